Source: an optimization exercise on an open RTL-to-GDS flow (aim: small area, a short achievable clock period and few clock cycles). Production flows keep margins and buffers that such runs may drop.
At most, simulation tests tie the RTL to the original design; equivalence was not proved.
Runs are listed by start time; runs that overlapped did not see each other's results, and the first one shown may already differ from the original design.
Some runs may be left out. An edit can pass the tests and still lose a function that they never use.
Only the layout flow was run in run 16; the RTL was not checked for function there.

### flow/constraint.sdc
create_clock -name core_clock -period 27.0 [get_ports {clk}]
set_input_delay 5.4000 -clock core_clock [delete_from_list [all_inputs] [get_ports {clk}]]
set_output_delay 5.4000 -clock core_clock [all_outputs]
set_load 0.01 [all_outputs]
### flow/config.mk
export PLATFORM = sky130hd
export DESIGN_NAME = env_mad
export DESIGN_NICKNAME = env_mad
export VERILOG_FILES = /design/flow/design.v
export SDC_FILE = /design/flow/constraint.sdc
export NUM_CORES = 4
export LEC_CHECK = 0
export CAP_MARGIN = 20
export CORE_MARGIN = 2
export CORE_UTILIZATION = 40
export SLEW_MARGIN = 20
### flow/run.sh
#!/bin/bash
# synth_recipe.tcl (not shown) runs the flow's synth.tcl, then flattens the netlist and writes it again
# the make line also repeats each setting of config.mk as NAME=value (left out here)
make -C /OpenROAD-flow-scripts/flow DESIGN_CONFIG=/design/flow/config.mk WORK_HOME=/design/flow/orfs CLKGATE_MAP_FILE= SYNTH_SCRIPT=/design/flow/synth_recipe.tcl finish
### flow/design.v
module env_mad (
    input  wire        clk,
    input  wire        rst,         
    input  wire        in_valid,
    input  wire        in_op,       
    input  wire [15:0] in_data,
    output wire        in_ready,
    output reg         out_valid,
    output reg  [15:0] out_data
);
    localparam [15:0] BASELINE = 16'd512;
    reg       filling;
    reg [3:0] fcnt;
    reg       rdy;
    always @(posedge clk) begin
        if (rst) begin
            filling <= 1'b1;
            rdy     <= 1'b0;
            fcnt    <= 4'd0;
        end else if (filling) begin
            fcnt <= fcnt + 4'd1;
            if (fcnt == 4'd14)
                rdy <= 1'b1;
            if (fcnt == 4'd15)
                filling <= 1'b0;
        end
    end
    assign in_ready = rdy;
    reg        c_valid;
    reg        c_op;
    reg [15:0] c_data;
    always @(posedge clk) begin
        c_valid <= in_valid && rdy && !rst;
        c_op    <= in_op;
        c_data  <= in_data;
    end
    wire do_push = c_valid && !c_op;
    wire do_int  = c_valid &&  c_op;
    reg [15:0] b [0:15];
    reg [19:0] sum;
    integer i;
    always @(posedge clk) begin
        if (filling || do_push) begin
            b[0] <= filling ? BASELINE : c_data;
            for (i = 1; i < 16; i = i + 1)
                b[i] <= b[i-1];
        end
        if (filling)
            sum <= 20'd16 * BASELINE;
        else if (do_push)
            sum <= sum + {4'd0, c_data} - {4'd0, b[15]};
    end
    wire [15:0] mean = sum[19:4];
    wire [2:0]  rem2 = sum[3:1];
    reg [15:0] lt;
    reg        cy;
    integer j, n;
    always @* begin
        for (j = 0; j < 16; j = j + 1) begin
            cy = 1'b0;
            for (n = 0; n < 16; n = n + 1)
                cy = (mean[n] & ~b[j][n]) | (mean[n] & cy) | (~b[j][n] & cy);
            lt[j] = cy;
        end
    end
    reg        a_valid;
    reg [15:0] a_lt;
    always @(posedge clk) begin
        a_valid <= do_int && !rst;
        a_lt    <= lt;
    end
    reg [18:0] r [0:17];
    integer k;
    always @* begin
        for (k = 0; k < 16; k = k + 1)
            r[k] = {3'd0, ~(a_lt[k] ? b[k] : mean)};
        r[16] = {mean[14:0], 1'b0, rem2};
        r[17] = 19'd16;
    end
    function [37:0] csa;
        input [18:0] x, y, z;
        reg   [18:0] s, c;
        begin
            s = x ^ y ^ z;
            c = (x & y) | (x & z) | (y & z);
            csa = {c[17:0], 1'b0, s};
        end
    endfunction
    wire [18:0] l1 [0:11];
    wire [18:0] l2 [0:7];
    wire [18:0] l3 [0:5];
    wire [18:0] l4 [0:3];
    wire [18:0] l5 [0:2];
    wire [18:0] l6 [0:1];
    genvar g;
    generate
        for (g = 0; g < 6; g = g + 1) begin : t1
            assign {l1[2*g+1], l1[2*g]} = csa(r[3*g], r[3*g+1], r[3*g+2]);
        end
        for (g = 0; g < 4; g = g + 1) begin : t2
            assign {l2[2*g+1], l2[2*g]} = csa(l1[3*g], l1[3*g+1], l1[3*g+2]);
        end
        for (g = 0; g < 2; g = g + 1) begin : t3
            assign {l3[2*g+1], l3[2*g]} = csa(l2[3*g], l2[3*g+1], l2[3*g+2]);
        end
        assign l3[4] = l2[6];
        assign l3[5] = l2[7];
        for (g = 0; g < 2; g = g + 1) begin : t4
            assign {l4[2*g+1], l4[2*g]} = csa(l3[3*g], l3[3*g+1], l3[3*g+2]);
        end
        assign {l5[1], l5[0]} = csa(l4[0], l4[1], l4[2]);
        assign l5[2] = l4[3];
        assign {l6[1], l6[0]} = csa(l5[0], l5[1], l5[2]);
    endgenerate
    wire [18:0] total = l6[0] + l6[1];
    always @(posedge clk) begin
        if (rst)
            out_valid <= 1'b0;
        else
            out_valid <= a_valid;
        out_data <= total[18:3];
    end
endmodule
==> results of run 1 <==
-- layout by cell type, fill, tap and decap left out, types with 21 or more instances in the layout --
cell / instances
nor2b_1: 45
o22ai_1: 25
nand2b_1: 56
clkbuf_16: 42
a21oi_1: 54
clkdlybuf4s50_1: 37
xnor2_1: 21
edfxtp_1: 256
maj3_1: 51
dfxtp_1: 78
nand2_1: 151
o21ai_0: 109
mux2i_1: 194
nor2_1: 74
inv_1: 302
ha_1: 61
buf_4: 45
fa_1: 252
-- path summary, 6_finish.rpt --
| path | startpoint | endpoint | slack, ns | depth (start not counted) |
|---|---|---|---|---|
| worst max-delay path | sum[8]$_SDFFE_PP0P_ | out_data[15]$_DFF_P_ | 19.34 | 19 |
| worst min-delay path | a_valid$_DFF_P_ | out_valid$_SDFF_PP0_ | 0.43 | 1 |
| worst max register to register | sum[8]$_SDFFE_PP0P_ | out_data[15]$_DFF_P_ | 19.34 | 19 |
| worst min register to register | a_valid$_DFF_P_ | out_valid$_SDFF_PP0_ | 0.43 | 1 |
-- cell usage after synthesis (all sizes together), types with 7 or more instances --
library cell and instances:
nand2b 56, nor2 74, edfxtp 256, fa 252
o22ai 25, a2111oi 8, xnor2 21, inv 305
a22o 9, nor3 20, o311a 7, maj3 71
a211oi 13, o21ai 112, nand3 20, xor2 9
o2111ai 16, a21o 10, dfxtp 78, clkbuf 92
buf 21, nand4 7, nand2 152, a31oi 15
o31ai 9, o211ai 13, a222oi 10, o21a 12
mux2i 194, ha 61, nor2b 45, a21oi 54
-- layer usage --
| layer | wire [um] | vias up |
|---|---|---|
| met5 | 10 | - |
| met4 | 1707 | 2 |
| met3 | 3300 | 103 |
| met2 | 30010 | 446 |
| met1 | 27810 | 8256 |
| li1 | - | 7423 |
-- logic make-up after synthesis --
kind of cell	after synthesis
AO/OA/AOI/OAI	377
XOR/XNOR	30
adder cells (fa/ha/maj)	384
buffers and inverters	422
flip-flops	334
multiplexers	194
AND/OR/NAND/NOR	399
-- registers in the layout (all words and copies together) (netlist names) --
name / count
a_lt: 16
a_valid: 1
b: 256
c_data: 16
c_op: 1
c_valid: 1
fcnt: 4
filling: 1
out_data: 16
out_valid: 1
rdy: 1
sum: 20
-- through the flow --
step,utilization (%),instance area (um^2)
floorplan,-,24050
global placement,42.73,25320
detailed placement,42.73,25320
CTS,44.90,26600
global route,44.90,26600
finish,44.90,26600
-- worst max-delay path, stage by stage (launching register included) --
cell and delay (ns):
dfxtp_1 0.70, clkinv_1 0.85, o21ai_0 0.49, fa_1 0.50
fa_1 0.57, fa_1 0.43, fa_1 0.46, fa_1 0.49
inv_1 0.05, fa_1 0.44, ha_1 0.35, a21oi_1 0.14
o21ai_0 0.13, a21oi_1 0.22, o21ai_0 0.26, a221o_1 0.48
a2111oi_0 0.55, o21bai_1 0.15, a21oi_1 0.20, xnor2_1 0.13
-- cell type report --
| cell class | count | area (um^2) |
|---|---|---|
| fill | 5488 | 32640 |
| clock inverter | 12 | 103.9 |
| tap | 773 | 967.2 |
| timing repair buffer | 83 | 719.4 |
| clock buffer | 60 | 1179 |
| sequential | 334 | 9249 |
| inverter | 309 | 1160 |
| multi-input combinational | 1384 | 13220 |
==> flow_summary.ini, run 1 <==
[run_status]
status = finished clean

[yosys]
yosys_warnings = 3
yosysTopAreaCell = edfxtp_1
syn_nets = 2473
synth-async-reset-ratio_pct = 0
synth.cell_area_mm2 = 0.02405
synthXorXnorAreaFrac_pct = 1.092
synth_top_area_share_pct = 31.96
synth_compound_area_share_pct = 10.70
synth.area.top_cells = edfxtp_1 32%, fa_1 21%, mux2i_1 8.1%
ys_seq_area_share_pct = 38.45
synth_ff_type = edfxtp_1
synthMuxAreaShare_pct = 8.073
synth_cells = 2140
avgSynthCellArea_um2 = 11.24
synth_comb_area_leader = adder cells
synth.distinct_cells = 71
synth_edf_count = 256
synth_adder_area_share_pct = 27.20
synth-simple-area-share_pct = 7.875
ys_seq_elements = 334

[clock_network]
clock-sinks = 334
htree_levels = 2
post-cts-setup-buffers = 0
postCtsResizedCells = 0
clk_latency_ns = 0.59
clk_pin_slew_ns = 0.06
cts_tree = done
cts_buffers = 40
clockBufferDepth = 3
cts-root-buf = clkbuf_16
postCtsHoldBufs = 0

[die]
io-pin-count = 38
start_util_pct = 40.60
die_x_um = 249.2
die-area_mm2 = 0.06211
die_h_um = 249.2
core_area_mm2 = 0.05924
core.rowCount = 89

[layout]
layout-drive-gt1-share_pct = 6.370
syn2layout_area_growth_pct = 10.59
diodes = 0
nNetsFinal = 2485
fin_cells = 2955

[worst_setup_path]
endpoint_kind = register
worstPathArrival_ns = 8.17
start_kind = register
path_class = reg -> reg
required_ns = 27.50
path_max_fanout = 27

[sta]
finalSetupTns_ns = 0
relSlewSlack_pct = 30.49
rsz0062_at_grt = false
tightest_slew_ns = 1.043
fin_crit_ns = 7.664
skew_ns = 0.03457
finalHoldViolations = 0
drv_slew = 0
setup_ws_ns = 19.34
whs_ns = 0.4312
period_share_pct = 28.39
fmax_mhz = 130.5
setup_violations = 0

[placed_design]
hpwl_mm = 46.19
dp_cells = 2883
pre_cts_slack_ns = 19.33
gp_congestion = 0.8687
port_buffers = 37

[route]
routedWlPerCell_um = 21.27
avgViaCountPerCell = 5.492
drc_errors = 0
drt_iter0_drc = 1269
ant_nets = 0
drt-total-wl_mm = 62.85
dr.pass1.iters = 5
vias = 16230

[global_routing]
met1_usage_pct = 28.11
grt_pass1_vias = 17090
grt_start_max_net_pins = 89
grt.met2_usage_pct = 34.18
grt_pass1_wl_mm = 100.1
grt.busiest_layer = met2
grtUsageTotal_pct = 20.67
grtUsageMet3_pct = 3.020
overflow = 0
antenna_found_initial = 1

[job]
drv_cap = 0

[hold_path]
hp-class = reg -> reg
Testbench counts, summed over its fixed seeds: cycles 16,125.
Power of run 1 is not shown: the default activity estimate is doubtful for this run.
==> run 2, diff against run 1 <==
==> flow/flow/run.sh (new file) <==
#!/bin/bash
# Own layout flow: the standard flow (standard.sh, unchanged synthesis,
# floorplan, placement, CTS and routing) at the design's clock period and
# constraints, with two settings changed:
#  - the port buffers that global placement inserts are plain buffers
#    (buf_2) rather than the delay-buffer cell buffer_ports picks by default;
set -euo pipefail
export BUFFER_PORTS_ARGS="-buffer_cell sky130_fd_sc_hd__buf_2"
export SETUP_SLACK_MARGIN=20.5
bash standard.sh > flow_make.log 2>&1
==> flow/standard.sh (new file) <==
#!/bin/bash
# synth_recipe.tcl (not shown) runs the flow's synth.tcl, then flattens the netlist and writes it again
# the make line also repeats each setting of config.mk as NAME=value (left out here)
make -C /OpenROAD-flow-scripts/flow DESIGN_CONFIG=/design/flow/config.mk WORK_HOME=/design/flow/orfs CLKGATE_MAP_FILE= SYNTH_SCRIPT=/design/flow/synth_recipe.tcl "${@:-finish}"
removed: flow/run.sh
==> run 2 against run 1 <==
  * Core utilization rose by 0.10 points
  * Fmax rose by 19%
  * Synthesized cell count did not move
  * Register-to-register slack improved by 1.3 ns
  * Critical path type is now reg -> out
  * Wire length rose by 0.21%
  * Via count rose by 0.38%
  * Hold slack improved by 0.0072 ns
==> flow_summary.ini, run 2 <==
[layout]
utilization_pct = 45.01
final_cell_mix = 299 x inv_1, 256 x edfxtp_1, 252 x fa_1
diodes = 0
nNetsFinal = 2496
reg_top3 = b (256), sum (20)
layout_commonest_cell = inv_1
syn2layout_area_growth_pct = 10.85
nFillCells = 5499
largest_register_ff_count = 256
layout-drive-gt1-share_pct = 9.456
regMostFlops = b

[worst_setup_path]
rr_worst_depth = 20
crit_cells = 1
required_ns = 21.60
path_class = reg -> out
worstPathArrival_ns = 1.04
path_max_fanout = 1
endpoint_kind = primary output
rr_endpoint = out_data[15]$_DFF_P_
critPathSlowestCell = dfxtp_2
critPathBufInv = 1
start_kind = register
crit_chain = buf_2
critPathTopFamily = flip-flops
r2r-start = a_lt[7]$_DFF_P_
cp-startpoint = out_data[13]$_DFF_P_
max_stage_delay_ns = 0.35
rrSetupSlack_ns = 20.66

[clock_network]
clock-sinks = 334
cts_buffers = 38
clk_pin_slew_ns = 0.07
clk_latency_ns = 0.57
cts_tree = done
clockBufferDepth = 3
cts-root-buf = clkbuf_16
htree_levels = 2

[route]
drt-total-wl_mm = 62.98
avgViaCountPerCell = 5.500
vias = 16290
ant_nets = 0
drc_errors = 0
drt_iter0_drc = 1160
dr.pass1.iters = 5
routedWlPerCell_um = 21.26

[sta]
finalSetupTns_ns = 0
rsz0062_at_grt = true
whs_ns = 0.4384
finalHoldViolations = 0
period_share_pct = 23.86
relSlewSlack_pct = 29.84
fin_crit_ns = 6.442
skew_ns = 0.02770
drv_slew = 0
tightest_slew_ns = 1.052
setup_violations = 0
fmax_mhz = 155.2
setup_ws_ns = 20.56

[global_routing]
grtUsageTotal_pct = 20.48
grt_pass1_wl_mm = 99.00
overflow = 0
grt_pass1_vias = 16810
grt_start_max_net_pins = 140
antenna_found_initial = 0

[job]
drv_cap = 0

[placed_design]
pre_cts_slack_ns = 19.20
port_buffers = 37
hpwl_mm = 45.62
gp_congestion = 0.8395

[yosys]
synth.area.top_cells = edfxtp_1 32%, fa_1 21%, mux2i_1 8.1%
synth.distinct_cells = 71
synthMostInstantiatedCell = inv_1
avgSynthCellArea_um2 = 11.24
synth_top_area_share_pct = 31.96
synth_edf_count = 256
yosys_warnings = 3
yosysTopAreaCell = edfxtp_1
synth_ff_type = edfxtp_1
ys_seq_area_share_pct = 38.45
syn_nets = 2473
synth.cell_area_mm2 = 0.02405
synth-async-reset-ratio_pct = 0
synth_cells = 2140
ys_seq_elements = 334
yosys-top-cells-count = 302 x inv_1, 256 x edfxtp_1, 252 x fa_1, 194 x mux2i_1, 152 x nand2_1

[run_status]
status = finished clean

[hold_path]
hp-class = reg -> reg
min_delay_worst_endpoint = out_valid$_SDFF_PP0_
hold_start = a_valid$_DFF_P_
hold_depth = 1

[die]
die-area_mm2 = 0.06211
io-pin-count = 38
core.rowCount = 89
die_h_um = 249.2
die_x_um = 249.2
start_util_pct = 40.60
core_area_mm2 = 0.05924
==> run 2: cell count changes in the layout (fill, tap and decap cells not counted), moves of 8 or more <==
| cell | delta |
|---|---|
| clkdlybuf4s50_1 | -37 |
| o21ai_1 | +11 |
| buf_6 | +9 |
| buf_2 | +37 |
| dfxtp_1 | -8 |
| o21ai_0 | -14 |
==> run 2: what timing repair did <==
item,in CTS,in global routing
setup endpoints to repair,13,6
hold endpoints to repair,0,0
pin swaps,0,2
gates cloned,0,1
gates resized for setup,28,47
hold buffers,0,0
setup buffers,1,11
==> run 2: cells by family after synthesis <==
group                      synth area share, %
AOI/OAI and AO/OA                        10.70
xor gates and xnor gates                 1.092
adders and majority gates                27.20
buffers and inverters                    6.606
DFF                                      38.45
muxes                                    8.073
and+or+nand+nor                          7.875
==> run 2: worst max path at each step <==
stage | to
after floorplan | out_data[15]$_DFF_P_
after global placement | out_data[15]$_DFF_P_
after detailed placement | out_data[15]$_DFF_P_
after CTS | out_data[15]$_DFF_P_
after global routing | out_data[15]$_DFF_P_
final | out_data[13]
==> run 2: through the flow <==
step | instances | instance area (um^2)
2_1_floorplan | 2140 | 24060
3_3_place_gp | 2883 | 25150
3_5_place_dp | 2883 | 25150
4_1_cts | 2950 | 26420
5_1_grt | 2962 | 26660
6_report | 2962 | 26660
==> run 2: layout make-up <==
cell class	count	area, um^2	share of cell area [%]
timing repair buffer	96	753.2	2.825
tap	773	967.2	3.627
clock buffer	45	998.5	3.745
multi-input combinational	1384	13290	49.85
clock inverter	21	185.2	0.6945
sequential	334	9269	34.76
inverter	309	1199	4.496
==> run 2: per-layer routing <==
layer / wire (um) / GRT usage, %
met1: 27820 / 27.64
met2: 30520 / 34.29
met3: 3139 / 3.281
met4: 1503 / 5.404
met5: 0 / 0
Power of run 2 is not shown: the default activity estimate is doubtful for this run.
==> run 3, diff against run 2 <==
--- a/flow/config.mk
+++ b/flow/config.mk
@@ -9,3 +9,6 @@
 export CORE_MARGIN = 2
 export CORE_UTILIZATION = 40
+export CTS_BUF_LIST = sky130_fd_sc_hd__clkbuf_8
+export CTS_CLUSTER_DIAMETER = 50
+export CTS_CLUSTER_SIZE = 16
 export SLEW_MARGIN = 20
==> run 3 against run 2 <==
  * Still clean
  * Synthesized area stayed put
  * Fmax decreased by 1.2%
  * Via count decreased by 0.52%
  * Sequential share of layout area is 0.31 points higher
  * Non-clock buffer count up 7
  * Worst setup slack lost 0.078 ns
  * Hold slack better by 0.0067 ns
  * Global-route usage barely moved
  * Synthesized cell count is the same
  * Clock skew up 0.013 ns
  * Critical path depth unchanged
==> flow_summary.ini, run 3 <==
[placed_design]
postPlaceCellArea_mm2 = 0.02515
hpwl_mm = 45.62
port_buffers = 37
gp_congestion = 0.8395

[route]
drc_errors = 0
avgViaCountPerCell = 5.446
vias = 16210
routedWlPerCell_um = 21.04
dr.pass1.iters = 5
drt-total-wl_mm = 62.63
ant_nets = 0
drt_iter0_drc = 1295

[sta]
relSlewSlack_pct = 32.12
fmax_mhz = 153.4
setup_violations = 0
skew_ns = 0.04087
rsz0062_at_grt = true
drv_slew = 0
fin_crit_ns = 6.520
finalHoldViolations = 0
period_share_pct = 24.15
finalSetupTns_ns = 0
tightest_slew_ns = 1.017

[worst_setup_path]
crit_chain = buf_6
start_kind = register
critPathBufInv = 1
worstPathArrival_ns = 1.12
path_class = reg -> out
required_ns = 21.60
critPathSlowestCell = dfxtp_2
critPathTopFamily = flip-flops
max_stage_delay_ns = 0.37
endpoint_kind = primary output
path_max_fanout = 1

[yosys]
synth_top_area_share_pct = 31.96
synth.cell_area_mm2 = 0.02405
ys_seq_elements = 334
syn_nets = 2473
synth-async-reset-ratio_pct = 0
yosysTopAreaCell = edfxtp_1
synth_ff_type = edfxtp_1
synthMostInstantiatedCell = inv_1
synth.distinct_cells = 71
ys_seq_area_share_pct = 38.45
synth.area.top_cells = edfxtp_1 32%, fa_1 21%, mux2i_1 8.1%
synth_cells = 2140
synth_edf_count = 256
yosys-top-cells-count = 302 x inv_1, 256 x edfxtp_1, 252 x fa_1, 194 x mux2i_1, 152 x nand2_1
avgSynthCellArea_um2 = 11.24
yosys_warnings = 3

[clock_network]
clk_pin_slew_ns = 0.10
clockBufferDepth = 3
cts_buffers = 39
cts_tree = done
clock-sinks = 334
cts-root-buf = clkbuf_8
postCtsHoldBufs = 0
clk_latency_ns = 0.64
htree_levels = 2

[global_routing]
grt_start_max_net_pins = 140
grt_pass1_wl_mm = 98.81
overflow = 0
grtUsageTotal_pct = 20.47
grt_pass1_vias = 16770
antenna_found_initial = 1

[layout]
final_cell_mix = 302 x inv_1, 256 x edfxtp_1, 251 x fa_1
utilization_pct = 44.65
regMostFlops = b
largest_register_ff_count = 256
reg_top3 = b (256), sum (20)
syn2layout_area_growth_pct = 9.966
design_area_mm2 = 0.02645
layout_commonest_cell = inv_1
nNetsFinal = 2504
layout-drive-gt1-share_pct = 10.81

[die]
die_x_um = 249.2
die_h_um = 249.2
io-pin-count = 38
core.rowCount = 89
core_area_mm2 = 0.05924
die-area_mm2 = 0.06211
start_util_pct = 40.60

[hold_path]
hp-class = reg -> reg

[run_status]
status = finished clean

[job]
drv_cap = 0
[run 3: worst register-to-register path, delay by kind of cell (launching register included)]
kind            cells  cell delay (ns)
buf+inv             4             0.52
fa+ha+maj           7             3.28
xor+xnor            1             0.14
compound gates      9             1.93
flops               1             0.35
[run 3: logic make-up after synthesis]
family	after synthesis	synth area share [%]
buf+inv	422	6.606
compound gates	377	10.70
simple gates	399	7.875
xor+xnor	30	1.092
fa+ha+maj	384	27.20
flops	334	38.45
mux	194	8.073
[run 3: area by class of cell]
class,count,area [um^2]
tap,773,967.2
multi-input combinational,1384,13310
inverter,309,1191
sequential,334,9276
timing repair buffer,103,882.1
antenna,2,5.005
clock buffer,41,564.3
clock inverter,30,259.0
fill,5531,32790
[run 3: metrics by stage]
stage                     setup slack [ns]  cells  hold slack [ns]
after CTS                            20.43   2956           0.4483
after detailed placement             19.20   2883           0.4294
after global routing                 20.44   2976           0.4751
after global placement               19.35   2883           0.4167
final                                20.48   2976           0.4452
after floorplan                      20.53   2140           0.4138
[run 3: timing repair]
item                                    in CTS  in global routing
endpoints found under the hold margin        0                  0
gates resized for setup                     35                 66
pin swaps                                    0                  3
setup buffers                                2                 18
endpoints found under the setup margin      25                 16
[run 3: metal layers]
layer	up-vias	wire length, um	GRT usage [%]
met3	88	3235	3.521
met1	8219	27720	27.61
met2	421	30210	34.09
met5	-	0	0
li1	7480	-	-
met4	0	1461	5.491
[run 3: final timing paths]
path,to,from,slack [ns],cells after the start
min reg2reg,a_valid$_DFF_P_,c_valid$_DFF_P_,0.45,2
min,a_valid$_DFF_P_,c_valid$_DFF_P_,0.45,2
max reg2reg,out_data[15]$_DFF_P_,sum[8]$_SDFFE_PP0P_,20.70,21
max,out_data[13],out_data[13]$_DFF_P_,20.48,1
Power of run 3 is not shown: the default activity estimate is doubtful for this run.
==> run 4, diff against run 3 <==
--- a/flow/config.mk
+++ b/flow/config.mk
@@ -9,6 +9,6 @@
 export CORE_MARGIN = 2
 export CORE_UTILIZATION = 40
-export CTS_BUF_LIST = sky130_fd_sc_hd__clkbuf_8
-export CTS_CLUSTER_DIAMETER = 50
-export CTS_CLUSTER_SIZE = 16
+export CTS_BUF_LIST = sky130_fd_sc_hd__clkbuf_16
+export CTS_CLUSTER_DIAMETER = 100
+export CTS_CLUSTER_SIZE = 24
 export SLEW_MARGIN = 20
==> run 4 against run 3 <==
  * Highest routed layer unchanged
  * Die area unchanged
  * Still clean
  * Hold slack barely moved
  * Wire length shrank 0.55%
  * Via count down 0.50%
==> flow_summary.ini, run 4 <==
[run_status]
status = finished clean

[route]
dr.pass1.iters = 5
drt_iter0_drc = 1212
routedWlPerCell_um = 21.28
avgViaCountPerCell = 5.510
ant_nets = 0
drc_errors = 0
vias = 16130
drt-total-wl_mm = 62.28

[sta]
period_share_pct = 23.88
tightest_slew_ns = 1.011
skew_ns = 0.04122
finalSetupTns_ns = 0
relSlewSlack_pct = 32.59
setup_violations = 0
fin_crit_ns = 6.448
finalHoldViolations = 0
rsz0062_at_grt = true
fmax_mhz = 155.1
drv_slew = 0

[placed_design]
port_buffers = 37
hpwl_mm = 45.62
postPlaceCellArea_mm2 = 0.02515
gp_congestion = 0.8395

[layout]
layout-drive-gt1-share_pct = 8.171
regMostFlops = b
layout_commonest_cell = inv_1
diodes = 0
nNetsFinal = 2475
largest_register_ff_count = 256
register_area_mm2 = 0.009266
nFillCells = 5554
design_area_mm2 = 0.02605
final_cell_mix = 309 x inv_1, 256 x edfxtp_1, 252 x fa_1
syn2layout_area_growth_pct = 8.276
reg_top3 = b (256), sum (20)
multi_input_area_mm2 = 0.01330

[yosys]
synth_ff_type = edfxtp_1
syn_nets = 2473
yosys_warnings = 3
yosys-top-cells-count = 302 x inv_1, 256 x edfxtp_1, 252 x fa_1, 194 x mux2i_1, 152 x nand2_1
ys_seq_area_share_pct = 38.45
synth.distinct_cells = 71
synth_edf_count = 256
synth.area.top_cells = edfxtp_1 32%, fa_1 21%, mux2i_1 8.1%
synth_cells = 2140
ys_seq_elements = 334
synthMostInstantiatedCell = inv_1
yosysTopAreaCell = edfxtp_1
synth-async-reset-ratio_pct = 0
synth.cell_area_mm2 = 0.02405
synth_top_area_share_pct = 31.96
avgSynthCellArea_um2 = 11.24

[worst_setup_path]
crit_chain = buf_2
path_max_fanout = 1
max_stage_delay_ns = 0.37
path_class = reg -> out
critPathTopFamily = flip-flops
worstPathArrival_ns = 1.05
r2r-start = a_lt[0]$_DFF_P_
endpoint_kind = primary output
critPathBufInv = 1
rrSetupSlack_ns = 20.68
cp-startpoint = out_data[13]$_DFF_P_
required_ns = 21.60
start_kind = register
critPathSlowestCell = dfxtp_2

[clock_network]
clk_pin_slew_ns = 0.11
clk_latency_ns = 0.55
clock-sinks = 334
cts-root-buf = clkbuf_16
postCtsHoldBufs = 0
cts_tree = done
cts_buffers = 18
htree_levels = 1
clockBufferDepth = 3

[die]
start_util_pct = 40.60
core.rowCount = 89
die_h_um = 249.2
core_area_mm2 = 0.05924
die_x_um = 249.2
die-area_mm2 = 0.06211
io-pin-count = 38

[global_routing]
grt_pass1_vias = 16660
grt_pass1_wl_mm = 98.64
antenna_found_initial = 0
grtUsageTotal_pct = 20.23
grt_start_max_net_pins = 140
overflow = 0

[job]
drv_cap = 0

[hold_path]
hp-class = reg -> reg
hold_start = c_valid$_DFF_P_
## run 4: cell count changes in the layout (fill, tap and decap cells not counted), moves of 7 or more
| cell | before | now |
|---|---|---|
| clkbuf_16 | 0 | 19 |
| buf_6 | 23 | 10 |
| buf_2 | 27 | 37 |
| dfxtp_1 | 62 | 70 |
| clkbuf_8 | 41 | 0 |
| inv_1 | 302 | 309 |
| dfxtp_2 | 13 | 5 |
| clkinv_4 | 8 | 1 |
## run 4: area by class of cell
cell class | instances | share of cell area, %
timing repair buffer | 95 | 2.902
clock buffer | 19 | 1.826
multi-input combinational | 1384 | 51.05
tap | 773 | 3.713
clock inverter | 13 | 0.3507
sequential | 334 | 35.58
inverter | 309 | 4.583
## run 4: timing repair
action	4_1_cts	5_1_grt
resized for setup	22	57
pin swaps	0	2
setup endpoints to repair	13	6
setup buffers	2	10
## run 4: path summary, 6_finish.rpt
kind / endpoint / cells past startpoint
hold reg to reg: a_valid$_DFF_P_ / 2
hold / removal: a_valid$_DFF_P_ / 2
setup / recovery: out_data[13] / 1
setup reg to reg: out_data[15]$_DFF_P_ / 20
## run 4: stage by stage
stage	instances	worst slack [ns]	hold slack [ns]	util (%)
3_3_place_gp	2883	19.35	0.4167	42.46
5_1_grt	2927	20.42	0.4766	43.96
6_report	2927	20.55	0.4455	43.96
3_5_place_dp	2883	19.20	0.4294	42.46
4_1_cts	2917	20.49	0.4497	43.52
2_1_floorplan	2140	20.53	0.4138	-
## run 4: kinds of logic (layout without fill, tap and decap cells)
logic type	after synthesis	in the layout	share of synthesized area [%]
AO/OA/AOI/OAI	377	377	10.70
XOR/XNOR	30	30	1.092
adder cells (fa/ha/maj)	384	384	27.20
buffers and inverters	422	436	6.606
flip-flops	334	334	38.45
multiplexers	194	194	8.073
AND/OR/NAND/NOR	399	399	7.875
## run 4: metal layers
| layer | wire [um] | GRT usage (%) |
|---|---|---|
| met1 | 27710 | 27.84 |
| met2 | 30340 | 34.30 |
| met3 | 3014 | 2.685 |
| met4 | 1218 | 4.010 |
| met5 | 0 | 0 |
Power of run 4 is not shown: the default activity estimate is doubtful for this run.
==> run 5, diff against run 4 <==
==> flow/flow/run.sh (replaced) <==
#!/bin/bash
# Own layout flow: the standard flow (standard.sh) at the design's clock
# period and constraints, with these changes:
#  - after the standard synthesis, flow/polarity.py re-chooses the polarity
#    of the full-adder cells (a full adder is self-dual), which removes
#    inverters between adders; registers and all other cells are unchanged;
#  - the port buffers that global placement inserts are plain buffers
#    (buf_2) rather than the delay-buffer cell buffer_ports picks by default;
set -euo pipefail
export BUFFER_PORTS_ARGS="-buffer_cell sky130_fd_sc_hd__buf_2"
export SETUP_SLACK_MARGIN=20.5
res=orfs/results/sky130hd/env_mad/base
bash standard.sh "$PWD/$res/1_2_yosys.v" > flow_synth.log 2>&1
cp "$res/1_2_yosys.v" "$res/1_2_yosys.std.v"
python3 flow/polarity.py "$res/1_2_yosys.std.v" "$res/1_2_yosys.v" > flow_polarity.log 2>&1
bash standard.sh > flow_make.log 2>&1
==> flow/flow/polarity.py (new file) <==
#!/usr/bin/env python3
"""Re-choose the polarity of full-adder cells in a flat gate netlist so that
fewer inverters are needed between them.

A full adder is self-dual: FA(~a, ~b, ~c) = (~sum, ~cout). So any fa cell can
be "flipped" (take the complement of its inputs and deliver the complement of
its outputs) without changing what the netlist computes. Yosys's extract_fa
picks each adder's polarity locally, which leaves many inverters between
adders. This script treats each signal (a driver plus the tree of inverters
it feeds) as a group, picks flips by local search to minimise the number of
groups that need an inverter, and rewrites every touched group with at most
one inverter. Registers, ports and all other cells are left as they are.

usage: polarity.py in.v out.v
"""
import re
import sys
import random

OUT_PINS = {"X", "Y", "Q", "Q_N", "SUM", "COUT", "HI", "LO"}
FA_IN = ("A", "B", "CIN")
FA_OUT = ("SUM", "COUT")


def esc(n):
    return n + " " if n.startswith("\\") else n


def is_inv(t):
    return re.match(r"sky130_fd_sc_hd__(clk)?inv_\d+$", t) is not None


def main(src, dst):
    text = open(src).read()
    cell_re = re.compile(r"^(\s*)(sky130_fd_sc_hd__\w+)\s+(\S+)\s*\((.*?)\);\n", re.S | re.M)
    pin_re = re.compile(r"\.(\w+)\(([^()]*?)\s*\)")
    cells = []  # [type, name, {pin: net}, (start, end)]
    for m in cell_re.finditer(text):
        pins = {p: n.strip() for p, n in pin_re.findall(m.group(4))}
        cells.append([m.group(2), m.group(3), pins, (m.start(), m.end())])

    # ports
    head = text[: text.index(";") + 1]
    outputs = set()
    for m in re.finditer(r"^\s*output\s+(\[\d+:\d+\]\s*)?(\S+);", text, re.M):
        if m.group(1):
            hi, lo = map(int, re.findall(r"\d+", m.group(1)))
            for i in range(lo, hi + 1):
                outputs.add(f"{m.group(2)}[{i}]")
        else:
            outputs.add(m.group(2))

    driver = {}
    loads = {}
    for ci, (t, name, pins, _) in enumerate(cells):
        for p, n in pins.items():
            if p in OUT_PINS:
                driver[n] = (ci, p)
            else:
                loads.setdefault(n, []).append((ci, p))

    # groups: root net -> list of consumers (ci, pin, parity) and inverters
    inv_cells = {ci for ci, c in enumerate(cells) if is_inv(c[0])}
    groups = []
    seen_inv = set()
    for n in set(list(driver) + list(loads)):
        d = driver.get(n)
        if d is not None and d[0] in inv_cells:
            continue  # not a root
        cons, invs, nets = [], [], [(n, 0)]
        frozen = n in outputs
        stack = [(n, 0)]
        while stack:
            net, par = stack.pop()
            for ci, p in loads.get(net, []):
                if ci in inv_cells:
                    invs.append(ci)
                    seen_inv.add(ci)
                    on = cells[ci][2]["Y"]
                    nets.append((on, par ^ 1))
                    if on in outputs:
                        frozen = True
                    stack.append((on, par ^ 1))
                else:
                    cons.append((ci, p, par))
        groups.append(dict(root=n, drv=d, cons=cons, invs=invs, nets=nets, frozen=frozen))
    assert seen_inv == inv_cells, "inverter not reached from a root"

    fa = [ci for ci, c in enumerate(cells) if re.match(r"sky130_fd_sc_hd__fa_\d+$", c[0])]
    fa_set = set(fa)
    # groups touching each fa
    touch = {ci: [] for ci in fa}
    for gi, g in enumerate(groups):
        if g["drv"] is not None and g["drv"][0] in fa_set:
            touch[g["drv"][0]].append(gi)
        for ci, p, par in g["cons"]:
            if ci in fa_set:
                touch[ci].append(gi)
    for ci in fa:
        touch[ci] = sorted(set(touch[ci]))
    frozen_fa = {ci for ci in fa if any(groups[gi]["frozen"] for gi in touch[ci])}

    flip = {ci: 0 for ci in fa}

    def gcost(g):
        if not g["cons"]:
            return 0
        prov = flip.get(g["drv"][0], 0) if g["drv"] is not None else 0
        for ci, p, par in g["cons"]:
            need = par ^ flip.get(ci, 0)
            if need != prov:
                return 1
        return 0

    def total():
        return sum(gcost(g) for g in groups)

    before_groups = total()
    before_invs = len(inv_cells)
    free = [ci for ci in fa if ci not in frozen_fa]
    rnd = random.Random(1)
    # simulated annealing over single flips, keeping the best assignment
    cur = before_groups
    best = cur
    best_flip = dict(flip)
    if free:
        steps = 4000 * len(free)
        for st in range(steps):
            temp = 0.6 * (1 - st / steps) + 0.02
            ci = free[rnd.randrange(len(free))]
            old = sum(gcost(groups[gi]) for gi in touch[ci])
            flip[ci] ^= 1
            new = sum(gcost(groups[gi]) for gi in touch[ci])
            d = new - old
            if d <= 0 or rnd.random() < pow(2.718, -d / temp):
                cur += d
                if cur < best:
                    best = cur
                    best_flip = dict(flip)
            else:
                flip[ci] ^= 1
    flip = best_flip
    after = total()

    # rewrite touched groups (those with a flipped fa, or with >1 inverter)
    new_pins = {}  # ci -> {pin: net}
    drop = set()
    add = []  # (type, name, A, Y)
    new_wires = []
    k = 0
    for gi, g in enumerate(groups):
        if g["frozen"]:
            continue
        touched = (g["drv"] is not None and flip.get(g["drv"][0], 0)) or any(
            flip.get(ci, 0) for ci, p, par in g["cons"]) or len(g["invs"]) > 1
        if not touched:
            continue
        prov = flip.get(g["drv"][0], 0) if g["drv"] is not None else 0
        root = g["root"]
        inv_net = None
        need_inv = [c for c in g["cons"] if (c[2] ^ flip.get(c[0], 0)) != prov]
        for ci in g["invs"]:
            drop.add(ci)
        if need_inv:
            # reuse an old inverter's output net and name when there is one
            if g["invs"]:
                keep = g["invs"][0]
                inv_net = cells[keep][2]["Y"]
                name = cells[keep][1]
                drop.discard(keep)
                new_pins.setdefault(keep, {})["A"] = root
            else:
                inv_net = f"_polinv{k}_"
                name = f"_polinv_cell{k}_"
                k += 1
                new_wires.append(inv_net)
                add.append(("sky130_fd_sc_hd__inv_1", name, root, inv_net))
        for ci, p, par in g["cons"]:
            need = par ^ flip.get(ci, 0)
            new_pins.setdefault(ci, {})[p] = root if need == prov else inv_net

    # emit
    out = []
    pos = 0
    for ci, (t, name, pins, (s, e)) in enumerate(cells):
        out.append(text[pos:s])
        pos = e
        if ci in drop:
            continue
        if ci in new_pins:
            pins = dict(pins)
            pins.update(new_pins[ci])
        body = ",\n".join(f"    .{p}({esc(n)})" for p, n in pins.items())
        out.append(f"  {t} {name} (\n{body}\n  );\n")
    out.append(text[pos:])
    res = "".join(out)
    decl = "".join(f"  wire {w};\n" for w in new_wires)
    inst = "".join(f"  {t} {name} (\n    .A({esc(a)}),\n    .Y({esc(y)})\n  );\n" for t, name, a, y in add)
    i = res.rindex("endmodule")
    res = res[:i] + inst + res[i:]
    j = res.index("\n", res.index("wire ")) + 1
    res = res[:j] + decl + res[j:]
    open(dst, "w").write(res)
    n_inv_after = before_invs - len(drop) + len(add)
    print(f"fa cells {len(fa)} (frozen {len(frozen_fa)}), flipped {sum(flip.values())}; "
          f"groups needing an inverter {before_groups} -> {after}; inverter cells {before_invs} -> {n_inv_after}")


if __name__ == "__main__":
    main(sys.argv[1], sys.argv[2])
==> run 5 against run 4 <==
  * Hold slack better by 0.0011 ns
  * Synthesized area down 2.4%
  * Die area down 2.4%
  * Non-clock buffer count up 8
  * Sequential share of layout area up 0.87 points
  * Sequential cell count unchanged
==> flow_summary.ini, run 5 <==
[worst_setup_path]
max_stage_delay_ns = 0.37
worstPathArrival_ns = 1.05
crit_chain = buf_2
critPathBufInv = 1
path_max_fanout = 1
start_kind = register
required_ns = 21.60
endpoint_kind = primary output
path_class = reg -> out
critPathTopFamily = flip-flops
critPathSlowestCell = dfxtp_1

[clock_network]
clk_pin_slew_ns = 0.11
clk_latency_ns = 0.55
cts_buffers = 17
cts-root-buf = clkbuf_16
clock-sinks = 334
cts_tree = done
htree_levels = 1
clockBufferDepth = 3

[sta]
fin_crit_ns = 6.451
period_share_pct = 23.89
finalHoldViolations = 0
rsz0062_at_grt = false
drv_slew = 0
finalSetupTns_ns = 0
tightest_slew_ns = 1.061
fmax_mhz = 155.0
skew_ns = 0.02390
setup_violations = 0
relSlewSlack_pct = 29.29

[global_routing]
grt_pass1_wl_mm = 96.17
grt_pass1_vias = 16160
grtUsageTotal_pct = 20.49
overflow = 0
grt_start_max_net_pins = 112
antenna_found_initial = 1

[die]
die_h_um = 246.2
io-pin-count = 38
core_area_mm2 = 0.05781
die-area_mm2 = 0.06063
start_util_pct = 40.61
die_x_um = 246.2
core.rowCount = 88

[route]
drt-total-wl_mm = 60.72
dr.pass1.iters = 8
ant_nets = 0
drt_iter0_drc = 1223
avgViaCountPerCell = 5.630
drc_errors = 0
routedWlPerCell_um = 21.92
vias = 15590

[layout]
nNetsFinal = 2327
largest_register_ff_count = 256
final_cell_mix = 256 x edfxtp_1, 251 x fa_1, 187 x mux2i_1
layout_commonest_cell = edfxtp_1
syn2layout_area_growth_pct = 8.236
regMostFlops = b
layout-drive-gt1-share_pct = 8.733
reg_top3 = b (256), sum (20)

[run_status]
status = finished clean

[yosys]
synth.cell_area_mm2 = 0.02347
synth_cells = 1985
avgSynthCellArea_um2 = 11.82
syn_nets = 2318
yosys_warnings = 3

[placed_design]
hpwl_mm = 44.68
port_buffers = 37
gp_congestion = 0.8779

[hold_path]
hp-class = reg -> reg

[job]
drv_cap = 0
run 5: layer usage:
layer  routed length, um  global-route usage (%)
met3                3117                   2.625
met4                1436                   4.652
met5                   0                       0
met2               29180                   33.75
met1               26990                   28.82
run 5: worst paths after layout:
check | depth (start not counted) | endpoint | startpoint | slack [ns]
min | 2 | a_valid$_DFF_P_ | c_valid$_DFF_P_ | 0.45
min reg2reg | 2 | a_valid$_DFF_P_ | c_valid$_DFF_P_ | 0.45
max | 1 | out_data[9] | out_data[9]$_DFF_P_ | 20.55
max reg2reg | 19 | out_data[15]$_DFF_P_ | a_lt[8]$_DFF_P_ | 20.76
run 5: layout make-up:
cell class	instances	area, um^2
Timing Repair Buffer	103	808.3
Clock buffer	17	425.4
Multi-Input combinational cell	1384	13310
Sequential cell	334	9260
Inverter	154	594.3
Clock inverter	12	45.04
Tap cell	765	957.2
Antenna cell	1	2.502
Fill cell	5338	32400
run 5: per-stage QoR:
| stage | instance area, um^2 | hold WS (ns) | util (%) | instances | worst slack (ns) |
|---|---|---|---|---|---|
| 3_3_place_gp | 24580 | 0.4174 | 42.52 | 2724 | 20.07 |
| 6_report | 25410 | 0.4466 | 43.95 | 2770 | 20.55 |
| 5_1_grt | 25400 | 0.4674 | 43.95 | 2769 | 20.50 |
| 2_1_floorplan | 23480 | 0.4138 | - | 1985 | 20.55 |
| 4_1_cts | 25110 | 0.4494 | 43.44 | 2754 | 20.51 |
| 3_5_place_dp | 24580 | 0.4279 | 42.52 | 2724 | 19.88 |
run 5: timing repair:
action / CTS / global route
endpoints found under the setup margin: 5 / 3
setup buffers: 1 / 14
resized for setup: 18 / 52
gates cloned: 0 / 1
hold buffers: 0 / 0
pin swaps: 1 / 5
Power of run 5 is not shown: the default activity estimate is doubtful for this run.
==> run 6, diff against run 5 <==
--- a/flow/config.mk
+++ b/flow/config.mk
@@ -6,5 +6,5 @@
 export NUM_CORES = 4
 export LEC_CHECK = 0
-export CAP_MARGIN = 20
+export CAP_MARGIN = 0
 export CORE_MARGIN = 2
 export CORE_UTILIZATION = 40
@@ -12,3 +12,3 @@
 export CTS_CLUSTER_DIAMETER = 100
 export CTS_CLUSTER_SIZE = 24
-export SLEW_MARGIN = 20
+export SLEW_MARGIN = 0
==> run 6 against run 5 <==
  * Non-clock buffer count unchanged
  * Fmax rose by 0.31%
  * Critical path depth is the same
  * Via count is 0.17% lower
  * Global-route usage fell by 0.084 points
  * Core utilization barely moved
  * Clock skew grew 0.011 ns
  * Highest routed layer unchanged
  * Synthesized cell count unchanged
  * Cell area decreased by 0.11%
  * Sequential cell count stayed put
  * First-iteration DRC count is 0.33% higher
  * Still clean
  * Wire length about the same
  * Largest cell class unchanged
  * Critical endpoint unchanged
==> flow_summary.ini, run 6 <==
[route]
vias = 15570
dr.pass1.iters = 6
ant_nets = 0
routedWlPerCell_um = 21.93
drt-total-wl_mm = 60.73
drt_iter0_drc = 1227
drc_errors = 0
avgViaCountPerCell = 5.622

[worst_setup_path]
path_class = reg -> out
endpoint_kind = primary output
max_stage_delay_ns = 0.36
rr_worst_depth = 18
crit_chain = buf_2
critPathTopFamily = flip-flops
required_ns = 21.60
start_kind = register
critPathSlowestCell = dfxtp_2
critPathBufInv = 1
path_max_fanout = 1
worstPathArrival_ns = 1.03
crit_cells = 1

[sta]
drv_slew = 0
skew_ns = 0.03474
fmax_mhz = 155.5
finalSetupTns_ns = 0
period_share_pct = 23.82
setup_violations = 0
fin_crit_ns = 6.431
relSlewSlack_pct = 30.69
tightest_slew_ns = 1.038
finalHoldViolations = 0
rsz0062_at_grt = false

[die]
core.rowCount = 88
die_h_um = 246.2
die_x_um = 246.2
die-area_mm2 = 0.06063
start_util_pct = 40.61
core_area_mm2 = 0.05781
io-pin-count = 38

[global_routing]
grt_pass1_wl_mm = 95.72
overflow = 0
antenna_found_initial = 0
grtUsageTotal_pct = 20.41
grt_start_max_net_pins = 73
grt_pass1_vias = 15720

[placed_design]
hpwl_mm = 45.00
port_buffers = 37
postPlaceCellArea_mm2 = 0.02457
gp_congestion = 0.8610

[clock_network]
clock-sinks = 334
cts_tree = done
postCtsHoldBufs = 0
htree_levels = 1
clockBufferDepth = 3
clk_pin_slew_ns = 0.11
cts-root-buf = clkbuf_16
cts_buffers = 17
clk_latency_ns = 0.56

[yosys]
avgSynthCellArea_um2 = 11.82
synth.cell_area_mm2 = 0.02347
syn_nets = 2318
yosys_warnings = 3
synth_cells = 1985

[layout]
nNetsFinal = 2327
final_cell_mix = 256 x edfxtp_1, 252 x fa_1, 186 x mux2i_1
diodes = 0
reg_top3 = b (256), sum (20)
largest_register_ff_count = 256
regMostFlops = b
design_area_mm2 = 0.02538
layout_commonest_cell = edfxtp_1
syn2layout_area_growth_pct = 8.118
layout-drive-gt1-share_pct = 8.733

[hold_path]
hold_depth = 2
hp-class = reg -> reg

[job]
drv_cap = 0

[run_status]
status = finished clean
## run 6: through the flow
| stage | std cells | hold WS (ns) | util, % | setup slack [ns] |
|---|---|---|---|---|
| after global routing | 2769 | 0.4859 | 43.90 | 20.52 |
| after CTS | 2753 | 0.4493 | 43.43 | 20.52 |
| final | 2769 | 0.4468 | 43.90 | 20.57 |
| after floorplan | 1985 | 0.4138 | - | 20.55 |
| after global placement | 2723 | 0.4161 | 42.51 | 20.06 |
| after detailed placement | 2723 | 0.4314 | 42.51 | 19.90 |
## run 6: area by class of cell
cell class              count  area (um^2)
clock inverters            12        45.04
flip-flops and latches    334         9263
multi-input cells        1384        13290
well taps                 765        957.2
repair buffers            103        807.0
clock buffers              17        425.4
fillers                  5295        32430
inverters                 154        588.1
## run 6: final timing paths
path / from / endpoint / slack (ns)
min reg2reg: c_valid$_DFF_P_ / a_valid$_DFF_P_ / 0.45
max reg2reg: a_lt[6]$_DFF_P_ / out_data[15]$_DFF_P_ / 20.71
min: c_valid$_DFF_P_ / a_valid$_DFF_P_ / 0.45
max: out_data[9]$_DFF_P_ / out_data[9] / 20.57
## run 6: metal layers
metal	global-route usage [%]	part of all wire, %	vias up
li1	-	-	7094
met3	1.808	5.0	61
met5	0	0	-
met1	29.91	46	7941
met4	4.403	2.1	0
met2	32.91	47	472
## run 6: what timing repair did
item,in CTS,in global routing
pin swaps,1,5
setup endpoints to repair,6,5
setup buffers,1,16
resized for setup,20,48
Power of run 6 is not shown: the default activity estimate is doubtful for this run.
==> run 7, diff against run 6 <==
--- a/flow/config.mk
+++ b/flow/config.mk
@@ -8,5 +8,5 @@
 export CAP_MARGIN = 0
 export CORE_MARGIN = 2
-export CORE_UTILIZATION = 40
+export CORE_UTILIZATION = 80
 export CTS_BUF_LIST = sky130_fd_sc_hd__clkbuf_16
 export CTS_CLUSTER_DIAMETER = 100
==> run 7 against run 6 <==
  * Critical path depth is the same
  * Count of clock-buffer cells in the layout is the same
  * Fmax grew 0.36%
  * Wire length grew 1.4%
  * Cell area shrank 1.3%
  * Register-to-register slack lost 0.07 ns
  * Still clean
  * Via count grew 8.1%
  * Core utilization grew 43 points
  * Synthesized area is the same
  * Hold slack gained 0.0022 ns
==> flow_summary.ini, run 7 <==
[run_status]
status = finished clean

[route]
routedWlPerCell_um = 25.62
drc_errors = 0
drt_iter0_drc = 2187
avgViaCountPerCell = 6.998
ant_nets = 0
drt-total-wl_mm = 61.60
dr.pass1.iters = 6
vias = 16820

[layout]
regMostFlops = b
layout-drive-gt1-share_pct = 9.851
final_cell_mix = 256 x edfxtp_1, 251 x fa_1, 185 x mux2i_1
nNetsFinal = 2343
syn2layout_area_growth_pct = 6.684
diodes = 0
layout_commonest_cell = edfxtp_1
reg_top3 = b (256), sum (20)
design_area_mm2 = 0.02504
largest_register_ff_count = 256

[worst_setup_path]
critPathSlowestCell = dfxtp_1
crit_chain = buf_2
cp-startpoint = rdy$_SDFFE_PP0P_
critPathTopFamily = flip-flops
r2r-start = sum[14]$_SDFFE_PP0P_
critPathBufInv = 1
max_stage_delay_ns = 0.35
worstPathArrival_ns = 1.01
path_class = reg -> out
required_ns = 21.60
endpoint_kind = primary output
start_kind = register
path_max_fanout = 3

[placed_design]
postPlaceCellArea_mm2 = 0.02402
gp_congestion = 0.9121
hpwl_mm = 43.07
port_buffers = 37

[clock_network]
cts-root-buf = clkbuf_16
clk_pin_slew_ns = 0.10
clockBufferDepth = 3
clk_latency_ns = 0.54
cts_buffers = 17
htree_levels = 1
clock-sinks = 334
postCtsHoldBufs = 0
cts_tree = done

[global_routing]
grt_start_max_net_pins = 133
antenna_found_initial = 1
grt_pass1_vias = 17220
overflow = 0
grt_pass1_wl_mm = 94.75
grtUsageTotal_pct = 40.25

[sta]
fmax_mhz = 156.0
whs_ns = 0.4490
rsz0062_at_grt = false
period_share_pct = 23.73
finalHoldViolations = 0
finalSetupTns_ns = 0
drv_slew = 0
skew_ns = 0.02062
setup_violations = 0
fin_crit_ns = 6.408
tightest_slew_ns = 1.269
relSlewSlack_pct = 13.19

[die]
die_x_um = 175.3
die-area_mm2 = 0.03073
core.rowCount = 62
die_h_um = 175.3
core_area_mm2 = 0.02878
io-pin-count = 38
start_util_pct = 81.56

[hold_path]
hold_start = a_valid$_DFF_P_
hp-class = reg -> reg

[yosys]
synth.cell_area_mm2 = 0.02347
synth_cells = 1985
syn_nets = 2318
yosys_warnings = 3
avgSynthCellArea_um2 = 11.82

[job]
drv_cap = 0
[run 7: changes by cell type in the layout (fill, tap and decap cells not counted), moves of 4 or more]
cell	change
dfxtp_1	-4
buf_6	-4
dfxtp_4	+5
buf_4	+20
[run 7: layout make-up]
type | count | area, um^2
repair inverters | 2 | 10.01
flip-flops and latches | 334 | 9280
well taps | 384 | 480.5
clock buffers | 17 | 425.4
clock inverters | 12 | 45.04
fillers | 1401 | 3739
multi-input cells | 1384 | 13310
inverters | 154 | 608.1
repair buffers | 117 | 887.1
[run 7: what timing repair did]
action                                 4_1_cts  5_1_grt
pin swaps                                    0        5
setup buffers                                8       32
resized for setup                           43       35
gates cloned                                 0        3
endpoints found under the hold margin        0        0
setup endpoints to repair                    6        5
[run 7: per-layer routing]
| metal | track usage (%) | vias up | share of wire, % |
|---|---|---|---|
| li1 | - | 7107 | - |
| met1 | 51.97 | 8227 | 35 |
| met2 | 68.36 | 1239 | 50 |
| met3 | 5.346 | 248 | 9.5 |
| met4 | 19.24 | 2 | 5.6 |
| met5 | 0 | - | 0.019 |
[run 7: path summary, 6_finish.rpt]
check / to / slack [ns] / cells after the start
setup / recovery: in_ready / 20.59 / 1
hold / removal: out_valid$_SDFF_PP0_ / 0.45 / 1
setup reg to reg: out_data[15]$_DFF_P_ / 20.64 / 18
hold reg to reg: out_valid$_SDFF_PP0_ / 0.45 / 1
[run 7: per-stage QoR]
step / utilization, % / setup WS (ns) / cells
2_1_floorplan: - / 20.55 / 1985
3_3_place_gp: 83.46 / 20.17 / 2332
3_5_place_dp: 83.46 / 19.87 / 2332
4_1_cts: 85.69 / 20.50 / 2369
5_1_grt: 87.01 / 20.44 / 2404
6_report: 87.01 / 20.59 / 2404
Power of run 7 is not shown: the default activity estimate is doubtful for this run.
==> run 8, diff against run 7 <==
--- a/flow/config.mk
+++ b/flow/config.mk
@@ -8,5 +8,5 @@
 export CAP_MARGIN = 0
 export CORE_MARGIN = 2
-export CORE_UTILIZATION = 80
+export CORE_UTILIZATION = 70
 export CTS_BUF_LIST = sky130_fd_sc_hd__clkbuf_16
 export CTS_CLUSTER_DIAMETER = 100
==> run 8 against run 7 <==
  * Still clean
  * Critical endpoint unchanged
  * Die area up 14%
  * Synthesized cell count did not move
  * Hold slack improved by 0.0010 ns
  * Highest routed layer is now met4
  * Global-route usage fell by 6.0 points
==> flow_summary.ini, run 8 <==
[run_status]
status = finished clean

[layout]
layout-drive-gt1-share_pct = 9.132
regMostFlops = b
final_cell_mix = 256 x edfxtp_1, 252 x fa_1, 192 x mux2i_1
reg_top3 = b (256), sum (20)
largest_register_ff_count = 256
nNetsFinal = 2338
layout_commonest_cell = edfxtp_1
fin_cells = 2463
diodes = 0
syn2layout_area_growth_pct = 6.642

[sta]
fin_crit_ns = 6.404
skew_ns = 0.01610
tightest_slew_ns = 1.143
finalSetupTns_ns = 0
fmax_mhz = 156.2
setup_ws_ns = 20.60
finalHoldViolations = 0
drv_slew = 0
relSlewSlack_pct = 21.86
setup_violations = 0
rsz0062_at_grt = false
period_share_pct = 23.72

[die]
die-area_mm2 = 0.03501
core_area_mm2 = 0.03328
io-pin-count = 38
die_x_um = 187.1
core.rowCount = 67
start_util_pct = 70.53
die_h_um = 187.1

[hold_path]
hp-class = reg -> reg

[clock_network]
clockBufferDepth = 3
clk_latency_ns = 0.53
clock-sinks = 334
htree_levels = 1
cts_buffers = 17
cts_tree = done
cts-root-buf = clkbuf_16
postCtsHoldBufs = 0
clk_pin_slew_ns = 0.09

[placed_design]
hpwl_mm = 43.01
port_buffers = 37
pre_cts_slack_ns = 19.82
gp_congestion = 0.8855
dp_cells = 2399

[worst_setup_path]
worstPathArrival_ns = 1.00
path_class = reg -> out
crit_chain = buf_2
path_max_fanout = 3
critPathBufInv = 1
critPathSlowestCell = dfxtp_1
critPathTopFamily = flip-flops
max_stage_delay_ns = 0.35
endpoint_kind = primary output
start_kind = register
required_ns = 21.60

[yosys]
synth_cells = 1985
avgSynthCellArea_um2 = 11.82
synth.cell_area_mm2 = 0.02347
syn_nets = 2318
yosys_warnings = 3

[global_routing]
antenna_found_initial = 1
grt_pass1_wl_mm = 92.81
grtUsageTotal_pct = 34.28
grt_pass1_vias = 16450
grtUsageMet3_pct = 4.484
overflow = 0
grt_start_max_net_pins = 113
grt.busiest_layer = met2
grt.met2_usage_pct = 58.08
met1_usage_pct = 45.56

[route]
routedWlPerCell_um = 23.69
avgViaCountPerCell = 6.463
drt-total-wl_mm = 58.35
drc_errors = 0
ant_nets = 0
vias = 15920
drt_iter0_drc = 1295
dr.pass1.iters = 7

[job]
drv_cap = 0
[run 8: per-stage QoR]
step | cell area [um^2] | utilization, % | hold slack, ns
4_1_cts | 24650 | 74.06 | 0.4468
3_5_place_dp | 24120 | 72.48 | 0.4328
5_1_grt | 25030 | 75.21 | 0.4714
3_3_place_gp | 24120 | 72.48 | 0.4200
6_report | 25030 | 75.21 | 0.4501
2_1_floorplan | 23480 | - | 0.4138
[run 8: path summary, 6_finish.rpt]
| path | start | endpoint | slack (ns) | cells past startpoint |
|---|---|---|---|---|
| setup reg to reg | sum[6]$_SDFFE_PP0P_ | out_data[15]$_DFF_P_ | 20.72 | 21 |
| hold / removal | c_valid$_DFF_P_ | a_valid$_DFF_P_ | 0.45 | 2 |
| setup / recovery | rdy$_SDFFE_PP0P_ | in_ready | 20.60 | 1 |
| hold reg to reg | c_valid$_DFF_P_ | a_valid$_DFF_P_ | 0.45 | 2 |
[run 8: metal layers]
| metal | part of all wire (%) | vias up |
|---|---|---|
| li1 | - | 7109 |
| met1 | 39 | 7935 |
| met2 | 50 | 692 |
| met3 | 6.2 | 182 |
| met4 | 5.1 | 0 |
| met5 | 0 | - |
[run 8: cell type report]
class	count	area (um^2)
clock buffer	17	425.4
clock inverter	12	45.04
fill	2277	8249
inverter	154	596.8
multi-input combinational	1384	13280
sequential	334	9275
tap	448	560.5
timing repair buffer	114	853.3
[run 8: tightest hold or removal path: stages, from the launching register on]
cell and delay (ns):
dfxtp_1 0.33, nand2_1 0.06, nor2_1 0.03
[run 8: what timing repair did]
action,CTS,global route
hold endpoints to repair,0,0
pin swaps,0,2
resized for setup,24,36
setup buffers,1,33
setup endpoints to repair,6,4
gates cloned,0,1
Power of run 8 is not shown: the default activity estimate is doubtful for this run.
==> run 9, diff against run 8 <==
--- a/flow/config.mk
+++ b/flow/config.mk
@@ -6,9 +6,9 @@
 export NUM_CORES = 4
 export LEC_CHECK = 0
-export CAP_MARGIN = 0
+export CAP_MARGIN = 20
 export CORE_MARGIN = 2
-export CORE_UTILIZATION = 70
+export CORE_UTILIZATION = 60
 export CTS_BUF_LIST = sky130_fd_sc_hd__clkbuf_16
 export CTS_CLUSTER_DIAMETER = 100
 export CTS_CLUSTER_SIZE = 24
-export SLEW_MARGIN = 0
+export SLEW_MARGIN = 20
==> run 9 against run 8 <==
  * First-iteration DRC count increased by 10%
  * Synthesized area unchanged
  * Cell count increased by 2.4%
  * Clock skew increased by 0.013 ns
  * Critical path depth unchanged
  * Synthesized cell count unchanged
  * Via count decreased by 2.1%
  * Critical endpoint unchanged
  * Largest cell class unchanged
  * Sequential cell count unchanged
  * Non-clock buffer count decreased by 13
  * Fmax decreased by 0.18%
  * Cell area increased by 0.13%
  * Worst setup slack got worse by 0.012 ns
==> flow_summary.ini, run 9 <==
[placed_design]
pre_cts_slack_ns = 19.90
hpwl_mm = 43.71
port_buffers = 37
gp_congestion = 0.8700

[clock_network]
clk_latency_ns = 0.55
clk_pin_slew_ns = 0.10
htree_levels = 1
cts_buffers = 18
cts_tree = done
cts-root-buf = clkbuf_16
clockBufferDepth = 3
clock-sinks = 334

[global_routing]
antenna_found_initial = 0
overflow = 0
grt_pass1_vias = 15830
grt_pass1_wl_mm = 92.99
grt_start_max_net_pins = 109
grtUsageTotal_pct = 29.70

[worst_setup_path]
rr_endpoint = out_data[13]$_DFF_P_
max_stage_delay_ns = 0.35
crit_chain = buf_2
rr_worst_depth = 18
path_class = reg -> out
rrSetupSlack_ns = 20.65
critPathSlowestCell = dfxtp_1
start_kind = register
required_ns = 21.60
setup.worst_path.end = in_ready
r2r-start = sum[14]$_SDFFE_PP0P_
path_max_fanout = 3
endpoint_kind = primary output
worstPathArrival_ns = 1.02
cp-startpoint = rdy$_SDFFE_PP0P_
crit_cells = 1
critPathBufInv = 1
critPathTopFamily = flip-flops

[sta]
finalHoldViolations = 0
tightest_slew_ns = 1.052
period_share_pct = 23.76
relSlewSlack_pct = 29.88
fin_crit_ns = 6.415
finalSetupTns_ns = 0
skew_ns = 0.02888
fmax_mhz = 155.9
setup_ws_ns = 20.58
drv_slew = 0
rsz0062_at_grt = false
setup_violations = 0
whs_ns = 0.4252

[layout]
layout-drive-gt1-share_pct = 8.529
nNetsFinal = 2326
layout_commonest_cell = edfxtp_1
largest_register_ff_count = 256
reg_top3 = b (256), sum (20)
nFillCells = 3000
utilization_pct = 64.85
final_cell_mix = 256 x edfxtp_1, 252 x fa_1, 190 x mux2i_1
register_area_mm2 = 0.009265
multi_input_area_mm2 = 0.01327
syn2layout_area_growth_pct = 6.780
regMostFlops = b
diodes = 0

[die]
die_h_um = 201.8
start_util_pct = 60.74
io-pin-count = 38
die_x_um = 201.8
core.rowCount = 72
core_area_mm2 = 0.03865
die-area_mm2 = 0.04072

[hold_path]
hold_start = c_valid$_DFF_P_
hp-class = reg -> reg

[yosys]
avgSynthCellArea_um2 = 11.82
yosys_warnings = 3
synth.cell_area_mm2 = 0.02347
synth_cells = 1985
syn_nets = 2318

[route]
dr.pass1.iters = 7
drt-total-wl_mm = 58.80
drc_errors = 0
ant_nets = 0
routedWlPerCell_um = 23.31
vias = 15580
drt_iter0_drc = 1429
avgViaCountPerCell = 6.174

[run_status]
status = finished clean

[job]
drv_cap = 0
[run 9: timing repair]
item / 4_1_cts / 5_1_grt
hold buffers: 0 / 0
setup buffers: 0 / 20
pin swaps: 0 / 4
gates resized for setup: 18 / 33
endpoints found under the setup margin: 5 / 3
[run 9: per-layer routing]
layer  up-vias  GRT usage [%]  wire length (um)
met5         -              0                 0
met4         0          9.375              1986
met3        92          2.806              2547
met2       450          50.60             29570
met1      7943          40.62             24690
li1       7092              -                 -
[run 9: how the worst min path moves through the flow]
| stage | endpoint | cells past startpoint |
|---|---|---|
| 2_1_floorplan | out_valid$_SDFF_PP0_ | 1 |
| 3_3_place_gp | out_valid$_SDFF_PP0_ | 1 |
| 3_5_place_dp | out_valid$_SDFF_PP0_ | 1 |
| 4_1_cts | a_valid$_DFF_P_ | 2 |
| 5_1_grt | a_valid$_DFF_P_ | 2 |
| 6_report | a_valid$_DFF_P_ | 2 |
[run 9: layout make-up]
cell class                 count  share of cell area (%)
inverter                     154                   2.346
multi-input combinational   1384                   52.96
timing repair buffer         101                   2.955
tap                          518                   2.586
clock inverter                13                  0.2895
clock buffer                  19                   1.897
sequential                   334                   36.97
[run 9: through the flow]
step	area (um^2)	cells
6_report	25060	2523
5_1_grt	25060	2523
4_1_cts	24820	2503
3_5_place_dp	24230	2471
3_3_place_gp	24220	2471
2_1_floorplan	23480	1985
[run 9: worst reg2reg max path, stage by stage (launching register included)]
cell	delay, ns
dfxtp_1	0.31
buf_4	0.22
inv_1	0.32
buf_4	0.38
o21ai_0	0.20
fa_1	0.56
inv_1	0.08
fa_1	0.49
fa_1	0.55
fa_1	0.45
fa_1	0.51
fa_1	0.41
ha_1	0.37
a21o_1	0.18
a221o_2	0.48
buf_4	0.17
a211o_1	0.24
a211oi_1	0.26
nor2_1	0.06
Power of run 9 is not shown: the default activity estimate is doubtful for this run.
==> run 10, diff against run 9 <==
--- a/flow/flow/run.sh
+++ b/flow/flow/run.sh
@@ -9,5 +9,5 @@
 set -euo pipefail
 export BUFFER_PORTS_ARGS="-buffer_cell sky130_fd_sc_hd__buf_2"
-export SETUP_SLACK_MARGIN=20.5
+export SETUP_SLACK_MARGIN=19.5
 res=orfs/results/sky130hd/env_mad/base
 bash standard.sh "$PWD/$res/1_2_yosys.v" > flow_synth.log 2>&1
==> run 10 against run 9 <==
  * Non-clock buffer count decreased by 20
  * Count of clock-buffer cells in the layout down 2
  * Sequential share of layout area increased by 0.49 points
  * Hold slack better by 0.019 ns
  * Sequential cell count stayed put
  * First-iteration DRC count is 14% lower
  * Register-to-register slack got worse by 0.80 ns
  * Synthesized cell count stayed put
  * Core utilization decreased by 0.93 points
  * Synthesized area unchanged
  * Global-route usage rose by 0.11 points
  * Worst setup slack worse by 0.73 ns
==> flow_summary.ini, run 10 <==
[route]
route.met3.wl_mm = 2.574
met2_length_mm = 29.11
avgViaCountPerCell = 6.203
drt-total-wl_mm = 58.55
routedWlPerCell_um = 23.42
drc_errors = 0
wl_met1_mm = 24.62
top_layer_used = met4
drt_iter0_drc = 1231
vias = 15510
dr.pass1.iters = 6
ant_nets = 0

[sta]
finalSetupTns_ns = 0
fin_crit_ns = 7.146
tightest_slew_ns = 1.148
period_share_pct = 26.47
skew_ns = 0.01888
finalHoldViolations = 0
drv_slew = 0
relSlewSlack_pct = 21.51
fmax_mhz = 139.9
setup_violations = 0
rsz0062_at_grt = false

[layout]
reg_top3 = b (256), sum (20)
diodes = 0
regMostFlops = b
nFillCells = 3059
final_cell_mix = 256 x edfxtp_1, 252 x fa_1, 194 x mux2i_1
largest_register_ff_count = 256
nNetsFinal = 2305
layout_commonest_cell = edfxtp_1
syn2layout_area_growth_pct = 5.245
layout-drive-gt1-share_pct = 6.862
utilization_pct = 63.92

[global_routing]
overflow = 0
grt_pass1_vias = 15870
grtUsageTotal_pct = 29.80
antenna_found_initial = 0
grt_start_max_net_pins = 82
grt_pass1_wl_mm = 93.45

[worst_setup_path]
path_max_fanout = 17
required_ns = 27.45
path_class = reg -> reg
r2r-start = a_lt[9]$_DFF_P_
worstPathArrival_ns = 7.60
rr_worst_depth = 18
rrSetupSlack_ns = 19.85
endpoint_kind = register
start_kind = register
rr_endpoint = out_data[15]$_DFF_P_

[job]
drv_cap = 0

[clock_network]
htree_levels = 1
cts_buffers = 17
cts_tree = done
clk_latency_ns = 0.54
post-cts-setup-buffers = 0
cts-root-buf = clkbuf_16
clock-sinks = 334
clockBufferDepth = 3
clk_pin_slew_ns = 0.11

[placed_design]
hpwl_mm = 44.27
port_buffers = 37
gp_congestion = 0.8546

[yosys]
synth_cells = 1985
avgSynthCellArea_um2 = 11.82
synth.cell_area_mm2 = 0.02347
syn_nets = 2318
yosys_warnings = 3

[run_status]
status = finished clean

[die]
die_x_um = 201.8
die-area_mm2 = 0.04072
core.rowCount = 72
core_area_mm2 = 0.03865
io-pin-count = 38
die_h_um = 201.8
start_util_pct = 60.74

[hold_path]
hold_start = c_valid$_DFF_P_
hp-class = reg -> reg
min_delay_worst_endpoint = a_valid$_DFF_P_
hold_depth = 2
-- run 10: critical path, stage by stage (launching register included) --
cell and delay [ns]:
dfxtp_1 1.03, mux2i_1 0.34, fa_1 0.49, fa_1 0.41
fa_1 0.53, fa_1 0.57, fa_1 0.42, ha_1 0.27
and4_1 0.22, fa_1 0.46, a21oi_1 0.17, o21ai_0 0.19
a21oi_1 0.24, o21ai_0 0.20, a221o_1 0.46, a2111oi_0 0.56
o21bai_1 0.14, a21oi_1 0.19, xnor2_1 0.14
-- run 10: what timing repair did --
item,4_1_cts,5_1_grt
hold buffers,0,0
setup endpoints to repair,0,1
resized for setup,0,3
-- run 10: metal layers --
metal / GRT usage (%) / vias up
li1: - / 7036
met1: 40.51 / 7889
met2: 50.52 / 483
met3: 2.370 / 100
met4: 11.24 / 0
met5: 0 / -
-- run 10: worst max path at each step --
stage                             to  depth (start not counted)                start  slack [ns]
6_report        out_data[15]$_DFF_P_                         18      a_lt[9]$_DFF_P_       19.85
5_1_grt         out_data[15]$_DFF_P_                         18      a_lt[9]$_DFF_P_       19.52
4_1_cts         out_data[15]$_DFF_P_                         20  sum[5]$_SDFFE_PP0P_       19.77
3_5_place_dp    out_data[15]$_DFF_P_                         20  sum[5]$_SDFFE_PP0P_       19.79
3_3_place_gp    out_data[15]$_DFF_P_                         20  sum[5]$_SDFFE_PP0P_       19.95
2_1_floorplan  b[0][0]$_SDFFCE_PP0P_                          4         c_op$_DFF_P_       19.94
-- run 10: layout make-up --
type	count	area, um^2	area share (%)
Timing Repair Buffer	81	515.5	2.087
Inverter	154	578.1	2.340
Sequential cell	334	9253	37.45
Multi-Input combinational cell	1384	13230	53.54
Tap cell	518	648.1	2.624
Clock inverter	12	58.81	0.2380
Clock buffer	17	425.4	1.722
-- run 10: metrics by stage --
step	instance area (um^2)	instances	hold WS, ns	worst slack, ns
after CTS	24700	2500	0.4461	19.77
final	24700	2500	0.4442	19.85
after floorplan	23470	1985	0.4138	19.94
after detailed placement	24210	2471	0.4321	19.79
after global routing	24700	2500	0.4796	19.52
after global placement	24210	2471	0.4223	19.95
Power of run 10 is not shown: the default activity estimate is doubtful for this run.
==> run 11, diff against run 10 <==
--- a/flow/flow/run.sh
+++ b/flow/flow/run.sh
@@ -9,5 +9,5 @@
 set -euo pipefail
 export BUFFER_PORTS_ARGS="-buffer_cell sky130_fd_sc_hd__buf_2"
-export SETUP_SLACK_MARGIN=19.5
+export SETUP_SLACK_MARGIN=20.8
 res=orfs/results/sky130hd/env_mad/base
 bash standard.sh "$PWD/$res/1_2_yosys.v" > flow_synth.log 2>&1
==> run 11 against run 10 <==
  * Largest cell class unchanged
  * Count of clock-buffer cells in the layout is the same
  * Clock skew grew 0.0063 ns
  * Register-to-register slack gained 1.1 ns
  * Still clean on timing, DRC and antenna
  * Die area is the same
==> flow_summary.ini, run 11 <==
[layout]
final_cell_mix = 256 x edfxtp_1, 250 x fa_1, 186 x mux2i_1
regMostFlops = b
layout-drive-gt1-share_pct = 9.640
utilization_pct = 65.34
syn2layout_area_growth_pct = 7.585
largest_register_ff_count = 256
diodes = 0
reg_top3 = b (256), sum (20)
layout_commonest_cell = edfxtp_1
nNetsFinal = 2325

[route]
ant_nets = 0
drc_errors = 0
routedWlPerCell_um = 23.98
drt-total-wl_mm = 60.42
vias = 15730
drt_iter0_drc = 1064
avgViaCountPerCell = 6.242
dr.pass1.iters = 5

[sta]
setup_ws_ns = 20.61
finalHoldViolations = 0
fin_crit_ns = 6.388
relSlewSlack_pct = 25.28
finalSetupTns_ns = 0
period_share_pct = 23.66
rsz0062_at_grt = true
drv_slew = 0
whs_ns = 0.4429
skew_ns = 0.02518
setup_violations = 0
fmax_mhz = 156.5
tightest_slew_ns = 1.093

[yosys]
avgSynthCellArea_um2 = 11.82
synth.cell_area_mm2 = 0.02347
syn_nets = 2318
yosys_warnings = 3
synth_cells = 1985

[global_routing]
grt_pass1_vias = 16180
grt_start_max_net_pins = 113
antenna_found_initial = 0
grt_pass1_wl_mm = 94.70
overflow = 0
grtUsageTotal_pct = 30.25

[worst_setup_path]
critPathBufInv = 1
critPathSlowestCell = dfxtp_2
rr_worst_depth = 18
start_kind = register
required_ns = 21.60
path_class = reg -> out
path_max_fanout = 1
crit_chain = buf_6
critPathTopFamily = flip-flops
worstPathArrival_ns = 0.99
endpoint_kind = primary output
max_stage_delay_ns = 0.34
crit_cells = 1

[clock_network]
clock-sinks = 334
clockBufferDepth = 3
htree_levels = 1
postCtsHoldBufs = 0
clk_pin_slew_ns = 0.10
clk_latency_ns = 0.55
cts-root-buf = clkbuf_16
cts_buffers = 17
cts_tree = done

[die]
core.rowCount = 72
die-area_mm2 = 0.04072
start_util_pct = 60.74
io-pin-count = 38
core_area_mm2 = 0.03865
die_x_um = 201.8
die_h_um = 201.8

[placed_design]
pre_cts_slack_ns = 19.96
gp_congestion = 0.8668
hpwl_mm = 44.05
port_buffers = 37

[hold_path]
hp-class = reg -> reg
hold_depth = 2

[job]
drv_cap = 0

[run_status]
status = finished clean
## run 11: cell count changes in the layout (fill, tap and decap cells not counted), sizes merged
cell,change
buf,+18
bufinv,-1
clkbuf,+2
inv,+1
## run 11: worst register-to-register path, delay by kind of cell, from the launching register on
| kind | cells | cell delay, ns |
|---|---|---|
| adders and majority gates | 7 | 3.34 |
| muxes | 1 | 0.29 |
| xor gates and xnor gates | 1 | 0.13 |
| DFF | 1 | 0.37 |
| buffers and inverters | 1 | 0.23 |
| AOI/OAI and AO/OA | 8 | 1.66 |
## run 11: metrics by stage
step | area, um^2 | cells
final | 25250 | 2520
after global routing | 25250 | 2520
after CTS | 24930 | 2507
after detailed placement | 24210 | 2468
after global placement | 24210 | 2468
after floorplan | 23510 | 1985
## run 11: path summary, 6_finish.rpt
| path | startpoint | slack (ns) | endpoint |
|---|---|---|---|
| worst max register to register | a_lt[9]$_DFF_P_ | 20.96 | out_data[15]$_DFF_P_ |
| worst min register to register | c_valid$_DFF_P_ | 0.44 | a_valid$_DFF_P_ |
| worst min-delay path | c_valid$_DFF_P_ | 0.44 | a_valid$_DFF_P_ |
| worst max-delay path | out_data[11]$_DFF_P_ | 20.61 | out_data[11] |
## run 11: routing by layer
layer / wire (um) / vias up / part of all wire [%] / GRT usage, %
met5: 0 / - / 0 / 0
met4: 2523 / 0 / 4.2 / 11.34
met3: 2698 / 113 / 4.5 / 3.080
met2: 30320 / 527 / 50 / 51.55
met1: 24890 / 8008 / 41 / 40.46
li1: - / 7083 / - / -
## run 11: cell type report
cell class / count / area [um^2]
inverters: 154 / 606.8
well taps: 518 / 648.1
flip-flops and latches: 334 / 9289
fillers: 3012 / 13390
repair buffers: 101 / 903.4
clock buffers: 17 / 425.4
clock inverters: 12 / 45.04
multi-input cells: 1384 / 13340
## run 11: timing repair
item / CTS / global route
setup buffers: 10 / 11
resized for setup: 61 / 58
pin swaps: 2 / 2
setup endpoints to repair: 27 / 23
gates cloned: 0 / 2
Power of run 11 is not shown: the default activity estimate is doubtful for this run.
==> run 12, diff against run 11 <==
--- a/flow/flow/run.sh
+++ b/flow/flow/run.sh
@@ -9,5 +9,5 @@
 set -euo pipefail
 export BUFFER_PORTS_ARGS="-buffer_cell sky130_fd_sc_hd__buf_2"
-export SETUP_SLACK_MARGIN=20.8
+export SETUP_SLACK_MARGIN=20.5
 res=orfs/results/sky130hd/env_mad/base
 bash standard.sh "$PWD/$res/1_2_yosys.v" > flow_synth.log 2>&1
--- a/flow/config.mk
+++ b/flow/config.mk
@@ -13,2 +13,3 @@
 export CTS_CLUSTER_SIZE = 24
 export SLEW_MARGIN = 20
+export TNS_END_PERCENT = 10
==> run 12 against run 11 <==
  * Critical path type unchanged
  * Die area did not move
  * Highest routed layer unchanged
  * Non-clock buffer count fell by 5
  * Clock skew fell by 0.0050 ns
  * Fmax fell by 0.63%
  * Synthesized cell count did not move
  * Hold slack improved by 0.0024 ns
  * First-iteration DRC count rose by 20%
  * Worst setup slack got worse by 0.041 ns
==> flow_summary.ini, run 12 <==
[job]
drv_cap = 0

[yosys]
synth.cell_area_mm2 = 0.02347
avgSynthCellArea_um2 = 11.82
syn_nets = 2318
yosys_warnings = 3
synth_cells = 1985

[layout]
nNetsFinal = 2321
multi_input_area_mm2 = 0.01328
reg_top3 = b (256), sum (20)
layout-drive-gt1-share_pct = 8.350
largest_register_ff_count = 256
layout_commonest_cell = edfxtp_1
regMostFlops = b
utilization_pct = 64.77
syn2layout_area_growth_pct = 6.647
register_area_mm2 = 0.009264
diodes = 0
nFillCells = 2989
final_cell_mix = 256 x edfxtp_1, 252 x fa_1, 192 x mux2i_1

[sta]
setup_violations = 0
rsz0062_at_grt = false
fmax_mhz = 155.5
period_share_pct = 23.81
relSlewSlack_pct = 34.63
drv_slew = 0
skew_ns = 0.02015
fin_crit_ns = 6.429
finalSetupTns_ns = 0
tightest_slew_ns = 0.9795
finalHoldViolations = 0

[worst_setup_path]
endpoint_kind = primary output
start_kind = register
crit_cells = 1
critPathSlowestCell = dfxtp_1
rr_endpoint = out_data[13]$_DFF_P_
required_ns = 21.60
rrSetupSlack_ns = 20.76
setup.worst_path.end = in_ready
max_stage_delay_ns = 0.35
critPathTopFamily = flip-flops
cp-startpoint = rdy$_SDFFE_PP0P_
critPathBufInv = 1
rr_worst_depth = 18
worstPathArrival_ns = 1.03
path_class = reg -> out
crit_chain = buf_2
path_max_fanout = 3
r2r-start = sum[14]$_SDFFE_PP0P_

[global_routing]
grt_pass1_wl_mm = 94.07
antenna_found_initial = 0
grt_pass1_vias = 15950
grt_start_max_net_pins = 104
overflow = 0
grtUsageTotal_pct = 30.06

[die]
die_h_um = 201.8
die_x_um = 201.8
die-area_mm2 = 0.04072
start_util_pct = 60.74
io-pin-count = 38
core.rowCount = 72
core_area_mm2 = 0.03865

[route]
routedWlPerCell_um = 23.55
avgViaCountPerCell = 6.165
drc_errors = 0
dr.pass1.iters = 5
drt_iter0_drc = 1272
drt-total-wl_mm = 59.31
ant_nets = 0
vias = 15520

[hold_path]
hp-class = reg -> reg

[clock_network]
cts-root-buf = clkbuf_16
clk_latency_ns = 0.55
clock-sinks = 334
clk_pin_slew_ns = 0.10
htree_levels = 1
cts_buffers = 18
cts_tree = done
clockBufferDepth = 3

[placed_design]
port_buffers = 37
hpwl_mm = 44.13
gp_congestion = 0.8612

[run_status]
status = finished clean
[run 12: through the flow]
| step | hold WS (ns) | setup WS [ns] | cells | area [um^2] |
|---|---|---|---|---|
| final | 0.4453 | 20.57 | 2518 | 25030 |
| after global routing | 0.4736 | 20.50 | 2518 | 25030 |
| after CTS | 0.4512 | 20.51 | 2505 | 24830 |
| after detailed placement | 0.4269 | 19.89 | 2470 | 24220 |
| after global placement | 0.4274 | 20.00 | 2470 | 24220 |
| after floorplan | 0.4138 | 20.43 | 1985 | 23480 |
[run 12: what timing repair did]
item	4_1_cts	5_1_grt
setup endpoints to repair	4	4
hold buffers	0	0
pin swaps	0	4
setup buffers	3	12
gates resized for setup	17	32
hold endpoints to repair	0	0
[run 12: routing by layer]
layer	vias to the layer above	GRT usage [%]	share of wire, %
met5	-	0	0
met4	0	8.902	3.2
met3	100	3.708	5.0
met2	467	51.45	50
met1	7886	40.55	41
li1	7071	-	-
[run 12: worst min path at each step]
stage,to,startpoint,cells past startpoint,slack (ns)
2_1_floorplan,out_valid$_SDFF_PP0_,a_valid$_DFF_P_,1,0.41
6_report,out_valid$_SDFF_PP0_,a_valid$_DFF_P_,1,0.45
4_1_cts,out_valid$_SDFF_PP0_,a_valid$_DFF_P_,1,0.45
3_3_place_gp,out_valid$_SDFF_PP0_,a_valid$_DFF_P_,1,0.43
3_5_place_dp,out_valid$_SDFF_PP0_,a_valid$_DFF_P_,1,0.43
5_1_grt,out_valid$_SDFF_PP0_,a_valid$_DFF_P_,1,0.47
[run 12: final cells by class]
cell class / instances / area share [%]
sequential: 334 / 37.01
inverter: 154 / 2.359
multi-input combinational: 1384 / 53.07
tap: 518 / 2.589
timing repair buffer: 96 / 2.749
clock inverter: 12 / 0.2299
clock buffer: 20 / 1.999
Power of run 12 is not shown: the default activity estimate is doubtful for this run.
==> run 13, diff against run 12 <==
--- a/flow/config.mk
+++ b/flow/config.mk
@@ -13,3 +13,3 @@
 export CTS_CLUSTER_SIZE = 24
 export SLEW_MARGIN = 20
-export TNS_END_PERCENT = 10
+export TNS_END_PERCENT = 0
==> run 13 against run 12 <==
  * Still clean on timing, DRC and antenna
  * First-iteration DRC count up 6.3%
  * Count of clock-buffer cells in the layout down 3
  * Sequential cell count unchanged
  * Global-route usage up 0.15 points
  * Die area unchanged
  * Worst setup slack better by 0.0019 ns
  * Synthesized cell count unchanged
  * Critical path depth unchanged
  * Core utilization about the same
  * Non-clock buffer count up 2
  * Largest cell class unchanged
  * Highest routed layer unchanged
==> flow_summary.ini, run 13 <==
[run_status]
status = finished clean

[clock_network]
clk_latency_ns = 0.54
cts_buffers = 17
cts-root-buf = clkbuf_16
htree_levels = 1
postCtsHoldBufs = 0
cts_tree = done
clk_pin_slew_ns = 0.10
clockBufferDepth = 3
clock-sinks = 334

[layout]
regMostFlops = b
multi_input_area_mm2 = 0.01330
design_area_mm2 = 0.02504
largest_register_ff_count = 256
nNetsFinal = 2322
final_cell_mix = 256 x edfxtp_1, 252 x fa_1, 189 x mux2i_1
register_area_mm2 = 0.009269
nFillCells = 3007
diodes = 0
layout-drive-gt1-share_pct = 8.654
syn2layout_area_growth_pct = 6.663
reg_top3 = b (256), sum (20)
layout_commonest_cell = edfxtp_1

[worst_setup_path]
start_kind = register
rrSetupSlack_ns = 20.77
path_class = reg -> out
critPathSlowestCell = dfxtp_1
r2r-start = a_lt[3]$_DFF_P_
crit_cells = 1
rr_worst_depth = 19
cp-startpoint = rdy$_SDFFE_PP0P_
path_max_fanout = 3
max_stage_delay_ns = 0.35
rr_endpoint = out_data[15]$_DFF_P_
worstPathArrival_ns = 1.03
critPathTopFamily = flip-flops
crit_chain = buf_2
critPathBufInv = 1
setup.worst_path.end = in_ready
required_ns = 21.60
endpoint_kind = primary output

[placed_design]
gp_congestion = 0.8570
port_buffers = 37
postPlaceCellArea_mm2 = 0.02422
hpwl_mm = 44.25
pre_cts_slack_ns = 19.75

[die]
core_area_mm2 = 0.03865
core.rowCount = 72
die_h_um = 201.8
die_x_um = 201.8
start_util_pct = 60.74
die-area_mm2 = 0.04072
io-pin-count = 38

[yosys]
synth.cell_area_mm2 = 0.02347
yosys_warnings = 3
synth_cells = 1985
avgSynthCellArea_um2 = 11.82
syn_nets = 2318

[global_routing]
overflow = 0
grt_pass1_vias = 16000
grt_start_max_net_pins = 104
antenna_found_initial = 0
grtUsageTotal_pct = 30.21
grt_pass1_wl_mm = 94.23

[sta]
whs_ns = 0.4469
fmax_mhz = 155.6
setup_ws_ns = 20.57
finalHoldViolations = 0
tightest_slew_ns = 1.100
finalSetupTns_ns = 0
skew_ns = 0.01838
fin_crit_ns = 6.427
rsz0062_at_grt = false
relSlewSlack_pct = 26.68
drv_slew = 0
period_share_pct = 23.80
setup_violations = 0

[job]
drv_cap = 0

[route]
routedWlPerCell_um = 23.73
drt_iter0_drc = 1352
drt-total-wl_mm = 59.72
avgViaCountPerCell = 6.247
drc_errors = 0
vias = 15720
ant_nets = 0
dr.pass1.iters = 7

[hold_path]
hp-class = reg -> reg
hold_start = a_valid$_DFF_P_
run 13: timing repair:
action / 4_1_cts / 5_1_grt
cloned: 0 / 1
gates resized for setup: 26 / 42
pin swaps: 2 / 5
setup endpoints to repair: 5 / 3
setup buffers: 5 / 12
run 13: area by class of cell:
cell class	count	area share, %
multi-input cells	1384	53.11
flip-flops and latches	334	37.02
repair buffers	98	3.018
well taps	518	2.589
inverters	154	2.379
clock buffers	17	1.699
clock inverters	12	0.1799
run 13: worst min-delay path by stage:
stage	to	slack (ns)	cells past startpoint
final	out_valid$_SDFF_PP0_	0.45	1
after detailed placement	out_valid$_SDFF_PP0_	0.43	1
after floorplan	out_valid$_SDFF_PP0_	0.41	1
after global placement	out_valid$_SDFF_PP0_	0.43	1
after CTS	out_valid$_SDFF_PP0_	0.45	1
after global routing	out_valid$_SDFF_PP0_	0.47	1
run 13: metrics by stage:
step / util (%) / cells
3_5_place_dp: 62.66 / 2470
6_report: 64.78 / 2517
2_1_floorplan: - / 1985
5_1_grt: 64.78 / 2517
4_1_cts: 64.13 / 2504
3_3_place_gp: 62.66 / 2470
run 13: routing by layer:
layer / share of wire, % / up-vias / track usage [%]
met3: 4.5 / 119 / 3.112
met2: 50 / 520 / 51.39
met4: 3.9 / 0 / 10.61
met1: 41 / 8015 / 40.79
met5: 0 / - / 0
li1: - / 7069 / -
Power of run 13 is not shown: the default activity estimate is doubtful for this run.
==> run 14, diff against run 13 <==
--- a/flow/design.v
+++ b/flow/design.v
@@ -37,4 +37,9 @@
     wire do_push = c_valid && !c_op;
     wire do_int  = c_valid &&  c_op;
+    wire [19:0] sx = sum;
+    wire [19:0] sy = {4'd0, c_data};
+    wire [19:0] sz = {4'hf, ~b[15]};
+    wire [19:0] sum_next = (sx ^ sy ^ sz)
+                         + {(sx[18:0] & sy[18:0]) | (sx[18:0] & sz[18:0]) | (sy[18:0] & sz[18:0]), 1'b1};
     reg [15:0] b [0:15];
     reg [19:0] sum;
@@ -49,5 +54,5 @@
             sum <= 20'd16 * BASELINE;
         else if (do_push)
-            sum <= sum + {4'd0, c_data} - {4'd0, b[15]};
+            sum <= sum_next;
     end
     wire [15:0] mean = sum[19:4];
--- a/flow/config.mk
+++ b/flow/config.mk
@@ -13,3 +13,2 @@
 export CTS_CLUSTER_SIZE = 24
 export SLEW_MARGIN = 20
-export TNS_END_PERCENT = 0
==> run 14 against run 13 <==
  * Count of clock-buffer cells in the layout up 4
  * First-iteration DRC count down 3.2%
  * Cell area down 0.51%
  * Sequential cell count unchanged
  * Cell count about the same
  * Wire length up 0.82%
  * Die area about the same
  * Worst setup slack worse by 0.030 ns
==> flow_summary.ini, run 14 <==
[clock_network]
postCtsHoldBufs = 0
cts_buffers = 18
clk_pin_slew_ns = 0.11
cts-root-buf = clkbuf_16
cts_tree = done
htree_levels = 1
clk_latency_ns = 0.55
clockBufferDepth = 3
clock-sinks = 334

[yosys]
synth.cell_area_mm2 = 0.02349
avgSynthCellArea_um2 = 11.73
synth_cells = 2002
yosys_warnings = 3
syn_nets = 2334

[layout]
layout_commonest_cell = edfxtp_1
largest_register_ff_count = 256
final_cell_mix = 256 x edfxtp_1, 253 x fa_1, 196 x mux2i_1
nNetsFinal = 2321
regMostFlops = b
layout-drive-gt1-share_pct = 7.446
reg_top3 = b (256), sum (20)
syn2layout_area_growth_pct = 6.052
diodes = 0
design_area_mm2 = 0.02491

[worst_setup_path]
endpoint_kind = primary output
rr_endpoint = out_data[14]$_DFF_P_
critPathSlowestCell = dfxtp_2
cp-startpoint = out_data[10]$_DFF_P_
rr_worst_depth = 17
r2r-start = sum[16]$_SDFFE_PP0P_
crit_chain = buf_2
rrSetupSlack_ns = 20.79
path_class = reg -> out
critPathBufInv = 1
path_max_fanout = 1
crit_cells = 1
required_ns = 21.60
setup.worst_path.end = out_data[10]
worstPathArrival_ns = 1.06
critPathTopFamily = flip-flops
start_kind = register
max_stage_delay_ns = 0.37

[hold_path]
hp-class = reg -> reg

[placed_design]
gp_congestion = 0.8576
hpwl_mm = 44.68
port_buffers = 37
postPlaceCellArea_mm2 = 0.02421

[route]
dr.pass1.iters = 9
drt_iter0_drc = 1309
drt-total-wl_mm = 60.21
vias = 15700
routedWlPerCell_um = 23.90
ant_nets = 0
drc_errors = 0
avgViaCountPerCell = 6.233

[sta]
period_share_pct = 23.92
tightest_slew_ns = 1.015
finalHoldViolations = 0
finalSetupTns_ns = 0
skew_ns = 0.02539
drv_slew = 0
relSlewSlack_pct = 32.32
setup_violations = 0
fmax_mhz = 154.9
rsz0062_at_grt = true
fin_crit_ns = 6.457

[global_routing]
grt_pass1_vias = 15750
grt_pass1_wl_mm = 93.99
grtUsageTotal_pct = 30.00
antenna_found_initial = 0
grt_start_max_net_pins = 133
overflow = 0

[die]
die_h_um = 201.8
die-area_mm2 = 0.04074
io-pin-count = 38
core_area_mm2 = 0.03865
core.rowCount = 72
die_x_um = 201.8
start_util_pct = 60.77

[job]
drv_cap = 0

[run_status]
status = finished clean
[run 14: how the worst min path moves through the flow]
stage	from	to	slack, ns	cells after the start
6_report	c_valid$_DFF_P_	a_valid$_DFF_P_	0.45	2
5_1_grt	sum[4]$_SDFFE_PP0P_	sum[4]$_SDFFE_PP0P_	0.48	2
4_1_cts	c_valid$_DFF_P_	a_valid$_DFF_P_	0.45	2
3_5_place_dp	c_valid$_DFF_P_	a_valid$_DFF_P_	0.43	2
3_3_place_gp	a_valid$_DFF_P_	out_valid$_SDFF_PP0_	0.42	1
2_1_floorplan	a_valid$_DFF_P_	out_valid$_SDFF_PP0_	0.41	1
[run 14: final cells by class]
class	count	area, um^2
clock buffer	21	525.5
multi-input combinational	1382	13180
inverter	165	635.6
timing repair buffer	88	603.1
tap	518	648.1
sequential	334	9263
clock inverter	11	55.05
fill	3024	13740
[run 14: what timing repair did]
action	4_1_cts	5_1_grt
setup endpoints to repair	11	6
pin swaps	0	2
endpoints found under the hold margin	0	0
gates cloned	0	0
gates resized for setup	12	21
setup buffers	0	3
[run 14: per-layer routing]
metal,global-route usage (%),share of wire (%)
met1,40.78,41
met2,52.00,51
met3,2.838,4.9
met4,8.141,3.0
met5,0,0
[run 14: stage by stage]
stage / setup slack (ns) / util, % / instances / hold slack (ns)
after floorplan: 20.54 / - / 2002 / 0.4138
after detailed placement: 19.94 / 62.65 / 2484 / 0.4344
after global routing: 20.47 / 64.45 / 2519 / 0.4784
after CTS: 20.49 / 64.22 / 2516 / 0.4523
final: 20.54 / 64.45 / 2519 / 0.4498
after global placement: 19.98 / 62.65 / 2484 / 0.4248
Testbench counts for the RTL of run 14, summed over its fixed seeds: cycles 16,125.
Power of run 14 is not shown: the default activity estimate is doubtful for this run.
==> run 15, diff against run 14 <==
--- a/flow/design.v
+++ b/flow/design.v
@@ -40,6 +40,25 @@
     wire [19:0] sy = {4'd0, c_data};
     wire [19:0] sz = {4'hf, ~b[15]};
-    wire [19:0] sum_next = (sx ^ sy ^ sz)
-                         + {(sx[18:0] & sy[18:0]) | (sx[18:0] & sz[18:0]) | (sy[18:0] & sz[18:0]), 1'b1};
+    wire [19:0] ua = sx ^ sy ^ sz;
+    wire [19:0] ub = {(sx[18:0] & sy[18:0]) | (sx[18:0] & sz[18:0]) | (sy[18:0] & sz[18:0]), 1'b1};
+    reg  [19:0] gg, pp, cc;
+    reg  [19:0] sum_next;
+    integer q, w;
+    always @* begin
+        gg = ua & ub;
+        pp = ua ^ ub;
+        for (w = 1; w < 20; w = w * 2)
+            for (q = 2 * w - 1; q < 20; q = q + 2 * w) begin
+                gg[q] = gg[q] | (pp[q] & gg[q - w]);
+                pp[q] = pp[q] & pp[q - w];
+            end
+        for (w = 8; w >= 1; w = w / 2)
+            for (q = 3 * w - 1; q < 20; q = q + 2 * w) begin
+                gg[q] = gg[q] | (pp[q] & gg[q - w]);
+                pp[q] = pp[q] & pp[q - w];
+            end
+        cc = {gg[18:0], 1'b0};
+        sum_next = ua ^ ub ^ cc;
+    end
     reg [15:0] b [0:15];
     reg [19:0] sum;
==> run 15 against run 14 <==
  * Core utilization is essentially flat
  * Still clean on timing, DRC and antenna
  * Synthesized cell count shrank 4.6%
  * Sequential share of layout area rose by 0.91 points
  * Critical path type unchanged
  * Non-clock buffer count down 17
  * Worst setup slack worse by 0.023 ns
  * Via count is 5.1% lower
==> flow_summary.ini, run 15 <==
[clock_network]
clk_pin_slew_ns = 0.10
clock-sinks = 334
cts_buffers = 18
htree_levels = 1
clk_latency_ns = 0.56
postCtsHoldBufs = 0
cts_tree = done
cts-root-buf = clkbuf_16
clockBufferDepth = 3

[route]
vias = 14900
routedWlPerCell_um = 24.85
drt_iter0_drc = 949
ant_nets = 0
drt-total-wl_mm = 59.88
drc_errors = 0
avgViaCountPerCell = 6.183
dr.pass1.iters = 7

[sta]
period_share_pct = 24.00
finalHoldViolations = 0
tightest_slew_ns = 1.143
setup_violations = 0
finalSetupTns_ns = 0
drv_slew = 0
fin_crit_ns = 6.480
skew_ns = 0.03399
rsz0062_at_grt = true
fmax_mhz = 154.3
relSlewSlack_pct = 23.62

[global_routing]
antenna_found_initial = 1
grt_pass1_vias = 15550
grt.met2_usage_pct = 54.94
grtUsageTotal_pct = 31.37
grtUsageMet3_pct = 3.965
met1_usage_pct = 40.14
grt.busiest_layer = met2
grt_start_max_net_pins = 146
overflow = 0
grt_pass1_wl_mm = 92.69

[placed_design]
hpwl_mm = 44.08
gp_congestion = 0.9216
port_buffers = 37

[layout]
final_cell_mix = 262 x fa_1, 256 x edfxtp_1, 191 x mux2i_1
syn2layout_area_growth_pct = 5.784
regMostFlops = b
layout_commonest_cell = fa_1
largest_register_ff_count = 256
nNetsFinal = 2225
layout-drive-gt1-share_pct = 8.535
reg_top3 = b (256), sum (20)

[worst_setup_path]
path_max_fanout = 1
endpoint_kind = primary output
max_stage_delay_ns = 0.38
worstPathArrival_ns = 1.08
start_kind = register
critPathTopFamily = flip-flops
critPathSlowestCell = dfxtp_1
critPathBufInv = 1
crit_chain = buf_2
required_ns = 21.60
path_class = reg -> out

[yosys]
synth_cells = 1909
avgSynthCellArea_um2 = 12.06
synth.cell_area_mm2 = 0.02302
syn_nets = 2248
yosys_warnings = 3

[die]
core_area_mm2 = 0.03776
start_util_pct = 60.96
io-pin-count = 38
die_h_um = 199.9
core.rowCount = 71
die_x_um = 199.9
die-area_mm2 = 0.03994

[run_status]
status = finished clean

[hold_path]
hp-class = reg -> reg

[job]
drv_cap = 0
-- run 15: what timing repair did --
action | 4_1_cts | 5_1_grt
setup endpoints to repair | 4 | 7
gates cloned | 0 | 0
hold endpoints to repair | 0 | 0
setup buffers | 0 | 2
pin swaps | 0 | 0
gates resized for setup | 4 | 41
-- run 15: metrics by stage --
stage / setup slack, ns / std cells / hold slack (ns) / cell area (um^2) / utilization [%]
2_1_floorplan: 20.72 / 1909 / 0.4138 / 23020 / -
3_3_place_gp: 20.49 / 2375 / 0.4205 / 23660 / 62.66
3_5_place_dp: 20.38 / 2375 / 0.4333 / 23660 / 62.66
4_1_cts: 20.50 / 2407 / 0.4543 / 24230 / 64.18
5_1_grt: 20.46 / 2409 / 0.4664 / 24340 / 64.48
6_report: 20.52 / 2410 / 0.4500 / 24350 / 64.49
-- run 15: metal layers --
| metal | up-vias | routed length (um) |
|---|---|---|
| met5 | - | 0 |
| met1 | 7633 | 23600 |
| met2 | 482 | 31000 |
| met3 | 115 | 3080 |
| met4 | 0 | 2204 |
| li1 | 6670 | - |
-- run 15: area by class of cell --
type                    instances  area [um^2]
inverters                     163        620.6
clock inverters                13        92.59
clock buffers                  19        475.5
multi-input cells            1298        12740
fillers                      2937        13410
repair buffers                 71        501.7
flip-flops and latches        334         9276
well taps                     511        639.4
diodes                          1        2.502
-- run 15: worst paths after layout --
check	depth (start not counted)	start	slack (ns)	endpoint
worst max-delay path	1	out_data[13]$_DFF_P_	20.52	out_data[13]
worst min-delay path	1	a_valid$_DFF_P_	0.45	out_valid$_SDFF_PP0_
worst max register to register	19	a_lt[6]$_DFF_P_	20.72	out_data[15]$_DFF_P_
worst min register to register	1	a_valid$_DFF_P_	0.45	out_valid$_SDFF_PP0_
Testbench counts for the RTL of run 15, summed over its fixed seeds: cycles 16,125.
Power of run 15 is not shown: the default activity estimate is doubtful for this run.
==> run 16, diff against run 15 <==
--- a/flow/design.v
+++ b/flow/design.v
@@ -137,5 +137,22 @@
         assign {l6[1], l6[0]} = csa(l5[0], l5[1], l5[2]);
     endgenerate
-    wire [18:0] total = l6[0] + l6[1];
+    reg  [18:0] tg, tp;
+    reg  [18:0] total;
+    integer e, f;
+    always @* begin
+        tg = l6[0] & l6[1];
+        tp = l6[0] ^ l6[1];
+        for (f = 1; f < 19; f = f * 2)
+            for (e = 2 * f - 1; e < 19; e = e + 2 * f) begin
+                tg[e] = tg[e] | (tp[e] & tg[e - f]);
+                tp[e] = tp[e] & tp[e - f];
+            end
+        for (f = 8; f >= 1; f = f / 2)
+            for (e = 3 * f - 1; e < 19; e = e + 2 * f) begin
+                tg[e] = tg[e] | (tp[e] & tg[e - f]);
+                tp[e] = tp[e] & tp[e - f];
+            end
+        total = l6[0] ^ l6[1] ^ {tg[17:0], 1'b0};
+    end
     always @(posedge clk) begin
         if (rst)
==> run 16 against run 15 <==
  * Still clean
  * Non-clock buffer count up 22
  * Wire length is 3.5% higher
  * Die area increased by 2.9%
  * Via count is 7.0% higher
  * Count of clock-buffer cells in the layout did not move
  * Core utilization increased by 0.16 points
  * Worst setup slack improved by 0.0024 ns
  * Critical path depth stayed put
  * Synthesized area increased by 3.0%
  * Clock skew decreased by 0.0013 ns
  * Critical path type unchanged
  * Highest routed layer unchanged
==> flow_summary.ini, run 16 <==
[run_status]
status = finished clean

[die]
io-pin-count = 38
die-area_mm2 = 0.04110
die_x_um = 202.7
die_h_um = 202.7
core_area_mm2 = 0.03883
start_util_pct = 61.03
core.rowCount = 72

[worst_setup_path]
path_class = reg -> out
critPathBufInv = 1
start_kind = register
worstPathArrival_ns = 1.08
endpoint_kind = primary output
path_max_fanout = 1
critPathTopFamily = flip-flops
critPathSlowestCell = dfxtp_1
crit_chain = buf_2
required_ns = 21.60
max_stage_delay_ns = 0.39

[global_routing]
antenna_found_initial = 0
grt_start_max_net_pins = 159
grt_pass1_wl_mm = 98.30
grtUsageTotal_pct = 31.37
overflow = 0
grt_pass1_vias = 16400

[sta]
relSlewSlack_pct = 29.33
fmax_mhz = 154.4
finalHoldViolations = 0
finalSetupTns_ns = 0
setup_ws_ns = 20.52
period_share_pct = 23.99
setup_violations = 0
fin_crit_ns = 6.477
skew_ns = 0.03268
tightest_slew_ns = 1.060
rsz0062_at_grt = true
drv_slew = 0

[route]
avgViaCountPerCell = 6.345
drt_iter0_drc = 1521
dr.pass1.iters = 6
vias = 15940
drc_errors = 0
ant_nets = 0
drt-total-wl_mm = 61.95
routedWlPerCell_um = 24.66

[clock_network]
clk_pin_slew_ns = 0.11
clock-sinks = 334
cts-root-buf = clkbuf_16
cts_tree = done
cts_buffers = 18
htree_levels = 1
clockBufferDepth = 3
clk_latency_ns = 0.56

[yosys]
yosys_warnings = 3
syn_nets = 2340
avgSynthCellArea_um2 = 11.88
synth.cell_area_mm2 = 0.02370
synth_cells = 1995

[layout]
diodes = 0
syn2layout_area_growth_pct = 5.930
fin_cells = 2512
largest_register_ff_count = 256
layout-drive-gt1-share_pct = 7.272
final_cell_mix = 269 x fa_1, 256 x edfxtp_1, 194 x mux2i_1
nNetsFinal = 2327
reg_top3 = b (256), sum (20)
design_area_mm2 = 0.02510
layout_commonest_cell = fa_1
regMostFlops = b

[placed_design]
dp_cells = 2468
hpwl_mm = 45.89
pre_cts_slack_ns = 19.90
gp_congestion = 0.8579
port_buffers = 37
postPlaceCellArea_mm2 = 0.02440

[job]
drv_cap = 0

[hold_path]
hp-class = reg -> reg
==> run 16: changes by cell type in the layout (fill, tap and decap cells not counted), moves of 24 or more <==
cell,delta
maj3_2,-28
o211ai_1,+24
nand2b_1,+43
buf_4,+28
maj3_1,-31
o21ai_1,-72
o21ai_0,+65
nor2_1,-34
==> run 16: path summary, 6_finish.rpt <==
path	start	end	slack [ns]	cells past startpoint
worst min-delay path	c_valid$_DFF_P_	a_valid$_DFF_P_	0.46	2
worst max-delay path	out_data[9]$_DFF_P_	out_data[9]	20.52	1
worst max register to register	a_lt[8]$_DFF_P_	out_data[14]$_DFF_P_	20.77	17
worst min register to register	c_valid$_DFF_P_	a_valid$_DFF_P_	0.46	2
==> run 16: per-layer routing <==
| layer | global-route usage (%) | part of all wire, % |
|---|---|---|
| met1 | 44.25 | 41 |
| met2 | 52.43 | 50 |
| met3 | 3.596 | 6.8 |
| met4 | 7.873 | 2.6 |
| met5 | 0 | 0 |
==> run 16: cell type report <==
class                   instances  area (um^2)
fillers                      3010        13730
flip-flops and latches        334         9265
inverters                     161        621.8
clock inverters                13        68.82
repair buffers                 93        644.4
repair inverters                1        5.005
clock buffers                  19        475.5
multi-input cells            1373        13370
well taps                     518        648.1
==> run 16: per-stage QoR <==
| step | hold WS [ns] | utilization [%] |
|---|---|---|
| 4_1_cts | 0.4601 | 64.34 |
| 2_1_floorplan | 0.4138 | - |
| 3_5_place_dp | 0.4447 | 62.84 |
| 3_3_place_gp | 0.4191 | 62.84 |
| 6_report | 0.4585 | 64.65 |
| 5_1_grt | 0.4760 | 64.65 |
==> run 16: timing repair <==
item | 4_1_cts | 5_1_grt
hold buffers | 0 | 0
setup endpoints to repair | 11 | 7
cloned | 1 | 0
hold endpoints to repair | 0 | 0
setup buffers | 2 | 9
resized for setup | 8 | 19
==> run 16: worst min-delay path, delay by kind of cell (launching register included) <==
kind	cells	cell delay (ns)
AND/OR/NAND/NOR	2	0.09
flip-flops	1	0.33
Power of run 16 is not shown: the default activity estimate is doubtful for this run.
==> run 17, diff against run 16 <==
--- a/flow/design.v
+++ b/flow/design.v
@@ -137,22 +137,5 @@
         assign {l6[1], l6[0]} = csa(l5[0], l5[1], l5[2]);
     endgenerate
-    reg  [18:0] tg, tp;
-    reg  [18:0] total;
-    integer e, f;
-    always @* begin
-        tg = l6[0] & l6[1];
-        tp = l6[0] ^ l6[1];
-        for (f = 1; f < 19; f = f * 2)
-            for (e = 2 * f - 1; e < 19; e = e + 2 * f) begin
-                tg[e] = tg[e] | (tp[e] & tg[e - f]);
-                tp[e] = tp[e] & tp[e - f];
-            end
-        for (f = 8; f >= 1; f = f / 2)
-            for (e = 3 * f - 1; e < 19; e = e + 2 * f) begin
-                tg[e] = tg[e] | (tp[e] & tg[e - f]);
-                tp[e] = tp[e] & tp[e - f];
-            end
-        total = l6[0] ^ l6[1] ^ {tg[17:0], 1'b0};
-    end
+    wire [18:0] total = l6[0] + l6[1];
     always @(posedge clk) begin
         if (rst)
--- a/flow/config.mk
+++ b/flow/config.mk
@@ -13,2 +13,3 @@
 export CTS_CLUSTER_SIZE = 24
 export SLEW_MARGIN = 20
+export TNS_END_PERCENT = 0
==> run 17 against run 16 <==
  * Still clean on timing, DRC and antenna
  * Via count down 6.6%
  * Register-to-register slack worse by 0.06 ns
  * Cell count down 4.1%
  * Clock skew down 0.0021 ns
  * Synthesized cell count down 4.3%
  * Synthesized area down 2.9%
  * First-iteration DRC count down 33%
  * Core utilization down 0.34 points
  * Fmax down 0.61%
==> flow_summary.ini, run 17 <==
[clock_network]
postCtsHoldBufs = 0
cts_tree = done
clk_pin_slew_ns = 0.11
cts-root-buf = clkbuf_16
htree_levels = 1
clk_latency_ns = 0.56
clock-sinks = 334
cts_buffers = 18
clockBufferDepth = 3

[global_routing]
grt.met2_usage_pct = 56.64
grtUsageMet3_pct = 3.293
grtUsageTotal_pct = 31.95
grt_pass1_wl_mm = 94.45
grt_start_max_net_pins = 184
grt_pass1_vias = 15550
met1_usage_pct = 40.94
overflow = 0
grt.busiest_layer = met2
antenna_found_initial = 0

[layout]
final_cell_mix = 262 x fa_1, 256 x edfxtp_1, 191 x mux2i_1
layout-drive-gt1-share_pct = 8.224
nNetsFinal = 2225
largest_register_ff_count = 256
syn2layout_area_growth_pct = 5.490
diodes = 0
utilization_pct = 64.31
nFillCells = 2968
regMostFlops = b
reg_top3 = b (256), sum (20)
layout_commonest_cell = fa_1

[worst_setup_path]
start_kind = register
critPathTopFamily = flip-flops
max_stage_delay_ns = 0.41
required_ns = 21.60
endpoint_kind = primary output
crit_chain = buf_2
worstPathArrival_ns = 1.12
critPathSlowestCell = dfxtp_1
critPathBufInv = 1
path_max_fanout = 1
path_class = reg -> out

[yosys]
yosys_warnings = 3
synth_cells = 1909
synth.cell_area_mm2 = 0.02302
syn_nets = 2248
avgSynthCellArea_um2 = 12.06

[sta]
tightest_slew_ns = 1.132
fin_crit_ns = 6.517
finalSetupTns_ns = 0
relSlewSlack_pct = 24.54
drv_slew = 0
setup_violations = 0
skew_ns = 0.03054
finalHoldViolations = 0
rsz0062_at_grt = true
whs_ns = 0.4635
fmax_mhz = 153.4
period_share_pct = 24.14

[route]
ant_nets = 0
drc_errors = 0
drt-total-wl_mm = 60.59
dr.pass1.iters = 5
routedWlPerCell_um = 25.16
avgViaCountPerCell = 6.184
vias = 14890
drt_iter0_drc = 1019

[placed_design]
gp_congestion = 0.9086
port_buffers = 37
hpwl_mm = 44.50

[die]
die-area_mm2 = 0.03994
start_util_pct = 60.96
io-pin-count = 38
core.rowCount = 71
die_x_um = 199.9
die_h_um = 199.9
core_area_mm2 = 0.03776

[job]
drv_cap = 0

[hold_path]
hp-class = reg -> reg

[run_status]
status = finished clean
-- run 17: final timing paths --
check	depth (start not counted)	startpoint	slack, ns	to
worst min register to register	2	c_valid$_DFF_P_	0.46	a_valid$_DFF_P_
worst min-delay path	2	c_valid$_DFF_P_	0.46	a_valid$_DFF_P_
worst max register to register	19	a_lt[9]$_DFF_P_	20.71	out_data[15]$_DFF_P_
worst max-delay path	1	out_data[14]$_DFF_P_	20.48	out_data[14]
-- run 17: layout make-up --
type	count	area, um^2	share of cell area [%]
Sequential cell	334	9273	38.19
Tap cell	511	639.4	2.633
Multi-Input combinational cell	1298	12730	52.43
Clock buffer	19	475.5	1.958
Inverter	163	618.1	2.546
Timing Repair Buffer	71	479.2	1.974
Clock inverter	12	65.06	0.2680
-- run 17: per-layer routing --
metal | share of wire, % | vias up
met3 | 5.1 | 115
met1 | 39 | 7585
met4 | 3.7 | 0
li1 | - | 6659
met2 | 52 | 531
met5 | 0 | -
-- run 17: through the flow --
stage	worst slack, ns	instance area (um^2)	instances
6_report	20.48	24280	2408
5_1_grt	20.45	24280	2408
4_1_cts	20.46	24190	2405
3_5_place_dp	20.37	23650	2374
3_3_place_gp	20.48	23650	2374
2_1_floorplan	20.72	23020	1909
-- run 17: timing repair --
item / 4_1_cts / 5_1_grt
gates resized for setup: 4 / 27
pin swaps: 0 / 0
setup endpoints to repair: 9 / 9
setup buffers: 0 / 3
-- run 17: worst reg2reg max path, delay by kind of cell, from the launching register on --
family                     cells  cell delay (ns)
and+or+nand+nor                1             0.23
buffers and inverters          1             0.34
adders and majority gates      7             3.17
DFF                            1             0.32
xor gates and xnor gates       1             0.13
AOI/OAI and AO/OA              8             1.70
muxes                          1             0.36
Testbench counts for the RTL of run 17, summed over its fixed seeds: cycles 16,125.
Power of run 17 is not shown: the default activity estimate is doubtful for this run.
==> run 18, diff against run 17 <==
--- a/flow/config.mk
+++ b/flow/config.mk
@@ -8,8 +8,7 @@
 export CAP_MARGIN = 20
 export CORE_MARGIN = 2
-export CORE_UTILIZATION = 60
+export CORE_UTILIZATION = 50
 export CTS_BUF_LIST = sky130_fd_sc_hd__clkbuf_16
 export CTS_CLUSTER_DIAMETER = 100
 export CTS_CLUSTER_SIZE = 24
 export SLEW_MARGIN = 20
-export TNS_END_PERCENT = 0
==> run 18 against run 17 <==
  * Synthesized cell count unchanged
  * First-iteration DRC count increased by 5.2%
  * Cell count increased by 3.7%
  * Register-to-register slack improved by 0.04 ns
  * Sequential share of layout area decreased by 0.14 points
==> flow_summary.ini, run 18 <==
[run_status]
status = finished clean

[sta]
fmax_mhz = 154.6
setup_violations = 0
rsz0062_at_grt = true
finalHoldViolations = 0
tightest_slew_ns = 1.156
whs_ns = 0.4538
skew_ns = 0.02078
relSlewSlack_pct = 20.93
finalSetupTns_ns = 0
fin_crit_ns = 6.468
drv_slew = 0
period_share_pct = 23.96

[layout]
register_area_mm2 = 0.009280
final_cell_mix = 262 x fa_1, 256 x edfxtp_1, 194 x mux2i_1
layout-drive-gt1-share_pct = 8.382
nNetsFinal = 2224
largest_register_ff_count = 256
multi_input_area_mm2 = 0.01273
syn2layout_area_growth_pct = 5.953
layout_commonest_cell = fa_1
nFillCells = 3849
reg_top3 = b (256), sum (20)
regMostFlops = b
diodes = 0

[worst_setup_path]
worstPathArrival_ns = 1.07
max_stage_delay_ns = 0.39
critPathTopFamily = flip-flops
cp-startpoint = out_data[9]$_DFF_P_
start_kind = register
endpoint_kind = primary output
path_max_fanout = 1
critPathBufInv = 1
r2r-start = a_lt[2]$_DFF_P_
critPathSlowestCell = dfxtp_4
required_ns = 21.60
crit_chain = buf_2
path_class = reg -> out

[yosys]
synth.cell_area_mm2 = 0.02302
syn_nets = 2248
yosys_warnings = 3
synth_cells = 1909
avgSynthCellArea_um2 = 12.06

[global_routing]
grt_start_max_net_pins = 81
grt_pass1_wl_mm = 93.94
antenna_found_initial = 1
grtUsageTotal_pct = 26.13
overflow = 0
grt_pass1_vias = 15510

[die]
core.rowCount = 78
die_h_um = 218.6
die-area_mm2 = 0.04776
die_x_um = 218.6
core_area_mm2 = 0.04538
io-pin-count = 38
start_util_pct = 50.72

[clock_network]
clk_pin_slew_ns = 0.10
clk_latency_ns = 0.56
clockBufferDepth = 3
clock-sinks = 334
cts_tree = done
cts_buffers = 18
htree_levels = 1
cts-root-buf = clkbuf_16

[route]
avgViaCountPerCell = 5.883
dr.pass1.iters = 7
drt-total-wl_mm = 59.79
drc_errors = 0
vias = 14690
ant_nets = 0
routedWlPerCell_um = 23.95
drt_iter0_drc = 1072

[placed_design]
gp_congestion = 0.8969
hpwl_mm = 44.18
port_buffers = 37

[job]
drv_cap = 0

[hold_path]
hp-class = reg -> reg
hold_start = c_valid$_DFF_P_
==> run 18: path summary, 6_finish.rpt <==
check                           depth (start not counted)  slack (ns)              endpoint
worst max-delay path                                    1       20.53           out_data[9]
worst min-delay path                                    2        0.45       a_valid$_DFF_P_
worst max register to register                         18       20.75  out_data[12]$_DFF_P_
worst min register to register                          2        0.45       a_valid$_DFF_P_
==> run 18: stage by stage <==
stage / util [%] / setup slack [ns] / instance area, um^2 / instances
global route: 53.74 / 20.48 / 24390 / 2497
global placement: 52.33 / 20.19 / 23750 / 2463
detailed placement: 52.33 / 20.08 / 23750 / 2463
CTS: 53.59 / 20.51 / 24320 / 2497
floorplan: - / 20.72 / 23020 / 1909
finish: 53.74 / 20.53 / 24390 / 2497
==> run 18: cell type report <==
type	instances	area share, %
multi-input combinational	1298	52.21
sequential	334	38.06
inverter	163	2.545
clock buffer	19	1.950
tap	600	3.079
timing repair buffer	70	1.883
clock inverter	13	0.2822
==> run 18: metal layers <==
| metal | GRT usage, % | up-vias | share of wire [%] |
|---|---|---|---|
| li1 | - | 6664 | - |
| met1 | 34.90 | 7457 | 42 |
| met2 | 43.93 | 441 | 49 |
| met3 | 3.159 | 125 | 4.5 |
| met4 | 9.546 | 2 | 4.0 |
| met5 | 0 | - | 0.017 |
==> run 18: timing repair <==
item / 4_1_cts / 5_1_grt
cloned: 0 / 0
hold buffers: 0 / 0
setup buffers: 2 / 0
endpoints found under the setup margin: 8 / 8
resized for setup: 9 / 24
Power of run 18 is not shown: the default activity estimate is doubtful for this run.

afterwards: timing with drivers on the ports:
In the flow no input, the clock included, has a driving cell. The finished layouts below were timed again as built, in two steps. Step 1 (the two cells are an assumption about what drives the block):
set clk [get_ports {clk}]
set_driving_cell -lib_cell sky130_fd_sc_hd__clkbuf_16 $clk
set_driving_cell -lib_cell sky130_fd_sc_hd__buf_2 [delete_from_list [all_inputs] $clk]
Step 2 also shifts input and output timing later by t, the mid clock arrival at the registers, as if the neighbouring blocks saw the same clock. a / b / c = ideal / step 1 / step 2; a / b = the first two.
run	t, ns	setup slack, ns	worst setup path at the end
run 1	0.633	19.336 / 19.336 / 19.336	register to register
run 2	0.614	20.558 / 20.498 / 20.658	register to register
run 3	0.678	20.480 / 20.423 / 20.700	register to register
run 4	0.600	20.552 / 20.487 / 20.681	register to register
run 5	0.598	20.549 / 20.488 / 20.764	register to register
run 6	0.601	20.569 / 20.508 / 20.710	register to register
run 7	0.575	20.592 / 20.540 / 20.643	register to register
run 8	0.576	20.596 / 20.539 / 20.722	register to register
run 9	0.595	20.585 / 20.529 / 20.654	register to register
run 10	0.581	19.854 / 19.854 / 19.854	register to register
run 11	0.591	20.612 / 20.554 / 20.957	register to register
run 12	0.595	20.571 / 20.514 / 20.762	register to register
run 13	0.593	20.573 / 20.514 / 20.771	register to register
run 14	0.597	20.543 / 20.486 / 20.794	register to register
run 15	0.595	20.520 / 20.463 / 20.720	register to register
run 16	0.597	20.523 / 20.464 / 20.768	register to register
run 17	0.595	20.483 / 20.427 / 20.709	register to register
run 18	0.603	20.531 / 20.473 / 20.751	register to register
After both steps setup and hold are still met in every run listed.
